What follows belongs to an exercise in optimizing a design on an open flow for small area, a short achievable clock period and few clock cycles per item; a production flow would make more cautious choices. In this exercise RTL edits were held to simulation tests only and were not proved equivalent to the original. The runs stand in the order in which they began. Some may have run side by side, so a run need not build on the results above it, and the first need not be the original design. Some runs may be left out. An edit can pass the tests and still lose a function that they never use. Power figures rest on the tool's default switching activity, not on a simulated workload.

**config.mk**
```make
export PLATFORM = sky130hd
export DESIGN_NAME = mulmont256
export DESIGN_NICKNAME = mulmont256
export VERILOG_FILES = /design/flow/design.v
export SDC_FILE = /design/flow/constraint.sdc
export NUM_CORES = 4
export LEC_CHECK = 0
export CAP_MARGIN = 20
export CORE_MARGIN = 2
export CORE_UTILIZATION = 25
export PLACE_DENSITY = 0.4
export SLEW_MARGIN = 20
```
**constraint.sdc**
```tcl
create_clock -name core_clock -period 16.0 [get_ports {clk}]
set_input_delay 3.2000 -clock core_clock [delete_from_list [all_inputs] [get_ports {clk}]]
set_output_delay 3.2000 -clock core_clock [all_outputs]
set_load 0.01 [all_outputs]
```
**design.v**
```verilog
module mulmont256 (
    input  wire        clk,
    input  wire        rst,
    input  wire        in_valid,
    output wire        in_ready,
    input  wire [31:0] in_data,
    output wire        out_valid,
    input  wire        out_ready,
    output wire [31:0] out_data,
    output wire        out_fault
);
    localparam W  = 256;
    localparam NW = W / 32;
    localparam [2:0] S_LOAD  = 3'd0,
                     S_START = 3'd1,
                     S_LOOP  = 3'd2,
                     S_FIX1  = 3'd3,
                     S_FIX2  = 3'd4,
                     S_COMP  = 3'd5,
                     S_OUT   = 3'd6;
    reg [2:0]     state;
    reg [4:0]     wcnt;      
    reg [7:0]     cnt;       
    reg [7:0]     t;         
    reg           fault;
    reg [W-1:0]   x;
    reg [W-1:0]   y;
    reg [W-1:0]   m;
    reg [W+1:0]   a;         
    reg [7:0] msb_m;
    integer j;
    always @(*) begin
        msb_m = 8'd0;
        for (j = 0; j < W; j = j + 1)
            if (m[j]) msb_m = j[7:0];
    end
    wire [W+1:0] s1 = a + (x[0] ? {2'b00, y} : {(W+2){1'b0}});
    wire         u  = s1[0];
    wire [W+1:0] s2 = s1 + (u ? {2'b00, m} : {(W+2){1'b0}});
    wire         a_ge_m  = a >= {2'b00, m};
    wire [W+1:0] a_sub_m = a_ge_m ? a - {2'b00, m} : a;
    wire         t_too_big = ((a >> t) >> 1) != {(W+2){1'b0}};
    wire [W+1:0] dbl      = {a[W:0], 1'b0};
    wire         dbl_ge_m = dbl >= {2'b00, m};
    wire [W+1:0] dbl_red  = dbl_ge_m ? dbl - {2'b00, m} : dbl;
    wire in_fire  = in_valid && in_ready;
    wire out_fire = out_valid && out_ready;
    assign in_ready  = (state == S_LOAD);
    assign out_valid = (state == S_OUT);
    assign out_data  = fault ? 32'd0 : a[31:0];
    assign out_fault = fault;
    always @(posedge clk) begin
        if (rst) begin
            state <= S_LOAD;
            wcnt  <= 5'd0;
            cnt   <= 8'd0;
            t     <= 8'd0;
            fault <= 1'b0;
        end else begin
            case (state)
                S_LOAD: if (in_fire) begin
                    {m, y, x} <= {in_data, m, y, x[W-1:32]};
                    if (wcnt == 3 * NW - 1) begin
                        wcnt  <= 5'd0;
                        state <= S_START;
                    end else begin
                        wcnt <= wcnt + 5'd1;
                    end
                end
                S_START: begin
                    a     <= {(W+2){1'b0}};
                    cnt   <= 8'd0;
                    t     <= msb_m;
                    fault <= 1'b0;
                    if (m == {W{1'b0}}) begin
                        fault <= 1'b1;
                        state <= S_OUT;
                    end else begin
                        state <= S_LOOP;
                    end
                end
                S_LOOP: begin
                    a   <= s2 >> 1;
                    x   <= x >> 1;
                    cnt <= cnt + 8'd1;
                    if (cnt == t)
                        state <= S_FIX1;
                end
                S_FIX1: begin
                    a     <= a_sub_m;
                    state <= S_FIX2;
                end
                S_FIX2: begin
                    cnt <= 8'd0;
                    if (t_too_big) begin
                        fault <= 1'b1;
                        state <= S_OUT;
                    end else begin
                        a     <= a_sub_m;
                        state <= S_COMP;
                    end
                end
                S_COMP: begin
                    a   <= dbl_red;
                    cnt <= cnt + 8'd1;
                    if (cnt == t)
                        state <= S_OUT;
                end
                S_OUT: if (out_fire) begin
                    a <= a >> 32;
                    if (wcnt == NW - 1) begin
                        wcnt  <= 5'd0;
                        fault <= 1'b0;
                        state <= S_LOAD;
                    end else begin
                        wcnt <= wcnt + 5'd1;
                    end
                end
                default: state <= S_LOAD;
            endcase
        end
    end
endmodule
```
**run.sh**
```bash
#!/bin/bash
# synth_recipe.tcl (not shown) runs the flow's synth.tcl, then flattens the netlist and writes it again
# the make line also repeats each setting of config.mk as NAME=value (left out here)
make -C /OpenROAD-flow-scripts/flow DESIGN_CONFIG=/design/flow/config.mk WORK_HOME=/design/flow/orfs CLKGATE_MAP_FILE= SYNTH_SCRIPT=/design/flow/synth_recipe.tcl finish
```
==> reports/qor.yml, run 1 <==
synth:
  synth_mux_area_share_pct: 3.412
  synth-simple-area-share_pct: 21.52
  async_flop_share_pct: 0
  syn_avg_cell_area_um2: 7.735
  synth_seq_cells: 1051
  syn_area_mm2: 0.1239
  synthesis.instances: 16016
  synth_comb_area_leader: "compound AO/OA/AOI/OAI gates"
  synth.distinct_cells: 114
  synth_xor_area_share_pct: 7.098
  ys_warn_count: 1
  synth_adder_area_share_pct: 10.42
  synth_ff_type: "edfxtp_1"
  synth.yosys.seq_area_share_pct: 25.27
  synth_edf_count: 1026
  synth_compound_area_share_pct: 27.39
drt:
  dr_wl_met2_mm: 318.5
  drcViolationCount: 0
  drtPass1Iterations: 7
  routed_via_density: 5.804
  top_layer: "met5"
  drtIter0Drc: 16819
  num_vias: 129877
  wire_per_inst_um: 33.41
  wl_mm: 747.7
  wl_met3_mm: 56.57
  drt-met1-wl_mm: 314.4
  detail-route-antenna-nets: 0
global_route:
  gr-usage-all-layers_pct: 28.45
  grt-ovfl-total: 0
  grt_pass1_vias: 122462
  antenna_found_initial: 98
  grt_pass1_wl_mm: 1010
  grt_max_degree: 222
power:
  combPwrFrac_pct: 68.9
  p_int_mw: 11.80
  total_power_mw: 26.56
  p_leak_nw: 55.00
  ir_drop_mv: 0.1306
  seqPwrFrac_pct: 17.8
  clkPwrFrac_pct: 13.3
  p_switching_mw: 14.76
  switching_share_pct: 55.57
  power-per-cell-area_mw_per_mm2: 193.2
placed_design:
  port_buffers: 70
  gp_congestion: 1.023
  placed_area_mm2: 0.1324
  dp_hpwl_mm: 608.4
cts:
  numCtsBuffers: 151
  clkTransAtPathRegs_ns: 0.06
  cts_setup_buffers: 0
  cts_hold_buf: 0
  cts-root-buf: "clkbuf_16"
  cts_tree: "done"
  cts_max_path_buffers: 4
  clock_sinks: 1051
  cts_resized: 0
  h-tree-depth: 4
  insertion_delay_ns: 0.93
min_path:
  min_from: "y[121]$_DFFE_PP_"
  whs_path_depth: 0
  hold_class: "flip-flop to flip-flop"
  min_to: "y[89]$_DFFE_PP_"
setup_path:
  end_kind: "flip-flop"
  crit_type: "flip-flop to flip-flop"
  arrival_ns: 13.56
  slowest_stage: "a2111oi_2"
  cp_top_family: "compound AO/OA/AOI/OAI gates"
  critPathMaxStageDelay_ns: 1.10
  required_ns: 16.60
  worstPathMaxFanout: 44
  rrSetupSlack_ns: 3.04
  worstReg2RegEnd: "a[244]$_DFFE_PP_"
  timing.rr.start: "x[0]$_DFFE_PP_"
  reg2regPathDepth: 38
  start_kind: "flip-flop"
  cp_num_buf_inv: 2
sta:
  fin_setup_tns_ns: 0
  max_freq_mhz: 77.14
  hold_violations: 0
  finClkSkew_ns: 0.07289
  setup_violations: 0
  rsz0062_at_grt: "false"
  relSlewSlack_pct: 8.513
  maxSlewViolCount: 0
  period_minus_slack_ns: 12.96
  worst-slew-pin-transition_ns: 1.361
  fin_crit_sh_pct: 81.02
floorplan:
  start_util_pct: 25.10
  die_x_um: 707.9
  ios: 71
  fp.dieH_um: 707.9
  num_rows: 258
  dieArea_mm2: 0.5012
  core_area_mm2: 0.4936
finish:
  fin_nets: 16778
  n_fill_cell: 54080
  area.sequential_mm2: 0.03134
  design_area_mm2: 0.1375
  utilization_pct: 27.85
  multi_input_area_mm2: 0.08676
  synthToLayoutAreaGrowth_pct: 10.98
  drive_above_1_share_pct: 5.533
run_status:
  status: "no timing/DRC/antenna violations"
job:
  cap_violations: 0
[cell families after synthesis]
family                   Yosys count
buffers and inverters           1570
AO/OA/AOI/OAI                   5350
AND/OR/NAND/NOR                 5615
multiplexers                     397
flip-flops                      1051
XOR/XNOR                        1004
adder cells (fa/ha/maj)         1029
[state kept, by name, indices dropped and copies added, names as in the netlist]
signal,flops
a,258
m,256
x,256
y,256
cnt,8
t,8
wcnt,5
state,3
fault,1
[worst register-to-register path, delay by kind of cell, from the launching register on]
family	cells	cell delay (ns)
compound gates	22	7.54
simple gates	10	2.74
flops	1	0.35
buf+inv	2	0.93
fa+ha+maj	2	0.66
xor+xnor	2	0.41
[stage by stage]
stage | instances | worst slack (ns) | hold slack [ns]
floorplan | 16016 | -4.070 | 0.4181
global placement | 22057 | 3.549 | 0.4316
detailed placement | 22057 | 3.469 | 0.4280
CTS | 22328 | 3.319 | 0.4422
global route | 22334 | 2.647 | 0.4520
finish | 22378 | 3.037 | 0.4392
[synthesized netlist by cell type, types with 303 or more instances]
| cell type | number | area share (%) |
|---|---|---|
| a21o_1 | 649 | 3.9 |
| nand4_1 | 433 | 2.2 |
| nor2_1 | 1259 | 3.8 |
| ha_1 | 1025 | 10 |
| o21ai_0 | 1125 | 4.5 |
| inv_1 | 663 | 2.0 |
| clkbuf_1 | 757 | 2.3 |
| nand2_1 | 1949 | 5.9 |
| o21bai_1 | 303 | 1.8 |
| edfxtp_1 | 1026 | 25 |
| nor3_1 | 346 | 1.4 |
| and2_1 | 582 | 2.9 |
| a21oi_1 | 1763 | 7.1 |
| xor2_1 | 363 | 2.6 |
| xnor2_1 | 641 | 4.5 |
[power by group through the flow]
stage | combinational, mW | sequential, mW | clock (mW)
final | 18.3 | 4.73 | 3.53
after global routing | 19.5 | 4.71 | 3.67
after CTS | 17.8 | 4.68 | 3.59
after detailed placement | 17.7 | 4.73 | 0
after global placement | 18.0 | 4.73 | 0
after floorplan | 11.5 | 4.45 | 0
[cells in the final DEF (no fill, tap or decap), types with 121 or more instances in the layout]
master	count
nand2_1	1947
a21oi_1	1763
nor2_1	1255
o21ai_0	1125
edfxtp_1	1026
ha_1	1024
inv_1	662
a21o_1	649
xnor2_1	641
and2_1	580
nand4_1	433
xor2_1	363
buf_4	360
nor3_1	342
o21bai_1	303
mux2i_1	276
nand3_1	253
o21a_1	162
clkbuf_16	155
nor2b_1	149
a222oi_1	136
a211oi_1	133
a31oi_1	130
nand2b_1	127
nor4_1	121
[metal layers]
metal | global-route usage (%) | vias to the layer above
met4 | 18.46 | 30
met3 | 4.819 | 1342
met5 | 0 | -
met1 | 37.03 | 63736
met2 | 43.34 | 6105
li1 | - | 58664
[worst max path at each step]
stage | start | endpoint | slack, ns | cells after the start
final | x[0]$_DFFE_PP_ | a[244]$_DFFE_PP_ | 3.04 | 38
after global routing | x[0]$_DFFE_PP_ | a[244]$_DFFE_PP_ | 2.65 | 38
after CTS | x[0]$_DFFE_PP_ | a[244]$_DFFE_PP_ | 3.32 | 38
after detailed placement | x[0]$_DFFE_PP_ | a[244]$_DFFE_PP_ | 3.47 | 38
after global placement | x[0]$_DFFE_PP_ | a[252]$_DFFE_PP_ | 3.55 | 38
after floorplan | rst | m[0]$_DFFE_PP_ | -4.07 | 2
[final cells by class]
cell class | count | share of cell area [%]
multi-input cells | 13395 | 63.11
inverters | 667 | 1.828
clock inverters | 89 | 0.6744
clock buffers | 182 | 2.902
well taps | 6500 | 5.916
diodes | 47 | 0.08555
repair buffers | 447 | 2.694
flip-flops and latches | 1051 | 22.79
Testbench counts, summed over its fixed seeds: cycles 105,024, items 192.
==> run 2, diff against run 1 <==
==> design.v (replaced) <==
module mulmont256 (
    input  wire        clk,
    input  wire        rst,
    input  wire        in_valid,
    output wire        in_ready,
    input  wire [31:0] in_data,
    output wire        out_valid,
    input  wire        out_ready,
    output wire [31:0] out_data,
    output wire        out_fault
);
    localparam N = 258;
    localparam [3:0] E_IDLE  = 4'd0,
                     E_BLAK  = 4'd1,    
                     E_MONT  = 4'd2,    
                     E_MDIV  = 4'd3,    
                     E_CONV  = 4'd4,    
                     E_ADD   = 4'd5,    
                     E_CONV2 = 4'd6,    
                     E_SUB   = 4'd7,    
                     E_SUB2  = 4'd8,    
                     E_NORM  = 4'd9,    
                     E_BIAS  = 4'd10,   
                     E_DNRM  = 4'd11,   
                     E_DONE  = 4'd12,
                     E_FAULT = 4'd13;
    localparam [2:0] P_FAST = 3'd0,
                     P_MONT = 3'd1,
                     P_T1   = 3'd2,
                     P_N1   = 3'd3,
                     P_N2   = 3'd4,
                     P_FC   = 3'd5;
    localparam [1:0] M_X0 = 2'd0, M_X1 = 2'd1, M_X4 = 2'd2, M_D2 = 2'd3;
    reg  [3:0]   est;
    reg  [2:0]   ph;
    reg  [7:0]   cnt;
    reg          fp;         
    reg          par;        
    reg          ovf;        
    reg          fault;
    reg  [255:0] x, y, m;
    reg  [N-1:0] S;
    reg  [N-1:1] C;
    reg          in_rdy;
    reg  [4:0]   lc;         
    reg          stg_v;
    reg  [31:0]  stg;
    reg  [4:0]   stg_i;      
    reg  [7:0]   t;          
    reg          mnz;        
    reg          ylt;        
    assign in_ready = in_rdy;
    wire in_fire = in_valid & in_rdy;
    reg [4:0] stg_msb;
    integer j;
    always @(*) begin
        stg_msb = 5'd0;
        for (j = 0; j < 32; j = j + 1)
            if (stg[j]) stg_msb = j[4:0];
    end
    wire op_loaded = (lc == 5'd24) & ~stg_v;
    reg          o_v, o_f, o_busy;
    reg  [31:0]  o_d;
    reg  [3:0]   widx;       
    assign out_valid = o_v;
    assign out_data  = o_d;
    assign out_fault = o_f;
    wire out_fire = o_v & out_ready;
    reg [31:0] sword;
    always @(*) begin
        case (widx[2:0])
            3'd0: sword = S[31:0];
            3'd1: sword = S[63:32];
            3'd2: sword = S[95:64];
            3'd3: sword = S[127:96];
            3'd4: sword = S[159:128];
            3'd5: sword = S[191:160];
            3'd6: sword = S[223:192];
            default: sword = S[255:224];
        endcase
    end
    wire        b1 = x[255] & fp;
    wire        b0 = x[254] & fp;
    wire [6:0]  Yt = y[255:249];
    wire [6:0]  Mt = m[255:249];
    wire [10:0] dY = (b1 ? {3'd0, Yt, 1'b0} : 11'd0) + (b0 ? {4'd0, Yt} : 11'd0);
    wire [10:0] Fw = {S[257:249], 2'b00} + {C[257:249], 2'b00} + dY;
    wire [10:0] M1 = {4'd0, Mt};
    wire ge_m1 = Fw >= 11'd501 - M1;
    wire ge_0  = Fw >= 11'd501;
    wire ge_1  = Fw >= 11'd501 + M1;
    wire ge_2  = Fw >= 11'd501 + (M1 << 1);
    wire ge_3  = Fw >= 11'd501 + (M1 << 1) + M1;
    wire ge_4  = Fw >= 11'd501 + (M1 << 2);
    wire ge_5  = Fw >= 11'd501 + (M1 << 2) + M1;
    wire ge_6  = Fw >= 11'd501 + (M1 << 2) + (M1 << 1);
    reg [1:0] fq1, fq2;
    always @(*) begin
        if (ge_6)       begin fq1 = 2'd2; fq2 = 2'd2; end
        else if (ge_5)  begin fq1 = 2'd2; fq2 = 2'd1; end
        else if (ge_4)  begin fq1 = 2'd2; fq2 = 2'd0; end
        else if (ge_3)  begin fq1 = 2'd1; fq2 = 2'd1; end
        else if (ge_2)  begin fq1 = 2'd1; fq2 = 2'd0; end
        else if (ge_1)  begin fq1 = 2'd0; fq2 = 2'd1; end
        else if (ge_0)  begin fq1 = 2'd0; fq2 = 2'd0; end
        else if (ge_m1) begin fq1 = 2'd3; fq2 = 2'd1; end
        else            begin fq1 = 2'd3; fq2 = 2'd0; end
    end
    wire        xbit = x[cnt[4:0]];
    wire        u    = S[1] ^ C[1] ^ (xbit & y[0]);
    reg [1:0] mode;
    reg       e_b1, e_b0, kb, msk;
    reg [1:0] q1, q2;
    always @(*) begin
        mode = M_X1; e_b1 = 1'b0; e_b0 = 1'b0; q1 = 2'd0; q2 = 2'd0;
        kb = 1'b0; msk = 1'b0;
        case (est)
            E_IDLE:  begin mode = o_busy ? M_X1 : M_X0; kb = ~o_busy & fast_ok; end
            E_BLAK:  begin mode = M_X4; e_b1 = b1; e_b0 = b0; q1 = fq1; q2 = fq2; kb = 1'b1; end
            E_MONT:  begin mode = M_D2; e_b0 = xbit; q2 = u ? 2'd3 : 2'd0; end
            E_MDIV:  mode = M_D2;
            E_ADD:   if (ph == P_N1) q1 = 2'd3; else q2 = 2'd3;
            E_SUB:   q2 = 2'd1;
            E_SUB2:  q1 = 2'd1;
            E_NORM:  mode = (!m[255] && !par) ? M_X4 : M_X1;
            E_BIAS:  kb = 1'b1;
            E_DNRM:  begin mode = M_D2; msk = 1'b1; end
            E_FAULT: mode = M_X0;
            default: ;
        endcase
    end
    wire [N-1:0] Cf = {C, 1'b0};
    reg  [N-1:0] p1, p2;
    always @(*) begin
        case (mode)
            M_X4:    begin p1 = {S[N-3:0], 2'b00};  p2 = {Cf[N-3:0], 2'b00}; end
            M_X1:    begin p1 = S;                  p2 = Cf;                 end
            M_D2:    begin p1 = {1'b0, S[N-1] & ~msk, S[N-2] & ~msk, S[N-3:1]};
                           p2 = {1'b0, Cf[N-1:1]};  end
            default: begin p1 = {N{1'b0}};          p2 = {N{1'b0}};          end
        endcase
    end
    wire [N-1:0] ye  = {2'b00, y};
    wire [N-1:0] me  = {2'b00, m};
    wire [N-1:0] p3  = e_b1 ? {ye[N-2:0], 1'b0} : {N{1'b0}};
    wire [N-1:0] p4  = {1'b0, kb, e_b0 ? y : 256'd0};
    wire [N-1:0] m1  = me;
    wire [N-1:0] m2  = {me[N-2:0], 1'b0};
    wire [N-1:0] m4  = {me[N-3:0], 2'b00};
    wire         t1p = q1 == 2'd3, t1a = q1 == 2'd1, t1b = q1 == 2'd2;
    wire         t2p = q2 == 2'd3, t2a = q2 == 2'd1, t2b = q2 == 2'd2;
    wire [N-1:0] t1 = ({N{t1p}} & m2) | ({N{t1a}} & ~m2) | ({N{t1b}} & ~m4);
    wire [N-1:0] t2 = ({N{t2p}} & m1) | ({N{t2a}} & ~m1) | ({N{t2b}} & ~m2);
    wire         i1 = (q1 == 2'd1) | (q1 == 2'd2);
    wire         i2 = (q2 == 2'd1) | (q2 == 2'd2);
    wire [N-1:0] as_ = p1 ^ p2 ^ p3;
    wire [N-1:0] ac  = {((p1 & p2) | (p1 & p3) | (p2 & p3)), 1'b0} ;
    wire [N-1:0] bs  = as_ ^ ac ^ p4;
    wire [N-1:0] bcr = (as_ & ac) | (as_ & p4) | (ac & p4);
    wire [N-1:0] bc  = {bcr[N-2:0], i2};
    wire [N-1:0] cs  = bs ^ t1 ^ t2;
    wire [N-1:0] ccr = (bs & t1) | (bs & t2) | (t1 & t2);
    wire [N-1:0] cc  = {ccr[N-2:0], i1};
    wire [N-1:0] ns  = cs ^ cc ^ bc;
    wire [N-1:0] ncr = (cs & cc) | (cs & bc) | (cc & bc);
    wire cz  = ~|C;
    wire neg = (ph == P_FAST || ph == P_FC) ? ~S[256] : S[N-1];
    wire fast_ok = m[255] & m[0] & ylt;
    wire         x_shl  = est == E_BLAK;
    wire         x_en   = stg_v | x_shl | (est == E_MONT && cnt[4:0] == 5'd31);
    wire [255:0] x_d    = x_shl ? {x[253:0], 2'b00} : {y[31:0], x[255:32]};
    wire         m_shl  = est == E_NORM;
    wire         m_en   = stg_v | (m_shl & ~m[255]);
    wire [255:0] m_d    = m_shl ? {m[254:0], 1'b0} : {stg, m[255:32]};
    reg [3:0] nxt;
    always @(*) begin
        case (ph)
            P_T1:    nxt = E_NORM;
            P_N1:    nxt = E_SUB;
            P_N2:    nxt = E_BIAS;
            P_FC:    nxt = (t == 8'd255) ? E_DONE : E_DNRM;
            default: nxt = E_DONE;
        endcase
    end
    always @(posedge clk) begin
        S <= ns;
        C <= ncr[N-2:0];
        if (rst) begin
            est    <= E_IDLE;
            ph     <= P_FAST;
            cnt    <= 8'd0;
            lc     <= 5'd0;
            stg_v  <= 1'b0;
            in_rdy <= 1'b0;
            o_v    <= 1'b0;
            o_f    <= 1'b0;
            o_busy <= 1'b0;
            widx   <= 4'd0;
            fault  <= 1'b0;
        end else begin
            stg   <= in_data;
            stg_v <= in_fire;
            stg_i <= lc;
            if (in_fire) lc <= lc + 5'd1;
            if (x_en) x <= x_d;
            if (stg_v) y <= {m[31:0], y[255:32]};
            if (m_en) m <= m_d;
            if (stg_v) begin
                if (stg_i == 5'd16) begin
                    mnz <= |stg;
                    t   <= {3'd0, stg_msb};
                    ylt <= m[31:0] < stg;
                end else if (stg_i > 5'd16) begin
                    if (|stg) begin
                        mnz <= 1'b1;
                        t   <= {stg_i[2:0], stg_msb};
                    end
                    ylt <= (m[31:0] < stg) | ((m[31:0] == stg) & ylt);
                end
            end
            in_rdy <= (est == E_DONE) ||
                      ((est == E_IDLE) && !((lc == 5'd23 && in_fire) || lc == 5'd24));
            if (out_fire) begin
                if (widx == 4'd8) begin
                    o_v    <= 1'b0;
                    o_busy <= 1'b0;
                end else begin
                    o_d  <= fault ? 32'd0 : sword;
                    widx <= widx + 4'd1;
                end
            end
            case (est)
                E_IDLE: begin
                    cnt <= 8'd0;
                    if (op_loaded && !o_busy) begin
                        fault <= 1'b0;
                        fp    <= fast_ok;
                        if (!mnz)         est <= E_FAULT;
                        else if (fast_ok) est <= E_BLAK;
                        else              est <= E_MONT;
                    end
                end
                E_BLAK: begin
                    cnt <= cnt + 8'd1;
                    if (cnt == 8'd127) begin
                        est <= E_CONV;
                        ph  <= fp ? P_FAST : P_FC;
                    end
                end
                E_MONT: begin
                    cnt <= cnt + 8'd1;
                    if (cnt == t)
                        est <= E_MDIV;
                end
                E_MDIV: begin
                    est <= E_CONV;
                    ph  <= P_MONT;
                end
                E_CONV: if (cz) begin
                    if (ph == P_MONT) begin
                        est <= E_SUB;
                        ph  <= P_T1;
                    end else if (neg) begin
                        est <= E_ADD;
                    end else begin
                        est <= nxt;
                        if (ph == P_T1) begin cnt <= 8'd0; par <= 1'b0; ovf <= 1'b0; end
                        if (ph == P_N1) ph <= P_N2;
                        if (ph == P_FC) cnt <= t;
                    end
                end
                E_ADD: est <= E_CONV2;
                E_CONV2: if (cz) begin
                    est <= nxt;
                    if (ph == P_T1) begin cnt <= 8'd0; par <= 1'b0; ovf <= 1'b0; end
                    if (ph == P_N1) ph <= P_N2;
                    if (ph == P_FC) cnt <= t;
                end
                E_SUB:  est <= E_CONV;
                E_SUB2: est <= E_CONV;
                E_NORM: begin
                    if (!m[255]) begin
                        par <= ~par;
                        if (!par) begin
                            cnt <= cnt + 8'd1;
                            ovf <= ovf | S[257] | S[256];
                        end
                    end else if (ovf | S[257] | (S[256] & ~par)) begin
                        fault <= 1'b1;
                        est   <= E_DONE;
                    end else begin
                        est <= par ? E_SUB2 : E_SUB;
                        ph  <= par ? P_N1 : P_N2;
                    end
                end
                E_BIAS: begin
                    est <= cnt[7] ? E_CONV : E_BLAK;
                    ph  <= P_FC;
                end
                E_DNRM: begin
                    cnt <= cnt + 8'd1;
                    if (cnt == 8'd254) est <= E_DONE;
                end
                E_FAULT: begin
                    fault <= 1'b1;
                    est   <= E_DONE;
                end
                E_DONE: begin
                    est    <= E_IDLE;
                    lc     <= 5'd0;
                    o_v    <= 1'b1;
                    o_busy <= 1'b1;
                    o_f    <= fault;
                    o_d    <= fault ? 32'd0 : S[31:0];
                    widx   <= 4'd1;
                end
                default: est <= E_IDLE;
            endcase
        end
    end
endmodule
--- a/config.mk
+++ b/config.mk
@@ -5,8 +5,10 @@
 export SDC_FILE = /design/flow/constraint.sdc
 export NUM_CORES = 4
 export LEC_CHECK = 0
+export ABC_CLOCK_PERIOD_IN_PS = 3000
 export CAP_MARGIN = 20
 export CORE_MARGIN = 2
-export CORE_UTILIZATION = 25
-export PLACE_DENSITY = 0.4
+export CORE_UTILIZATION = 45
+export PLACE_DENSITY = 0.65
+export SETUP_SLACK_MARGIN = 5
 export SLEW_MARGIN = 20
==> reports/qor.yml, run 2 <==
run_status:
  status: "no timing/DRC/antenna violations"
cts:
  cts-root-buf: "clkbuf_16"
  clkTransAtPathRegs_ns: 0.06
  clock_sinks: 1394
  numCtsBuffers: 164
  cts_setup_buffers: 0
  cts_hold_buf: 0
  cts_tree: "done"
  cts_max_path_buffers: 3
  h-tree-depth: 4
  insertion_delay_ns: 0.86
  cts_resized: 0
setup_path:
  start_kind: "flip-flop"
  critPathMaxStageDelay_ns: 0.95
  required_ns: 16.71
  cp_top_family: "adder cells"
  cp_num_buf_inv: 6
  slowest_stage: "buf_4"
  crit_chain: "and3_1, fa_1, inv_1, fa_1, inv_1, ha_1, fa_1, xor2_1, ha_1, nor2b_1, nor4_1, a221oi_1, a221oi_1, o21ai_1, nor4_1, o311ai_2, a21oi_4, buf_4, buf_12, buf_4, a221oi_1, fa_1, inv_1, fa_1"
  crit_type: "flip-flop to flip-flop"
  end_kind: "flip-flop"
  arrival_ns: 10.43
  cp_common_cell: "fa_1"
  worstPathMaxFanout: 85
sta:
  hold_violations: 0
  rsz0062_at_grt: "false"
  finClkSkew_ns: 0.04252
  maxSlewViolCount: 0
  max_freq_mhz: 102.9
  fin_crit_sh_pct: 60.75
  worst-slew-pin-transition_ns: 1.247
  relSlewSlack_pct: 16.87
  setup_violations: 0
  fin_setup_tns_ns: 0
  period_minus_slack_ns: 9.719
placed_design:
  port_buffers: 70
  dp_hpwl_mm: 256.0
  gp_congestion: 1.005
synth:
  syn_area_mm2: 0.09334
  synth.yosys.seq_area_share_pct: 39.01
  yosysTopAreaCell: "edfxtp_1"
  synth_area_leaders: "edfxtp_1 27%, fa_1 22%, dfxtp_1 12%, nand2_1 6.4%, a222oi_1 5.8%"
  ys_top_cells_by_count: "1,593 x nand2_1, 1,127 x inv_1, 1,040 x fa_1"
  synthesis.instances: 8588
  synth_ff_type: "edfxtp_1"
  synth.distinct_cells: 79
  ys_warn_count: 1
  yosys.cell_count.top_type: "nand2_1"
  syn_avg_cell_area_um2: 10.87
  synth_top_area_share_pct: 27.34
  synth_edf_count: 850
  synth_seq_cells: 1394
  async_flop_share_pct: 0
global_route:
  grt-ovfl-total: 0
  grt_pass1_wl_mm: 525.1
  grt_pass1_vias: 72946
  gr-usage-all-layers_pct: 34.21
  grt_max_degree: 228
  antenna_found_initial: 37
floorplan:
  num_rows: 167
  die_x_um: 459.4
  ios: 71
  dieArea_mm2: 0.2111
  start_util_pct: 45.17
  core_area_mm2: 0.2067
  fp.dieH_um: 459.4
drt:
  detail-route-antenna-nets: 0
  routed_via_density: 6.555
  drcViolationCount: 0
  wl_mm: 366.2
  drtPass1Iterations: 17
  num_vias: 73451
  drtIter0Drc: 13224
  wire_per_inst_um: 32.68
finish:
  largest_reg_flops: 258
  final_common_cell: "nand2_1"
  reg_top3: "S (258), C (257)"
  fin_nets: 9544
  synthToLayoutAreaGrowth_pct: 8.990
  top_register: "S"
  layout_common_cells: "1,592 x nand2_1, 1,126 x inv_1, 1,040 x fa_1, 850 x edfxtp_1, 542 x dfxtp_1"
  drive_above_1_share_pct: 8.207
min_path:
  hold_class: "flip-flop to flip-flop"
power:
  ir_drop_mv: 0.2064
  total_power_mw: 20.80
  p_leak_nw: 38.58
  power-per-cell-area_mw_per_mm2: 204.5
job:
  cap_violations: 0
## run 2: changes by cell type after synthesis, sizes merged, moves of 617 or more
| cell | change |
|---|---|
| nor2 | -1140 |
| o21ai | -855 |
| a21o | -617 |
| fa | +1036 |
| a21oi | -1615 |
| ha | -895 |
## run 2: cell type report
type	instances	area, um^2
tap	2704	3383
clock inverter	77	877.1
timing repair buffer	167	1633
sequential	1394	36420
clock buffer	232	4593
inverter	1132	4249
antenna	21	52.55
multi-input combinational	5479	50530
fill	18478	104900
## run 2: stage by stage
step / instance area (um^2) / cells / setup slack [ns] / hold slack [ns] / utilization, %
floorplan: 93370 / 8588 / 5.215 / 0.4497 / -
global placement: 96170 / 10876 / 6.737 / 0.4384 / 46.54
detailed placement: 96180 / 10876 / 6.620 / 0.4383 / 46.54
CTS: 101600 / 11185 / 6.533 / 0.4529 / 49.19
global route: 101700 / 11188 / 6.057 / 0.4698 / 49.21
finish: 101700 / 11206 / 6.281 / 0.4525 / 49.23
## run 2: cells by family (layout without fill, tap and decap cells)
logic type / after synthesis / after routing / synth area share, %
AOI/OAI and AO/OA: 1683 / 1683 / 16.13
xor gates and xnor gates: 67 / 67 / 0.6648
adders and majority gates: 1175 / 1175 / 24.10
buffers and inverters: 1715 / 1608 / 7.116
DFF: 1394 / 1394 / 39.01
muxes: 74 / 74 / 1.008
other: 1 / 22 / 0.004017
and+or+nand+nor: 2479 / 2479 / 11.97
## run 2: routing by layer
layer  share of wire [%]  global-route usage [%]  vias up
li1                    -                       -    29845
met1                  37                   44.36    37054
met2                  43                   49.62     5496
met3                  14                   13.04     1018
met4                 5.8                   17.76       38
met5               0.080                       0        -
## run 2: final timing paths
check                      from                  to  slack (ns)  cells after the start
max                fp$_DFFE_PP_       S[15]$_DFF_P_        6.28                     24
max reg2reg        fp$_DFFE_PP_       S[15]$_DFF_P_        6.28                     24
min reg2reg  stg_i[1]$_DFFE_PN_  t[6]$_SDFFCE_PP0P_        0.45                      0
min          stg_i[1]$_DFFE_PN_  t[6]$_SDFFCE_PP0P_        0.45                      0
## run 2: report_power, final
part	leakage [nW]	switching [mW]	internal (mW)
Clock	2.66	1.70	2.20
Sequential	12.2	1.50	4.76
Combinational	23.7	6.69	3.95
Testbench counts for the RTL of run 2, summed over its fixed seeds: cycles 30,633, items 192.
==> run 3, diff against run 2 <==
==> design.v (replaced) <==
module mulmont256 (
    input  wire        clk,
    input  wire        rst,
    input  wire        in_valid,
    output wire        in_ready,
    input  wire [31:0] in_data,
    output wire        out_valid,
    input  wire        out_ready,
    output wire [31:0] out_data,
    output wire        out_fault
);
    localparam N = 258;
    localparam [3:0] E_IDLE  = 4'd0,
                     E_BLAK  = 4'd1,    
                     E_MONT  = 4'd2,    
                     E_MDIV  = 4'd3,    
                     E_CONV  = 4'd4,    
                     E_ADD   = 4'd5,    
                     E_CONV2 = 4'd6,    
                     E_SUB   = 4'd7,    
                     E_SUB2  = 4'd8,    
                     E_NORM  = 4'd9,    
                     E_BIAS  = 4'd10,   
                     E_DNRM  = 4'd11,   
                     E_DONE  = 4'd12,
                     E_FAULT = 4'd13,
                     E_ADDN  = 4'd14;   
    localparam [2:0] P_FAST = 3'd0,
                     P_MONT = 3'd1,
                     P_T1   = 3'd2,
                     P_N1   = 3'd3,
                     P_N2   = 3'd4,
                     P_FC   = 3'd5;
    localparam [1:0] M_X0 = 2'd0, M_X1 = 2'd1, M_X4 = 2'd2, M_D2 = 2'd3;
    reg  [3:0]   est;
    reg  [2:0]   ph;
    reg  [7:0]   cnt;
    reg          fp;         
    reg          par;        
    reg          ovf;        
    reg          fault;
    reg  [255:0] x, y, m;
    reg  [N-1:0] S;
    reg  [N-1:1] C;
    reg          in_rdy;
    reg  [4:0]   lc;         
    reg          stg_v;
    reg  [31:0]  stg;
    reg  [7:0]   t;          
    reg          mnz;        
    reg          ylt;        
    assign in_ready = in_rdy;
    wire in_fire = in_valid & in_rdy;
    reg [4:0] stg_msb;
    integer j;
    always @(*) begin
        stg_msb = 5'd0;
        for (j = 0; j < 32; j = j + 1)
            if (stg[j]) stg_msb = j[4:0];
    end
    wire op_loaded = lc == 5'd24;
    wire lastw = stg_v & (lc == 5'd23);
    wire [4:0] acc = lc + {4'd0, stg_v};
    wire a23 = acc == 5'd23, a24 = acc == 5'd24;
    reg          o_v, o_f, o_busy;
    reg  [31:0]  o_d;
    reg  [3:0]   widx;       
    assign out_valid = o_v;
    assign out_data  = o_d;
    assign out_fault = o_f;
    wire out_fire = o_v & out_ready;
    reg [31:0] sword;
    always @(*) begin
        case (widx[2:0])
            3'd0: sword = S[31:0];
            3'd1: sword = S[63:32];
            3'd2: sword = S[95:64];
            3'd3: sword = S[127:96];
            3'd4: sword = S[159:128];
            3'd5: sword = S[191:160];
            3'd6: sword = S[223:192];
            default: sword = S[255:224];
        endcase
    end
    reg  [1:0]  bb;          
    reg  [8:0]  L0, L1, L2, L3, L4, L5, L6;
    wire [6:0]  Yt = lastw ? m[31:25]  : y[255:249];
    wire [6:0]  Mt = lastw ? stg[31:25] : m[255:249];
    wire [1:0]  nb = (est == E_BLAK) ? (x[253:252] & {2{fp}}) :
                     (est == E_IDLE) ? (lastw ? y[31:30] : x[255:254]) : 2'b00;
    wire [10:0] nY = (nb[1] ? {3'd0, Yt, 1'b0} : 11'd0) + (nb[0] ? {4'd0, Yt} : 11'd0);
    wire [10:0] M1 = {4'd0, Mt};
    wire [10:0] K0 = 11'd501 - nY;
    wire [10:0] K1 = 11'd501 + M1 - nY;
    wire [10:0] K2 = 11'd501 + (M1 << 1) - nY;
    wire [10:0] K3 = 11'd501 + (M1 << 1) + M1 - nY;
    wire [10:0] K4 = 11'd501 + (M1 << 2) - nY;
    wire [10:0] K5 = 11'd501 + (M1 << 2) + M1 - nY;
    wire [10:0] K6 = 11'd501 + (M1 << 2) + (M1 << 1) - nY;
    always @(posedge clk) begin
        bb <= nb;
        L0 <= K0[10:2]; L1 <= K1[10:2]; L2 <= K2[10:2]; L3 <= K3[10:2];
        L4 <= K4[10:2]; L5 <= K5[10:2]; L6 <= K6[10:2];
    end
    reg  [8:0]  Zb;
    wire ge_0 = Zb >= L0;
    wire ge_1 = Zb >= L1;
    wire ge_2 = Zb >= L2;
    wire ge_3 = Zb >= L3;
    wire ge_4 = Zb >= L4;
    wire ge_5 = Zb >= L5;
    wire ge_6 = Zb >= L6;
    reg         xb;
    wire [4:0]  xi = (est == E_MONT) ? cnt[4:0] + 5'd1 : 5'd0;
    always @(posedge clk)
        xb <= (est == E_MONT && cnt[4:0] == 5'd31 || lastw) ? x[32] : x[xi];
    wire        u  = S[1] ^ C[1] ^ (xb & y[0]);
    wire blak = est == E_BLAK;
    wire mont = est == E_MONT;
    wire t1a = blak & ge_2 & ~ge_4;
    wire t1b = blak & ge_4;
    reg  fst;
    wire early = fst & (Zb <= 9'd125);
    wire t2p = blak & ~ge_0 | mont & u | est == E_ADD | est == E_ADDN | early;
    wire t2a = blak & (ge_1 & ~ge_2 | ge_3 & ~ge_4 | ge_5 & ~ge_6) | est == E_SUB;
    wire t2b = blak & ge_6 | est == E_SUB2;
    wire e_b1 = blak & bb[1];
    wire e_b0 = blak & bb[0] | mont & xb;
    reg [1:0] mode;
    reg       kb, msk;
    always @(*) begin
        mode = M_X1; kb = 1'b0; msk = 1'b0;
        case (est)
            E_IDLE:  begin mode = o_busy ? M_X1 : M_X0; kb = ~o_busy & fast_ok; end
            E_BLAK:  begin mode = M_X4; kb = 1'b1; end
            E_MONT:  mode = M_D2;
            E_MDIV:  mode = M_D2;
            E_NORM:  mode = (!m[255] && !par) ? M_X4 : M_X1;
            E_BIAS:  kb = 1'b1;
            E_DNRM:  begin mode = M_D2; msk = 1'b1; end
            E_FAULT: mode = M_X0;
            default: ;
        endcase
    end
    wire [10:0] w1 = S[255:245];
    wire [10:0] w2 = C[255:245];
    wire [10:0] w3 = bb[1] ? {1'b0, y[255:246]} : 11'd0;
    wire [10:0] w4 = {1'b0, 1'b1, bb[0] ? y[255:247] : 9'd0};
    wire [10:0] wm1 = {2'b00, m[255:247]};
    wire [10:0] wm2 = {1'b0, m[255:246]};
    wire [10:0] wm4 = m[255:245];
    wire [10:0] w5 = ({11{t1a}} & ~wm2) | ({11{t1b}} & ~wm4);
    wire [10:0] w6 = ({11{t2p}} & wm1) | ({11{t2a}} & ~wm1) | ({11{t2b}} & ~wm2);
    wire [10:0] es, ec, fs, fc, gs, gc, hs, hc;
    mm_fa #(.W(11)) wa (.a(w1), .b(w2), .c(w3), .s(es), .co(ec));
    mm_fa #(.W(11)) wb (.a(es), .b({ec[9:0], 1'b0}), .c(w4), .s(fs), .co(fc));
    mm_fa #(.W(11)) wc (.a(fs), .b({fc[9:0], 1'b0}), .c(w5), .s(gs), .co(gc));
    mm_fa #(.W(11)) wd (.a(gs), .b({gc[9:0], 1'b0}), .c(w6), .s(hs), .co(hc));
    wire [10:0] wsum = hs + {hc[9:0], 1'b0};
    always @(posedge clk)
        Zb <= (est == E_BLAK) ? wsum[10:2] :
              (est == E_BIAS) ? {2'b01, S[255:249]} : 9'd128;
    wire sx4 = mode == M_X4, sx1 = mode == M_X1, sd2 = mode == M_D2;
    wire [N-1:0] ns, ncr;
    mm_tree #(.N(N)) tree (
        .S(S), .C(C), .y(y), .m(m), .sx4(sx4), .sx1(sx1), .sd2(sd2), .msk(msk),
        .e_b1(e_b1), .e_b0(e_b0), .kb(kb),
        .t1a(t1a), .t1b(t1b), .t2p(t2p), .t2a(t2a), .t2b(t2b),
        .ns(ns), .ncr(ncr)
    );
    wire cz  = ~|C;
    wire neg = (ph == P_FAST || ph == P_FC) ? ~S[256] : S[N-1];
    wire ylt_n = (m[31:0] < stg) | ((m[31:0] == stg) & ylt);
    wire fast_ok = lastw ? (stg[31] & m[32] & ylt_n) : (m[255] & m[0] & ylt);
    wire mnz_ok  = lastw ? (mnz | (|stg)) : mnz;
    reg  free;
    wire rel = (fst & ((Zb <= 9'd125) | (Zb >= 9'd128))) | (fin & ~free);
    wire fin = (est == E_DONE) |
               (ph == P_FAST & cz & ~fst & ((est == E_CONV & ~neg) | est == E_CONV2));
    wire         x_shl  = est == E_BLAK;
    wire         x_en   = stg_v | x_shl | (est == E_MONT && cnt[4:0] == 5'd31);
    wire [255:0] x_d    = x_shl ? {x[253:0], 2'b00} : {y[31:0], x[255:32]};
    wire         m_shl  = est == E_NORM;
    wire         m_en   = stg_v | (m_shl & ~m[255]);
    wire [255:0] m_d    = m_shl ? {m[254:0], 1'b0} : {stg, m[255:32]};
    reg [3:0] nxt;
    always @(*) begin
        case (ph)
            P_T1:    nxt = E_NORM;
            P_N1:    nxt = E_SUB;
            P_N2:    nxt = E_BIAS;
            P_FC:    nxt = (t == 8'd255) ? E_DONE : E_DNRM;
            default: nxt = E_DONE;
        endcase
    end
    always @(posedge clk) begin
        stg   <= in_data;
        if (x_en) x <= x_d;
        if (stg_v) y <= {m[31:0], y[255:32]};
        if (m_en) m <= m_d;
        if (stg_v) begin
            if (lc == 5'd16) begin
                mnz <= |stg;
                t   <= {3'd0, stg_msb};
                ylt <= m[31:0] < stg;
            end else if (lc > 5'd16) begin
                if (|stg) begin
                    mnz <= 1'b1;
                    t   <= {lc[2:0], stg_msb};
                end
                ylt <= (m[31:0] < stg) | ((m[31:0] == stg) & ylt);
            end
        end
    end
    always @(posedge clk) begin
        S <= ns;
        C <= ncr[N-2:0];
        if (rst) begin
            est    <= E_IDLE;
            ph     <= P_FAST;
            fst    <= 1'b0;
            free   <= 1'b1;
            cnt    <= 8'd0;
            lc     <= 5'd0;
            stg_v  <= 1'b0;
            in_rdy <= 1'b0;
            o_v    <= 1'b0;
            o_f    <= 1'b0;
            o_busy <= 1'b0;
            widx   <= 4'd0;
            fault  <= 1'b0;
        end else begin
            stg_v <= in_fire;
            if (stg_v) lc <= lc + 5'd1;
            in_rdy <= (free | rel) & ~(in_fire & a23) & ~a24;
            if (rel) begin
                free <= 1'b1;
                lc   <= 5'd0;
            end
            if (out_fire) begin
                if (widx == 4'd8) begin
                    o_v    <= 1'b0;
                    o_busy <= 1'b0;
                end else begin
                    o_d  <= fault ? 32'd0 : sword;
                    widx <= widx + 4'd1;
                end
            end
            case (est)
                E_IDLE: begin
                    cnt <= 8'd0;
                    if ((op_loaded | lastw) && !o_busy) begin
                        free  <= 1'b0;
                        fault <= 1'b0;
                        fp    <= fast_ok;
                        if (!mnz_ok)      est <= E_FAULT;
                        else if (fast_ok) est <= E_BLAK;
                        else              est <= E_MONT;
                    end
                end
                E_BLAK: begin
                    cnt <= cnt + 8'd1;
                    if (cnt == 8'd127) begin
                        est <= E_CONV;
                        ph  <= fp ? P_FAST : P_FC;
                        fst <= fp;
                    end
                end
                E_MONT: begin
                    cnt <= cnt + 8'd1;
                    if (cnt == t)
                        est <= E_MDIV;
                end
                E_MDIV: begin
                    est <= E_CONV;
                    ph  <= P_MONT;
                end
                E_CONV: if (fst) begin
                    fst <= 1'b0;
                end else if (cz) begin
                    if (fin) begin
                        est <= E_IDLE;
                    end else if (ph == P_MONT) begin
                        est <= E_SUB;
                        ph  <= P_T1;
                    end else if (neg) begin
                        est <= (ph == P_N1) ? E_ADDN : E_ADD;
                        if (ph == P_N1) ph <= P_N2;
                    end else begin
                        est <= nxt;
                        if (ph == P_T1) begin cnt <= 8'd0; par <= 1'b0; ovf <= 1'b0; end
                        if (ph == P_N1) ph <= P_N2;
                        if (ph == P_FC) cnt <= t;
                    end
                end
                E_ADD:  est <= E_CONV2;
                E_ADDN: est <= E_CONV;
                E_CONV2: if (cz) begin
                    est <= fin ? E_IDLE : nxt;
                    if (ph == P_T1) begin cnt <= 8'd0; par <= 1'b0; ovf <= 1'b0; end
                    if (ph == P_N1) ph <= P_N2;
                    if (ph == P_FC) cnt <= t;
                end
                E_SUB:  est <= E_CONV;
                E_SUB2: est <= E_CONV;
                E_NORM: begin
                    if (!m[255]) begin
                        par <= ~par;
                        if (!par) begin
                            cnt <= cnt + 8'd1;
                            ovf <= ovf | S[257] | S[256];
                        end
                    end else if (ovf | S[257] | (S[256] & ~par)) begin
                        fault <= 1'b1;
                        est   <= E_DONE;
                    end else begin
                        est <= par ? E_SUB2 : E_SUB;
                        ph  <= par ? P_N1 : P_N2;
                    end
                end
                E_BIAS: begin
                    est <= cnt[7] ? E_CONV : E_BLAK;
                    ph  <= P_FC;
                end
                E_DNRM: begin
                    cnt <= cnt + 8'd1;
                    if (cnt == 8'd254) est <= E_DONE;
                end
                E_FAULT: begin
                    fault <= 1'b1;
                    est   <= E_DONE;
                end
                E_DONE: est <= E_IDLE;
                default: est <= E_IDLE;
            endcase
            if (fin) begin
                o_v    <= 1'b1;
                o_busy <= 1'b1;
                o_f    <= fault;
                o_d    <= fault ? 32'd0 : S[31:0];
                widx   <= 4'd1;
            end
        end
    end
endmodule
module mm_tree #(parameter N = 258) (
    input  wire [N-1:0] S,
    input  wire [N-1:1] C,
    input  wire [255:0] y,
    input  wire [255:0] m,
    input  wire         sx4, sx1, sd2, msk,
    input  wire         e_b1, e_b0, kb,
    input  wire         t1a, t1b, t2p, t2a, t2b,
    output wire [N-1:0] ns,
    output wire [N-1:0] ncr
);
    wire [N-1:0] Cf = {C, 1'b0};
    wire [N-1:0] p1 = ({N{sx4}} & {S[N-3:0], 2'b00}) | ({N{sx1}} & S) |
                      ({N{sd2}} & {1'b0, S[N-1] & ~msk, S[N-2] & ~msk, S[N-3:1]});
    wire [N-1:0] p2 = ({N{sx4}} & {Cf[N-3:0], 2'b00}) | ({N{sx1}} & Cf) |
                      ({N{sd2}} & {1'b0, Cf[N-1:1]});
    wire [N-1:0] ye  = {2'b00, y};
    wire [N-1:0] me  = {2'b00, m};
    wire [N-1:0] p3  = e_b1 ? {ye[N-2:0], 1'b0} : {N{1'b0}};
    wire [N-1:0] p4  = {1'b0, kb, e_b0 ? y : 256'd0};
    wire [N-1:0] m1  = me;
    wire [N-1:0] m2  = {me[N-2:0], 1'b0};
    wire [N-1:0] m4  = {me[N-3:0], 2'b00};
    wire [N-1:0] t1 = ({N{t1a}} & ~m2) | ({N{t1b}} & ~m4);
    wire [N-1:0] t2 = ({N{t2p}} & m1) | ({N{t2a}} & ~m1) | ({N{t2b}} & ~m2);
    wire         i1 = t1a | t1b;
    wire         i2 = t2a | t2b;
    wire [N-1:0] as_, acr, bs, bcr, cs, ccr;
    mm_fa #(.W(N)) ra (.a(p1),  .b(p2), .c(p3), .s(as_), .co(acr));
    wire [N-1:0] ac = {acr[N-2:0], 1'b0};
    mm_fa #(.W(N)) rb (.a(as_), .b(ac), .c(p4), .s(bs),  .co(bcr));
    wire [N-1:0] bc = {bcr[N-2:0], i2};
    mm_fa #(.W(N)) rc (.a(bs),  .b(t1), .c(t2), .s(cs),  .co(ccr));
    wire [N-1:0] cc = {ccr[N-2:0], i1};
    mm_fa #(.W(N)) rd (.a(cs),  .b(cc), .c(bc), .s(ns),  .co(ncr));
endmodule
module mm_fa #(parameter W = 1) (
    input  wire [W-1:0] a, b, c,
    output wire [W-1:0] s, co
);
    assign s  = a ^ b ^ c;
    assign co = (a & b) | (a & c) | (b & c);
endmodule
==> flow/run.sh (new file) <==
#!/bin/bash
set -o pipefail
bash standard.sh SETUP_SLACK_MARGIN=11.5 finish > flow.log 2>&1
EOF=$?
tail -40 flow.log
exit $EOF
==> standard.sh (new file) <==
#!/bin/bash
# synth_recipe.tcl (not shown) runs the flow's synth.tcl, then flattens the netlist and writes it again
# the make line also repeats each setting of config.mk as NAME=value (left out here)
make -C /OpenROAD-flow-scripts/flow DESIGN_CONFIG=/design/flow/config.mk WORK_HOME=/design/flow/orfs CLKGATE_MAP_FILE= SYNTH_SCRIPT=/design/flow/synth_recipe.tcl "${@:-finish}"
--- a/config.mk
+++ b/config.mk
@@ -8,7 +8,7 @@
 export ABC_CLOCK_PERIOD_IN_PS = 3000
 export CAP_MARGIN = 20
 export CORE_MARGIN = 2
-export CORE_UTILIZATION = 45
-export PLACE_DENSITY = 0.65
-export SETUP_SLACK_MARGIN = 5
+export CORE_UTILIZATION = 38
+export PLACE_DENSITY = 0.55
 export SLEW_MARGIN = 20
+export SYNTH_HIERARCHICAL = 1
removed: run.sh
==> reports/qor.yml, run 3 <==
run_status:
  status: "no timing/DRC/antenna violations"
power:
  ir_drop_mv: 0.2227
  power-per-cell-area_mw_per_mm2: 180.0
  p_leak_nw: 50.64
cts:
  cts_tree: "done"
  cts_max_path_buffers: 3
  clock_sinks: 1465
  h-tree-depth: 4
  numCtsBuffers: 176
  cts-root-buf: "clkbuf_16"
  insertion_delay_ns: 0.90
  clkTransAtPathRegs_ns: 0.06
floorplan:
  num_rows: 183
  core_area_mm2: 0.2480
  die_x_um: 502.8
  fp.dieH_um: 502.8
  ios: 71
  dieArea_mm2: 0.2528
  start_util_pct: 38.13
setup_path:
  reg2regPathDepth: 8
  arrival_ns: 5.33
  cp_num_buf_inv: 2
  critPathMaxStageDelay_ns: 0.80
  slowest_stage: "a211oi_4"
  end_kind: "flip-flop"
  worstPathMaxFanout: 36
  crit_chain: "nor4_1, nand4_1, nor4_4, and3_2, a31oi_4, buf_4, buf_6, a211oi_4"
  cp_num_cells: 8
  required_ns: 16.55
  start_kind: "flip-flop"
  crit_type: "flip-flop to flip-flop"
  cp_top_family: "simple AND/OR/NAND/NOR gates"
drt:
  drtIter0Drc: 15174
  drtPass1Iterations: 13
  num_vias: 77864
  wire_per_inst_um: 35.81
  detail-route-antenna-nets: 0
  drcViolationCount: 0
  wl_mm: 436.7
  routed_via_density: 6.386
synth:
  synth_area_leaders: "edfxtp_1 26%, fa_1 23%, dfxtp_1 14%, nand2_1 6.2%, a222oi_1 5.6%"
  ys_warn_count: 7
  syn_area_mm2: 0.09454
  synth.yosys.seq_area_share_pct: 39.63
  synth-simple-area-share_pct: 12.23
  synth_mux_area_share_pct: 3.299
  synth_comb_area_leader: "adder cells"
  ys_top_cells_by_count: "1,558 x nand2_1, 1,101 x fa_1, 813 x edfxtp_1"
  synth_edf_count: 813
  synthesis.instances: 8525
  syn_avg_cell_area_um2: 11.09
  yosysTopAreaCell: "edfxtp_1"
  synth.distinct_cells: 79
  yosys.cell_count.top_type: "nand2_1"
  synth_ff_type: "edfxtp_1"
  synth_seq_cells: 1465
  synth_top_area_share_pct: 25.82
  synth_compound_area_share_pct: 12.50
  synth_xor_area_share_pct: 0.8801
  synth_adder_area_share_pct: 25.76
  async_flop_share_pct: 0
finish:
  drive_above_1_share_pct: 12.40
  fin_nets: 9996
  top_register: "S"
  synthToLayoutAreaGrowth_pct: 17.33
  reg_top3: "S (258), C (257)"
  largest_reg_flops: 258
  layout_common_cells: "1,550 x nand2_1, 1,071 x fa_1, 813 x edfxtp_1, 663 x inv_1, 622 x dfxtp_1"
  design_area_mm2: 0.1109
  final_common_cell: "nand2_1"
placed_design:
  port_buffers: 70
  placed_area_mm2: 0.09821
  dp_slack_ns: 9.164
  dp_hpwl_mm: 257.9
  gp_congestion: 0.9362
sta:
  finClkSkew_ns: 0.06845
  setup_violations: 0
  hold_violations: 0
  relSlewSlack_pct: 11.40
  period_minus_slack_ns: 4.779
  rsz0062_at_grt: "true"
  worst-slew-pin-transition_ns: 1.326
  fin_ws_ns: 11.22
  fin_setup_tns_ns: 0
  maxSlewViolCount: 0
  fin_crit_sh_pct: 29.87
  max_freq_mhz: 209.2
global_route:
  gr-usage-all-layers_pct: 32.00
  grt_max_degree: 123
  grt_pass1_wl_mm: 578.4
  grt_pass1_vias: 75249
  antenna_found_initial: 22
  grt-ovfl-total: 0
min_path:
  hold_class: "flip-flop to flip-flop"
  whs_path_depth: 0
job:
  cap_violations: 0
run 3: cell count changes after synthesis, moves of 266 or more:
cell      delta
o22ai_1    +275
a221oi_1   -268
inv_1      -441
and2_1     +524
nor2b_1    -498
mux2i_1    +266
run 3: final cells by class:
cell class / instances / area (um^2)
fill: 22900 / 137000
timing repair inverter: 9 / 88.84
tap: 3330 / 4167
antenna: 34 / 85.08
multi-input combinational: 5809 / 53360
sequential: 1465 / 37530
clock buffer: 238 / 4870
inverter: 694 / 2721
clock inverter: 95 / 920.9
timing repair buffer: 519 / 7182
run 3: stage by stage:
stage          power (mW)  hold slack (ns)  instances  utilization [%]
2_1_floorplan       10.76           0.4329       8532                -
3_3_place_gp        13.42           0.4493      11466            39.60
3_5_place_dp        13.64           0.4486      11466            39.61
4_1_cts             18.78           0.4621      11984            43.48
5_1_grt             20.70           0.4781      12160            44.70
6_report            19.97           0.4554      12193            44.73
run 3: repair_timing:
item	4_1_cts	5_1_grt
cloned	66	74
hold buffers	0	0
setup endpoints to repair	811	573
setup buffers	119	99
resized for setup	441	212
pin swaps	92	381
run 3: report_power, final:
group          switching (mW)  internal [mW]  total, mW
clock                    1.81           2.33       4.14
sequential               1.16           4.90       6.05
combinational            6.00           3.78       9.78
total                    8.97           11.0       20.0
run 3: final timing paths:
| kind | slack [ns] | endpoint | start |
|---|---|---|---|
| max | 11.22 | o_d[6]$_DFFE_PP_ | C[193]$_DFF_P_ |
| min | 0.46 | y[142]$_DFFE_PP_ | y[174]$_DFFE_PP_ |
| max reg2reg | 11.22 | o_d[6]$_DFFE_PP_ | C[193]$_DFF_P_ |
| min reg2reg | 0.46 | y[142]$_DFFE_PP_ | y[174]$_DFFE_PP_ |
run 3: per-layer routing:
| layer | vias to the layer above | GRT usage, % | wire (um) |
|---|---|---|---|
| li1 | 30474 | - | - |
| met1 | 38929 | 41.33 | 155800 |
| met2 | 6806 | 45.91 | 179400 |
| met3 | 1637 | 9.793 | 61500 |
| met4 | 18 | 21.80 | 39680 |
| met5 | - | 0 | 287 |
run 3: kinds of logic (layout without fill, tap and decap cells):
group,count (synthesis),count (layout)
and+or+nand+nor,2538,2545
muxes,302,302
buffers and inverters,1268,1555
DFF,1465,1465
xor gates and xnor gates,95,95
AOI/OAI and AO/OA,1568,1571
other,3,44
adders and majority gates,1286,1286
Testbench counts for the RTL of run 3, summed over its fixed seeds: cycles 29,875, items 192.
==> run 4, diff against run 3 <==
==> flow/run.sh (replaced) <==
#!/bin/bash
set -o pipefail
bash standard.sh SETUP_SLACK_MARGIN=11 finish > flow.log 2>&1
EOF=$?
tail -40 flow.log
exit $EOF
==> reports/qor.yml, run 4 <==
setup_path:
  end_kind: "flip-flop"
  start_kind: "flip-flop"
  required_ns: 16.56
  worstReg2RegEnd: "o_d[6]$_DFFE_PP_"
  timing.rr.start: "C[184]$_DFF_P_"
  arrival_ns: 5.87
  worstPathMaxFanout: 41
  crit_type: "flip-flop to flip-flop"
  rrSetupSlack_ns: 10.69
  reg2regPathDepth: 8
drt:
  wl_mm: 397.1
  wire_per_inst_um: 33.34
  drtPass1Iterations: 14
  detail-route-antenna-nets: 0
  routed_via_density: 6.234
  num_vias: 74256
  drtIter0Drc: 13009
  drcViolationCount: 0
finish:
  n_fill_cell: 23255
  reg_top3: "S (258), C (257)"
  largest_reg_flops: 258
  final_common_cell: "nand2_1"
  top_register: "S"
  area.sequential_mm2: 0.03749
  utilization_pct: 42.92
  drive_above_1_share_pct: 7.866
  multi_input_area_mm2: 0.05284
  design_area_mm2: 0.1064
  synthToLayoutAreaGrowth_pct: 12.57
  layout_common_cells: "1,554 x nand2_1, 1,097 x fa_1, 813 x edfxtp_1, 673 x inv_1, 637 x dfxtp_1"
  fin_nets: 9735
floorplan:
  num_rows: 183
  dieArea_mm2: 0.2528
  core_area_mm2: 0.2480
  fp.dieH_um: 502.8
  die_x_um: 502.8
  ios: 71
  start_util_pct: 38.13
power:
  p_leak_nw: 48.63
  ir_drop_mv: 0.2658
  power-per-cell-area_mw_per_mm2: 174.3
  total_power_mw: 18.55
synth:
  synth_ff_type: "edfxtp_1"
  yosysTopAreaCell: "edfxtp_1"
  ys_top_cells_by_count: "1,558 x nand2_1, 1,101 x fa_1, 813 x edfxtp_1"
  synth_compound_area_share_pct: 12.50
  syn_avg_cell_area_um2: 11.09
  synth-simple-area-share_pct: 12.23
  synth_area_leaders: "edfxtp_1 26%, fa_1 23%, dfxtp_1 14%, nand2_1 6.2%, a222oi_1 5.6%"
  synth_top_area_share_pct: 25.82
  synthesis.instances: 8525
  syn_area_mm2: 0.09454
  yosys.cell_count.top_type: "nand2_1"
  synth.distinct_cells: 79
  synth_edf_count: 813
  ys_warn_count: 7
  synth_mux_area_share_pct: 3.299
  synth.yosys.seq_area_share_pct: 39.63
  synth_seq_cells: 1465
  async_flop_share_pct: 0
  synth_comb_area_leader: "adder cells"
  synth_adder_area_share_pct: 25.76
  synth_xor_area_share_pct: 0.8801
sta:
  period_minus_slack_ns: 5.313
  maxSlewViolCount: 0
  fin_setup_tns_ns: 0
  hold_violations: 0
  relSlewSlack_pct: 20.88
  max_freq_mhz: 188.2
  rsz0062_at_grt: "true"
  setup_violations: 0
  fin_crit_sh_pct: 33.21
  finClkSkew_ns: 0.07410
  worst-slew-pin-transition_ns: 1.180
placed_design:
  gp_congestion: 0.9297
  placed_area_mm2: 0.09814
  port_buffers: 70
  dp_hpwl_mm: 254.0
min_path:
  hold_class: "flip-flop to flip-flop"
  whs_path_depth: 0
  min_to: "y[109]$_DFFE_PP_"
  min_from: "y[141]$_DFFE_PP_"
cts:
  cts_tree: "done"
  clock_sinks: 1465
  cts-root-buf: "clkbuf_16"
  cts_hold_buf: 0
  insertion_delay_ns: 0.89
  cts_max_path_buffers: 3
  clkTransAtPathRegs_ns: 0.06
  h-tree-depth: 4
  numCtsBuffers: 178
run_status:
  status: "no timing/DRC/antenna violations"
global_route:
  grt_pass1_wl_mm: 557.8
  grt_pass1_vias: 73716
  grt-ovfl-total: 0
  gr-usage-all-layers_pct: 30.61
  grt_max_degree: 140
  antenna_found_initial: 27
job:
  cap_violations: 0
-- run 4: cell counts after synthesis --
Identical to the previous run, type by type.
-- run 4: worst max-delay path by stage --
stage | start | to | slack [ns] | depth (start not counted)
global placement | Zb[0]$_DFF_P_ | S[109]$_DFF_P_ | 9.10 | 17
finish | C[184]$_DFF_P_ | o_d[6]$_DFFE_PP_ | 10.69 | 8
detailed placement | Zb[0]$_DFF_P_ | S[109]$_DFF_P_ | 9.10 | 17
global route | est[2]$_SDFFE_PP0P_ | L6[8]$_DFF_P_ | 10.88 | 24
floorplan | stg_v$_SDFF_PP0_ | L5[8]$_DFF_P_ | 9.78 | 24
CTS | o_d[9]$_DFFE_PP_ | out_data[9] | 11.00 | 1
-- run 4: repair_timing --
action | in CTS | in global routing
endpoints found under the setup margin | 687 | 365
gates cloned | 27 | 10
setup buffers | 43 | 28
pin swaps | 17 | 26
gates resized for setup | 167 | 52
hold endpoints to repair | 0 | 0
-- run 4: metal layers --
layer  vias up  wire length, um  GRT usage (%)
met5         -              114        0.07613
met1     37666           149000          40.27
li1      29873                -              -
met4        18            30750          19.09
met3      1139            49560          8.594
met2      5560           167700          44.46
-- run 4: power by group --
group          leakage, nW  internal [mW]  switching [mW]
Sequential            12.9           4.90            1.14
Combinational         32.9           3.07            5.28
Clock                 2.84           2.33            1.82
Total                 48.6           10.3            8.24
-- run 4: logic make-up (layout without fill, tap and decap cells) --
| kind of cell | count (synthesis) | in the layout |
|---|---|---|
| adders and majority gates | 1286 | 1286 |
| buffers and inverters | 1268 | 1295 |
| and+or+nand+nor | 2538 | 2547 |
| AOI/OAI and AO/OA | 1568 | 1568 |
| xor gates and xnor gates | 95 | 95 |
| other | 3 | 24 |
| muxes | 302 | 302 |
| DFF | 1465 | 1465 |
-- run 4: critical path, cell delays in order (launching register included) --
cell and delay (ns):
dfxtp_1 0.48, nor4_2 0.68, nand4_1 0.38, nor4_1 0.80, and3_1 0.70, a31oi_4 0.27, buf_4 0.34, buf_4 0.44
a211oi_4 0.79
-- run 4: stage by stage --
step	setup WS (ns)	instances	hold slack [ns]
2_1_floorplan	9.775	8532	0.4329
3_3_place_gp	9.105	11454	0.4663
3_5_place_dp	9.100	11455	0.4564
4_1_cts	11.00	11860	0.4781
5_1_grt	10.88	11899	0.4999
6_report	10.69	11912	0.4767
-- run 4: final cells by class --
cell class / instances / share of cell area (%)
timing repair buffer: 264 / 3.138
inverter: 694 / 2.512
sequential: 1465 / 35.23
clock buffer: 251 / 4.632
antenna: 14 / 0.03292
clock inverter: 84 / 0.8782
multi-input combinational: 5808 / 49.65
tap: 3330 / 3.915
timing repair inverter: 2 / 0.01646
==> run 5, diff against run 4 <==
==> run.sh (new file) <==
#!/bin/bash
# synth_recipe.tcl (not shown) runs the flow's synth.tcl, then flattens the netlist and writes it again
# the make line also repeats each setting of config.mk as NAME=value (left out here)
make -C /OpenROAD-flow-scripts/flow DESIGN_CONFIG=/design/flow/config.mk WORK_HOME=/design/flow/orfs CLKGATE_MAP_FILE= SYNTH_SCRIPT=/design/flow/synth_recipe.tcl finish
--- a/config.mk
+++ b/config.mk
@@ -10,5 +10,6 @@
 export CORE_MARGIN = 2
 export CORE_UTILIZATION = 38
 export PLACE_DENSITY = 0.55
+export SETUP_SLACK_MARGIN = 5
 export SLEW_MARGIN = 20
 export SYNTH_HIERARCHICAL = 1
removed: flow/run.sh
removed: standard.sh
==> reports/qor.yml, run 5 <==
sta:
  fin_setup_tns_ns: 0
  rsz0062_at_grt: "false"
  setup_violations: 0
  worst-slew-pin-transition_ns: 1.285
  whs_ns: 0.4476
  maxSlewViolCount: 0
  period_minus_slack_ns: 6.724
  hold_violations: 0
  fin_crit_sh_pct: 42.02
  relSlewSlack_pct: 13.56
  max_freq_mhz: 148.7
  finClkSkew_ns: 0.05788
synth:
  synthesis.instances: 8525
  ys_warn_count: 7
  synth_area_leaders: "edfxtp_1 26%, fa_1 23%, dfxtp_1 14%, nand2_1 6.2%, a222oi_1 5.6%"
  synth_seq_cells: 1465
  synth_top_area_share_pct: 25.82
  synth_edf_count: 813
  async_flop_share_pct: 0
  synth.yosys.seq_area_share_pct: 39.63
  yosysTopAreaCell: "edfxtp_1"
  syn_avg_cell_area_um2: 11.09
  yosys.cell_count.top_type: "nand2_1"
  syn_area_mm2: 0.09454
  synth.distinct_cells: 79
  synth_ff_type: "edfxtp_1"
  ys_top_cells_by_count: "1,558 x nand2_1, 1,101 x fa_1, 813 x edfxtp_1"
cts:
  h-tree-depth: 4
  numCtsBuffers: 172
  clock_sinks: 1465
  cts_setup_buffers: 0
  cts_resized: 0
  cts_max_path_buffers: 3
  cts-root-buf: "clkbuf_16"
  insertion_delay_ns: 0.89
  clkTransAtPathRegs_ns: 0.06
  cts_tree: "done"
  cts_hold_buf: 0
floorplan:
  die_x_um: 502.8
  ios: 71
  num_rows: 183
  start_util_pct: 38.13
  core_area_mm2: 0.2480
  dieArea_mm2: 0.2528
  fp.dieH_um: 502.8
setup_path:
  worstPathMaxFanout: 181
  start_kind: "flip-flop"
  rrSetupSlack_ns: 9.28
  worstReg2RegEnd: "S[114]$_DFF_P_"
  arrival_ns: 7.47
  reg2regPathDepth: 11
  critPathCapture: "S[114]$_DFF_P_"
  timing.rr.start: "est[1]$_SDFFE_PP0P_"
  crit_type: "flip-flop to flip-flop"
  crit_start: "est[1]$_SDFFE_PP0P_"
  required_ns: 16.74
  end_kind: "flip-flop"
placed_design:
  port_buffers: 70
  dp_hpwl_mm: 256.6
  gp_congestion: 0.9436
power:
  p_int_mw: 9.897
  clkPwrFrac_pct: 23.3
  p_leak_nw: 47.53
  p_switching_mw: 7.731
  seqPwrFrac_pct: 34.1
  combPwrFrac_pct: 42.6
  power-per-cell-area_mw_per_mm2: 170.1
  ir_drop_mv: 0.1655
  switching_share_pct: 43.86
finish:
  synthToLayoutAreaGrowth_pct: 9.635
  layout_common_cells: "1,555 x nand2_1, 1,101 x fa_1, 813 x edfxtp_1, 686 x inv_1, 649 x dfxtp_1"
  fin_nets: 9633
  reg_top3: "S (258), C (257)"
  top_register: "S"
  final_common_cell: "nand2_1"
  drive_above_1_share_pct: 5.460
  largest_reg_flops: 258
drt:
  drtPass1Iterations: 14
  drcViolationCount: 0
  drtIter0Drc: 12490
  wl_mm: 369.2
  routed_via_density: 6.105
  detail-route-antenna-nets: 0
  num_vias: 72066
  wire_per_inst_um: 31.28
job:
  cap_violations: 0
min_path:
  hold_class: "flip-flop to flip-flop"
  min_from: "y[32]$_DFFE_PP_"
global_route:
  gr-usage-all-layers_pct: 28.80
  grt-ovfl-total: 0
  grt_pass1_wl_mm: 530.8
  grt_max_degree: 182
  grt_pass1_vias: 71668
  antenna_found_initial: 13
run_status:
  status: "no timing/DRC/antenna violations"
-- run 5: cell counts after synthesis --
Identical to the previous run, type by type.
-- run 5: logic make-up (layout without fill, tap and decap cells) --
group / Yosys count / in the layout / synth area share [%]
simple gates: 2538 / 2538 / 12.23
compound gates: 1568 / 1568 / 12.50
flops: 1465 / 1465 / 39.63
fa+ha+maj: 1286 / 1286 / 25.76
buf+inv: 1268 / 1197 / 5.695
mux: 302 / 302 / 3.299
xor+xnor: 95 / 95 / 0.8801
other cells: 3 / 24 / 0.01191
-- run 5: power groups by stage --
stage | Clock, mW | Sequential [mW] | Combinational (mW)
CTS | 4.15 | 5.95 | 7.42
finish | 4.10 | 6.01 | 7.51
global route | 4.29 | 6.02 | 8.28
global placement | 0 | 6.02 | 7.15
detailed placement | 0 | 6.02 | 7.38
floorplan | 0 | 5.42 | 5.25
-- run 5: cell type report --
type | instances | area (um^2)
Tap cell | 3330 | 4167
Inverter | 694 | 2628
Timing Repair Buffer | 179 | 1643
Clock buffer | 239 | 4747
Fill cell | 23600 | 144300
Clock inverter | 85 | 1028
Sequential cell | 1465 | 37470
Antenna cell | 14 | 35.03
Multi-Input combinational cell | 5799 | 51930
-- run 5: stage by stage --
stage          setup slack, ns  cells  power, mW  util, %  area [um^2]
6_report                 9.276  11805      17.63    41.80       103700
5_1_grt                  9.055  11794      18.59    41.79       103600
4_1_cts                  9.492  11790      17.52    41.77       103600
3_5_place_dp             9.502  11466      13.39    39.45        97810
3_3_place_gp             9.630  11466      13.17    39.44        97800
2_1_floorplan            6.069   8532      10.67        -        94570
-- run 5: layer usage --
layer / routed length (um) / track usage [%] / vias up
met5: 77 / 0 / -
met4: 26270 / 17.74 / 10
met3: 39290 / 6.333 / 909
met2: 158100 / 42.00 / 4848
met1: 145500 / 38.98 / 36692
li1: - / - / 29607
-- run 5: worst min path at each step --
stage / depth (start not counted) / slack [ns] / endpoint
detailed placement: 0 / 0.46 / y[114]$_DFFE_PP_
CTS: 0 / 0.44 / y[0]$_DFFE_PP_
global route: 0 / 0.47 / y[0]$_DFFE_PP_
finish: 0 / 0.45 / y[0]$_DFFE_PP_
global placement: 0 / 0.46 / y[141]$_DFFE_PP_
floorplan: 0 / 0.43 / y[0]$_DFFE_PP_
-- run 5: worst max-delay path, cell delays in order (launching register included) --
cell and delay, ns:
dfxtp_1 0.99, inv_1 0.36, nor3_2 0.40, buf_4 0.64
buf_12 0.66, buf_4 0.82, a222oi_1 0.26, inv_1 0.14
fa_1 0.46, fa_1 0.52, fa_1 0.54, fa_1 0.49

[re-timing with driven ports]
The flow's constraints put no driver on any port. The routed layouts listed below were extracted and timed again, unchanged, in two steps. Step 1, drivers: a clkbuf_16 drives clk and a buf_2 each remaining input, both assumed. Step 2 moves the port delays by t, midway between the first and last clock arrival at a register: inputs arrive t later, outputs are due t later. That takes back most of the time a late clock gives input paths. Slacks: ideal / step 1 / step 2; pairs: ideal / step 1.
run | t, ns | slack for setup (ns) | worst setup path at the end | slew at the worst register clock pin (ns)
run 1 | 1.020 | 3.037 / 3.037 / 3.037 | register to register | 0.08 / 0.08
run 2 | 0.936 | 6.281 / 6.281 / 6.281 | register to register | 0.07 / 0.07
run 3 | 0.963 | 11.221 / 11.221 / 10.749 | input to register | 0.07 / 0.07
run 4 | 0.941 | 10.687 / 10.687 / 10.232 | input to register | 0.07 / 0.07
run 5 | 0.967 | 9.276 / 9.276 / 9.276 | register to register | 0.07 / 0.07
After both steps every run listed still meets setup and hold. The setup slack of run 3, which loses most, moves by 0.000 ns with the drivers and by -0.472 ns with both steps.
